Source: an optimization exercise on an open RTL-to-GDS flow (aim: small area). Production flows keep margins and buffers that such runs may drop. In this exercise RTL edits were held to simulation tests only and were not proved equivalent to the original. The runs stand in the order in which they began. Some may have run side by side, so a run need not build on the results above it, and the first need not be the original design. The series may have gaps, and a smaller design here may also do less where the tests do not look. Power is estimated from default activity; no workload was simulated.

$ cat design/flow/constraint.sdc
create_clock -name core_clock -period 10.0 [get_ports {clk}]
set_input_delay 2.0000 -clock core_clock [delete_from_list [all_inputs] [get_ports {clk}]]
set_output_delay 2.0000 -clock core_clock [all_outputs]
set_load 0.01 [all_outputs]
$ cat design/flow/run.sh
#!/bin/bash
# synth_recipe.tcl (not shown) runs the flow's synth.tcl, then flattens the netlist and writes it again
# the make line also repeats each setting of config.mk as NAME=value (left out here)
make -C /OpenROAD-flow-scripts/flow DESIGN_CONFIG=/design/flow/config.mk WORK_HOME=/design/flow/orfs CLKGATE_MAP_FILE= SYNTH_SCRIPT=/design/flow/synth_recipe.tcl finish
$ cat design/flow/config.mk
export PLATFORM = sky130hd
export DESIGN_NAME = link_rx
export DESIGN_NICKNAME = link_rx
export VERILOG_FILES = /design/flow/design.v
export SDC_FILE = /design/flow/constraint.sdc
export NUM_CORES = 4
export LEC_CHECK = 0
export CAP_MARGIN = 20
export CORE_MARGIN = 2
export CORE_UTILIZATION = 40
export SLEW_MARGIN = 20
$ cat design/flow/design.v
module hamming_decoder (
    input  wire [6:0] cw,
    output wire [3:0] nibble
);
    wire s1 = cw[0] ^ cw[2] ^ cw[4] ^ cw[6];
    wire s2 = cw[1] ^ cw[2] ^ cw[5] ^ cw[6];
    wire s3 = cw[3] ^ cw[4] ^ cw[5] ^ cw[6];
    wire [2:0] pos = {s3, s2, s1};
    reg [6:0] fixed;
    always @* begin
        fixed = cw;
        if (pos != 3'd0)
            fixed[pos - 3'd1] = ~cw[pos - 3'd1];
    end
    assign nibble = {fixed[6], fixed[5], fixed[4], fixed[2]};
endmodule
module link_rx (
    input  wire        clk,
    input  wire        rst,
    input  wire [6:0]  local_addr_in,
    input  wire        rx_valid,
    input  wire [7:0]  rx_data,
    input  wire        rx_timeout,
    output reg         hd_valid,
    output reg  [7:0]  hd_receiver,
    output reg  [7:0]  hd_sender,
    output reg  [7:0]  hd_type,
    output reg  [7:0]  hd_len,
    output reg         pl_valid,
    output reg  [63:0] pl_data,
    output reg         fe_valid,
    output reg  [1:0]  fe_code
);
    localparam [7:0] MARKER    = 8'hFF;
    localparam [7:0] START     = 8'h02;
    localparam [7:0] STOP      = 8'h03;
    localparam [7:0] BROADCAST = 8'h7F;
    localparam [1:0] FE_INVALID_DELIMITERS = 2'd2;
    localparam [1:0] POS_SCAN = 2'd0;
    localparam [1:0] POS_CW   = 2'd1;
    localparam [1:0] POS_END  = 2'd2;
    localparam integer FRAME_MAX = 261;
    reg [6:0] local_addr;
    reg [1:0] bm_pos;
    reg [7:0] bm_cw;
    reg       bm_have_upper;
    reg [3:0] bm_upper;
    reg [7:0] fa_buf [0:FRAME_MAX-1];
    reg [8:0] fa_count;
    reg       rd_active;
    reg [8:0] rd_idx;
    reg [7:0] rd_rem;
    wire [3:0] dec_nibble;
    hamming_decoder u_dec (.cw(bm_cw[6:0]), .nibble(dec_nibble));
    wire good_unit = rx_valid && (bm_pos == POS_END) && (rx_data == MARKER);
    wire push      = good_unit && bm_have_upper;
    wire [7:0] push_byte = {bm_upper, dec_nibble};
    wire [9:0] new_count = {1'b0, fa_count} + 10'd1;
    wire [9:0] need      = {2'b00, fa_buf[4]} + 10'd6;
    wire       complete  = push && (fa_count >= 9'd5) && (new_count >= need);
    wire       delims_ok = (fa_buf[0] == START) && (push_byte == STOP);
    wire       accept    = (fa_buf[1] == {1'b0, local_addr}) || (fa_buf[1] == BROADCAST);
    always @(posedge clk) begin
        if (push)
            fa_buf[fa_count] <= push_byte;
    end
    reg [63:0] rd_word;
    integer i;
    always @* begin
        for (i = 0; i < 8; i = i + 1) begin
            if (rd_idx + i < FRAME_MAX)
                rd_word[8*i +: 8] = fa_buf[rd_idx + i];
            else
                rd_word[8*i +: 8] = 8'h00;
        end
    end
    always @(posedge clk) begin
        if (rst) begin
            local_addr    <= local_addr_in;
            bm_pos        <= POS_SCAN;
            bm_have_upper <= 1'b0;
            fa_count      <= 9'd0;
            rd_active     <= 1'b0;
            hd_valid      <= 1'b0;
            pl_valid      <= 1'b0;
            fe_valid      <= 1'b0;
        end else begin
            hd_valid <= 1'b0;
            pl_valid <= 1'b0;
            fe_valid <= 1'b0;
            if (rd_active) begin
                pl_valid <= 1'b1;
                pl_data  <= rd_word;
                rd_idx   <= rd_idx + 9'd8;
                if (rd_rem <= 8'd8)
                    rd_active <= 1'b0;
                else
                    rd_rem <= rd_rem - 8'd8;
            end
            if (rx_valid) begin
                case (bm_pos)
                    POS_SCAN: if (rx_data == MARKER) bm_pos <= POS_CW;
                    POS_CW: begin
                        bm_cw  <= rx_data;
                        bm_pos <= POS_END;
                    end
                    default: begin
                        bm_pos <= POS_SCAN;
                        if (good_unit) begin
                            if (!bm_have_upper) begin
                                bm_upper      <= dec_nibble;
                                bm_have_upper <= 1'b1;
                            end else begin
                                bm_have_upper <= 1'b0;
                            end
                        end
                    end
                endcase
            end else if (rx_timeout) begin
                bm_pos        <= POS_SCAN;
                bm_have_upper <= 1'b0;
            end
            if (push) begin
                if (complete) begin
                    fa_count <= 9'd0;
                    if (!delims_ok) begin
                        fe_valid <= 1'b1;
                        fe_code  <= FE_INVALID_DELIMITERS;
                    end else if (accept) begin
                        hd_valid    <= 1'b1;
                        hd_receiver <= fa_buf[1];
                        hd_sender   <= fa_buf[2];
                        hd_type     <= fa_buf[3];
                        hd_len      <= fa_buf[4];
                        if (fa_buf[4] != 8'd0) begin
                            rd_active <= 1'b1;
                            rd_idx    <= 9'd5;
                            rd_rem    <= fa_buf[4];
                        end
                    end
                end else begin
                    fa_count <= new_count[8:0];
                end
            end
        end
    end
endmodule
==> results.py, run 1 <==
metrics = {
    "worst_hold_path": {
        "hold_class": "flop to flop",
    },
    "timing": {
        "rsz0062_at_grt": "no",
        "fin_crit_sh_pct": 58.86,
        "period_minus_slack_ns": 5.886,
        "finalSetupTns_ns": 0,
        "slew_viol_final": 0,
        "finClkSkew_ns": 0.08265,
        "fmax_ghz": 0.1699,
        "setup_violations": 0,
        "relSlewSlack_pct": 7.059,
        "hold_violations": 0,
        "worstMarginPinSlew_ns": 1.386,
    },
    "layout": {
        "final_cell_mix": "edfxtp_1, mux4_2, nand2_1",
        "multiInputGateArea_um2": 35810,
        "fin_util_pct": 45.22,
        "drive_gt1_share_pct": 32.84,
        "seqCellArea_um2": 67130,
        "num-fill-cells": 21959,
        "area_growth_pct": 12.20,
        "nets": 5377,
        "final_common_cell": "edfxtp_1",
    },
    "floorplanning": {
        "die_x_um": 516.0,
        "core_area_um2": 260200,
        "die_h_um": 516.0,
        "start_util_pct": 40.31,
        "dieArea_um2": 266300,
        "pin_count": 120,
        "rows": 187,
    },
    "synth": {
        "synth.area.top_cells": "edfxtp_1, mux4_2, mux2i_1",
        "syn_area_um2": 104900,
        "synthCells": 5228,
        "syn_avg_cell_area_um2": 20.06,
        "yosysSeqAreaShare_pct": 64.02,
        "synth.ff_latch_count": 2241,
        "synth_flop_cell": "edfxtp_1",
        "synthDistinctLibCells": 75,
        "synth_edf_count": 2225,
        "yosys_warnings": 2,
        "synth_largest_area_cell": "edfxtp_1",
        "synthArstFlopShare_pct": 0,
        "netlist.area_leader.share_pct": 63.71,
    },
    "flow_run": {
        "maxCapViolCount": 0,
    },
    "setup_path": {
        "cp-end-kind": "flop",
        "cpMostUsedCell": "buf_4",
        "path_delay_family": "buffers and inverters",
        "crit_chain": "buf_4 > buf_12 > buf_4 > buf_4 > mux4_2 > nand2_1 > and3_1 > a311oi_1 > nor3_1 > a2111oi_1 > buf_4",
        "cp_max_fo": 102,
        "worstPathArrival_ns": 6.54,
        "cpPeakStageDelay_ns": 0.88,
        "path_buf_inv": 5,
        "cp.required_ns": 10.66,
        "cp-start-kind": "flop",
        "path_class": "flop to flop",
        "slowest_stage": "nor3_1",
    },
    "global_route": {
        "grt_max_degree": 161,
        "grt_pass1_wl_um": 552400,
        "grtUsageTotal_pct": 31.18,
        "grt_pass1_vias": 59764,
        "globalRouteOverflowTotal": 0,
        "antenna_found_initial": 37,
    },
    "clock_tree": {
        "post_cts_resized": 0,
        "cts_tree": "done",
        "root_buffer": "clkbuf_16",
        "numCtsBuffers": 228,
        "post-cts-setup-buffers": 0,
        "hold_buffers": 0,
        "cts_num_sinks": 2241,
        "cts_max_level": 4,
        "path_clk_slew_ns": 0.07,
        "clk_latency_ns": 0.92,
        "clockBufferDepth": 3,
    },
    "drt": {
        "drt-pass1-iter-count": 9,
        "drc": 0,
        "met3_length_um": 59460,
        "num_vias": 62832,
        "drt-met1-wl_um": 142300,
        "route.met2.wl_um": 187000,
        "drtAntennaViolNets": 0,
        "finalWirelength_um": 418000,
        "routedWlPerCell_um": 46.33,
        "vias_per_cell": 6.963,
        "drtIter0Drc": 12238,
        "top_layer": "met5",
    },
    "run_status": {
        "outcome": "complete, no violations",
    },
    "placement": {
        "port_buffers": 117,
        "place.gp.congestion": 1.036,
        "dp_hpwl_um": 298700,
    },
    "power_and_ir_drop": {
        "power.total_mw": 20.32,
        "vdd_drop_max_uv": 216.5,
        "total_leakage_power_nw": 37.02,
        "power.density_nw_per_um2": 172.7,
    },
}
[synthesized netlist by cell type, types with 17 or more instances]
master    instances
clkbuf_1        145
inv_1            17
a311oi_1         53
o22ai_1          24
o21ai_0          27
buf_2           137
xnor2_1          18
o21bai_1         21
edfxtp_1       2225
nor3_1           46
ha_1             29
nor2_1          289
buf_1            28
nand3_1          42
xor2_1           29
and3_1           53
mux4_2         1211
nand2_1         307
mux2_2           19
buf_4            89
mux2i_1         144
a21oi_1          45
and2_1           18
[flip-flops by register name (all words and copies together) (netlist names), 2 cells and up]
name / count
bm_cw: 7
bm_pos: 2
bm_upper: 4
fa_buf: 2096
fa_count: 9
hd_len: 8
hd_receiver: 8
hd_sender: 8
hd_type: 8
local_addr: 7
pl_data: 64
rd_idx: 7
rd_rem: 8
[per-stage QoR]
stage | cells | instance area (µm²) | hold WS [ns] | worst slack (ns)
2_1_floorplan | 5228 | 104900 | 0.4244 | 3.182
5_1_grt | 9015 | 117600 | 0.5341 | 3.933
3_3_place_gp | 8592 | 110000 | 0.5043 | 3.954
4_1_cts | 9012 | 117600 | 0.5333 | 4.238
3_5_place_dp | 8593 | 110000 | 0.5154 | 3.976
6_report | 9024 | 117700 | 0.5234 | 4.114
[where the power goes]
group / internal (mW) / total, mW / switching [mW] / leakage, nW
sequential: 10.2 / 10.2 / 0.00366 / 20.1
clock: 4.97 / 8.80 / 3.83 / 3.68
combinational: 0.477 / 1.34 / 0.864 / 13.2
total: 15.6 / 20.3 / 4.69 / 37.0
[worst paths after layout]
kind,startpoint,to,slack [ns],depth (start not counted)
worst max register to register,rd_idx[0],pl_data[51],4.11,11
worst min-delay path,fa_buf[3][5],hd_type[5],0.52,0
worst max-delay path,rd_idx[0],pl_data[51],4.11,11
worst min register to register,fa_buf[3][5],hd_type[5],0.52,0
[metal layers]
layer / track usage (%) / vias up
li1: - / 22649
met3: 10.30 / 898
met1: 40.35 / 33584
met4: 17.50 / 24
met5: 0 / -
met2: 46.34 / 5677
[kinds of logic after synthesis]
| kind of cell | after synthesis | share of synthesized area, % |
|---|---|---|
| other cells | 2 | 0.007162 |
| compound gates | 265 | 1.876 |
| simple gates | 830 | 3.486 |
| xor+xnor | 53 | 0.4916 |
| flops | 2241 | 64.02 |
| buf+inv | 432 | 2.137 |
| fa+ha+maj | 29 | 0.3460 |
| mux | 1376 | 27.64 |
[layout make-up]
| cell class | instances | area share [%] |
|---|---|---|
| Antenna cell | 10 | 0.02127 |
| Tap cell | 3496 | 3.718 |
| Clock inverter | 153 | 1.429 |
| Clock buffer | 266 | 5.006 |
| Sequential cell | 2241 | 57.06 |
| Inverter | 18 | 0.06168 |
| Multi-Input combinational cell | 2555 | 30.43 |
| Timing Repair Buffer | 285 | 2.278 |
==> run 2, diff against run 1 <==
==> design/flow/design.v (replaced) <==
module hamming_decoder (
    input  wire [6:0] cw,
    output wire [3:0] nibble
);
    wire s1 = cw[0] ^ cw[2] ^ cw[4] ^ cw[6];
    wire s2 = cw[1] ^ cw[2] ^ cw[5] ^ cw[6];
    wire s3 = cw[3] ^ cw[4] ^ cw[5] ^ cw[6];
    assign nibble[0] = cw[2] ^ ( s1 &  s2 & ~s3);    
    assign nibble[1] = cw[4] ^ ( s1 & ~s2 &  s3);    
    assign nibble[2] = cw[5] ^ (~s1 &  s2 &  s3);    
    assign nibble[3] = cw[6] ^ ( s1 &  s2 &  s3);    
endmodule
module link_rx (
    input  wire        clk,
    input  wire        rst,
    input  wire [6:0]  local_addr_in,
    input  wire        rx_valid,
    input  wire [7:0]  rx_data,
    input  wire        rx_timeout,
    output reg         hd_valid,
    output wire [7:0]  hd_receiver,
    output wire [7:0]  hd_sender,
    output wire [7:0]  hd_type,
    output wire [7:0]  hd_len,
    output wire        pl_valid,
    output wire [63:0] pl_data,
    output reg         fe_valid,
    output wire [1:0]  fe_code
);
    localparam [7:0] MARKER    = 8'hFF;
    localparam [7:0] START     = 8'h02;
    localparam [7:0] STOP      = 8'h03;
    localparam [7:0] BROADCAST = 8'h7F;
    localparam [1:0] POS_SCAN = 2'd0;
    localparam [1:0] POS_CW   = 2'd1;
    localparam [1:0] POS_END  = 2'd2;
    reg [6:0]  local_addr;
    reg [1:0]  bm_pos;
    reg [3:0]  bm_nib;         
    reg        bm_have_upper;
    reg [3:0]  bm_upper;
    reg [2:0]  fa_hdr;         
    reg        fa_start_ok;    
    reg        fa_match;       
    reg        fa_bcast;       
    reg [7:0]  fa_sender;
    reg [7:0]  fa_type;
    reg [7:0]  fa_len;
    reg [7:0]  fa_pc;          
    reg [63:0]   asm_q;        
    reg [2047:0] ring;         
    reg [3:0]    ph;           
    reg        hd_bcast;
    reg        hd_pend;
    reg        rd_active;
    reg [4:0]  rd_beat;
    reg [4:0]  rd_last;
    wire [3:0] dec_nibble;
    hamming_decoder u_dec (.cw(rx_data[6:0]), .nibble(dec_nibble));
    wire is_marker = (rx_data == MARKER);
    wire good_unit = rx_valid && (bm_pos == POS_END) && is_marker;
    wire push      = good_unit && bm_have_upper;
    wire [7:0] push_byte = {bm_upper, bm_nib};
    wire in_payload = (fa_hdr == 3'd5);
    wire last_byte  = in_payload && (fa_pc == fa_len);
    wire complete   = push && last_byte;
    wire delims_ok  = fa_start_ok && (push_byte == STOP);
    wire pl_push    = push && in_payload && !last_byte;
    wire [4:0] kc = fa_pc[7:3];
    wire [2:0] fj = fa_pc[2:0];
    wire [4:0] kp = kc - 5'd1;
    wire hit_cur  = (kc[3:0] == ph);
    wire hit_prev = (kp[3:0] == ph) && (kc != 5'd0);
    reg  [127:0] merged;
    integer c, s;
    always @* begin
        for (s = 0; s < 2; s = s + 1)
            for (c = 0; c < 8; c = c + 1) begin
                if ((c < fj) ? (hit_cur && kc[4] == s) : (hit_prev && kp[4] == s))
                    merged[64*s + 8*c +: 8] = asm_q[8*c +: 8];
                else
                    merged[64*s + 8*c +: 8] = ring[64*s + 8*c +: 8];
            end
    end
    always @(posedge clk) begin
        ring <= {merged, ring[2047:128]};
        if (pl_push)
            asm_q[8*fj +: 8] <= push_byte;
    end
    assign hd_receiver = hd_bcast ? BROADCAST : {1'b0, local_addr};
    assign hd_sender   = fa_sender;
    assign hd_type     = fa_type;
    assign hd_len      = fa_len;
    assign fe_code     = 2'd2;
    assign pl_valid = rd_active && !hd_valid && (rd_beat[3:0] == ph);
    assign pl_data  = rd_beat[4] ? merged[127:64] : merged[63:0];
    wire [7:0] len_m1 = fa_len - 8'd1;
    always @(posedge clk) begin
        if (rst) begin
            local_addr    <= local_addr_in;
            bm_pos        <= POS_SCAN;
            bm_have_upper <= 1'b0;
            fa_hdr        <= 3'd0;
            ph            <= 4'd0;
            hd_pend       <= 1'b0;
            rd_active     <= 1'b0;
            hd_valid      <= 1'b0;
            fe_valid      <= 1'b0;
        end else begin
            ph       <= ph + 4'd1;
            hd_valid <= 1'b0;
            fe_valid <= 1'b0;
            if (rx_valid) begin
                case (bm_pos)
                    POS_SCAN: if (is_marker) bm_pos <= POS_CW;
                    POS_CW: begin
                        bm_nib <= dec_nibble;
                        bm_pos <= POS_END;
                    end
                    default: begin
                        bm_pos <= POS_SCAN;
                        if (good_unit) begin
                            if (!bm_have_upper)
                                bm_upper <= bm_nib;
                            bm_have_upper <= !bm_have_upper;
                        end
                    end
                endcase
            end else if (rx_timeout) begin
                bm_pos        <= POS_SCAN;
                bm_have_upper <= 1'b0;
            end
            if (push) begin
                case (fa_hdr)
                    3'd0: fa_start_ok <= (push_byte == START);
                    3'd1: begin
                        fa_match <= (push_byte == {1'b0, local_addr}) || (push_byte == BROADCAST);
                        fa_bcast <= (push_byte == BROADCAST);
                    end
                    3'd2: fa_sender <= push_byte;
                    3'd3: fa_type   <= push_byte;
                    3'd4: begin
                        fa_len <= push_byte;
                        fa_pc  <= 8'd0;
                    end
                    default: if (!last_byte) fa_pc <= fa_pc + 8'd1;
                endcase
                if (last_byte)
                    fa_hdr <= 3'd0;
                else if (!in_payload)
                    fa_hdr <= fa_hdr + 3'd1;
            end
            if (pl_valid) begin
                rd_beat <= rd_beat + 5'd1;
                if (rd_beat == rd_last)
                    rd_active <= 1'b0;
            end
            if ((complete && delims_ok && fa_match && !rd_active) ||
                (hd_pend && !rd_active)) begin
                hd_valid  <= 1'b1;
                hd_pend   <= 1'b0;
                if (complete)
                    hd_bcast <= fa_bcast;
                rd_beat   <= 5'd0;
                rd_last   <= len_m1[7:3];
                rd_active <= (fa_len != 8'd0);
            end else if (complete && delims_ok && fa_match) begin
                hd_pend  <= 1'b1;
                hd_bcast <= fa_bcast;
            end
            if (complete && !delims_ok)
                fe_valid <= 1'b1;
        end
    end
endmodule
==> results.py, run 2 <==
metrics = {
    "run_status": {
        "outcome": "complete, no violations",
    },
    "timing": {
        "finalSetupTns_ns": 0,
        "finClkSkew_ns": 0.03678,
        "fmax_ghz": 0.1422,
        "slew_viol_final": 0,
        "rsz0062_at_grt": "no",
        "hold_slack_ns": 0.2876,
        "hold_violations": 0,
        "fin_crit_sh_pct": 70.34,
        "period_minus_slack_ns": 7.034,
        "worstMarginPinSlew_ns": 1.039,
        "setup_violations": 0,
        "relSlewSlack_pct": 30.76,
    },
    "clock_tree": {
        "root_buffer": "clkbuf_16",
        "clockBufferDepth": 3,
        "post_cts_resized": 0,
        "hold_buffers": 0,
        "clk_latency_ns": 0.80,
        "cts_num_sinks": 2187,
        "numCtsBuffers": 197,
        "path_clk_slew_ns": 0.07,
        "post-cts-setup-buffers": 0,
        "cts_max_level": 4,
        "cts_tree": "done",
    },
    "drt": {
        "vias_per_cell": 4.187,
        "drc": 0,
        "drt-pass1-iter-count": 5,
        "finalWirelength_um": 82460,
        "routedWlPerCell_um": 15.99,
        "num_vias": 21593,
        "drtAntennaViolNets": 0,
        "drtIter0Drc": 1350,
    },
    "layout": {
        "area_growth_pct": 19.78,
        "largest_reg_flops": 2048,
        "final_common_cell": "dfxtp_1",
        "nets": 3371,
        "top_register": "ring",
        "final_cell_mix": "dfxtp_1, clkbuf_16, edfxtp_1",
        "drive_gt1_share_pct": 13.02,
    },
    "placement": {
        "port_buffers": 116,
        "place.gp.congestion": 0.8143,
        "dp_hpwl_um": 49910,
    },
    "synth": {
        "netlist.area_leader.share_pct": 81.39,
        "synthDistinctLibCells": 75,
        "synth.area.top_cells": "dfxtp_1, edfxtp_1, mux2_2",
        "yosys_warnings": 1,
        "syn_avg_cell_area_um2": 16.58,
        "synthMostInstantiatedCell": "dfxtp_1",
        "synth_flop_cell": "dfxtp_1",
        "synth_edf_count": 125,
        "synthCells": 3059,
        "synth_largest_area_cell": "dfxtp_1",
        "synthArstFlopShare_pct": 0,
        "synth_common_cells": "dfxtp_1, edfxtp_1, nand2_1, inv_1, o21ai_0",
        "yosysSeqAreaShare_pct": 88.79,
        "syn_area_um2": 50720,
        "synth.ff_latch_count": 2187,
    },
    "floorplanning": {
        "rows": 130,
        "start_util_pct": 40.34,
        "dieArea_um2": 129700,
        "core_area_um2": 125700,
        "die_x_um": 360.1,
        "pin_count": 120,
        "die_h_um": 360.1,
    },
    "global_route": {
        "grt_pass1_wl_um": 124400,
        "globalRouteOverflowTotal": 0,
        "antenna_found_initial": 3,
        "grtUsageTotal_pct": 12.75,
        "grt_max_degree": 65,
        "grt_pass1_vias": 21174,
    },
    "worst_hold_path": {
        "hold_class": "flop to flop",
    },
    "power_and_ir_drop": {
        "vdd_drop_max_uv": 158.3,
        "power.density_nw_per_um2": 277.5,
        "total_leakage_power_nw": 24.28,
    },
    "setup_path": {
        "worstPathArrival_ns": 5.03,
        "path_class": "flop to output port",
        "cp.required_ns": 8.00,
        "cp-start-kind": "flop",
        "cp-end-kind": "output port",
        "rrSetupSlack_ns": 6.45,
        "cp_max_fo": 15,
    },
    "flow_run": {
        "maxCapViolCount": 0,
    },
}
run 2: final cells by class:
type	instances	area, µm²
sequential	2187	45030
multi-input combinational	726	5080
tap	1650	2064
antenna	4	10.01
inverter	92	345.3
timing repair buffer	134	1296
clock buffer	281	5759
fill	10515	64980
clock inverter	83	1164
run 2: routing by layer:
metal | vias to the layer above | track usage (%) | wire (µm)
li1 | 10637 | - | -
met4 | 0 | 5.957 | 2825
met2 | 496 | 17.48 | 33200
met5 | - | 0 | 0
met3 | 167 | 4.225 | 5481
met1 | 10293 | 18.05 | 40950
run 2: path summary, 6_finish.rpt:
check	startpoint	endpoint	cells past startpoint
worst max-delay path	fa_pc[3]	pl_data[47]	7
worst max register to register	fa_pc[3]	ring[1992]	5
worst min register to register	ring[1106]	ring[978]	0
worst min-delay path	ring[1106]	ring[978]	0
run 2: cells by family after synthesis:
kind of cell	synth area share (%)
buffers and inverters	1.243
AND/OR/NAND/NOR	2.871
flip-flops	88.79
adder cells (fa/ha/maj)	0.3454
AO/OA/AOI/OAI	3.994
other	0.01481
multiplexers	1.798
XOR/XNOR	0.9473
run 2: worst max-delay path, cell delays in order (launching register included):
cell             delay [ns]
edfxtp_1               0.50
xnor2_1                0.28
nand4_1                0.60
or2_0                  0.74
mux2i_1                0.82
mux2_2                 0.42
mux2_2                 0.35
clkdlybuf4s50_1        0.52
run 2: power breakdown:
group          switching, mW  leakage [nW]  internal (mW)
Combinational         0.0564          2.98         0.0470
Sequential            0.0555          17.9           9.02
Clock                   3.18          3.39           4.50
run 2: metrics by stage:
step / setup WS (ns) / total power, mW / area, µm² / instances / util [%]
after CTS: 2.886 / 17.08 / 60740 / 5153 / 48.31
after global routing: 2.593 / 17.48 / 60740 / 5153 / 48.31
final: 2.966 / 16.86 / 60750 / 5157 / 48.32
after global placement: 3.863 / 9.364 / 53810 / 4789 / 42.80
after floorplan: 4.054 / 9.304 / 50720 / 3060 / -
after detailed placement: 3.785 / 9.374 / 53810 / 4789 / 42.80
==> run 3, diff against run 2 <==
--- a/design/flow/design.v
+++ b/design/flow/design.v
@@ -49,3 +49,3 @@
     reg [7:0]  fa_pc;          
-    reg [63:0]   asm_q;        
+    reg [31:0]   asm_q;        
     reg [2047:0] ring;         
@@ -78,4 +78,5 @@
             for (c = 0; c < 8; c = c + 1) begin
-                if ((c < fj) ? (hit_cur && kc[4] == s) : (hit_prev && kp[4] == s))
-                    merged[64*s + 8*c +: 8] = asm_q[8*c +: 8];
+                if ((c < fj && c + 4 >= fj && hit_cur && kc[4] == s) ||
+                    (c >= fj + 4 && hit_prev && kp[4] == s))
+                    merged[64*s + 8*c +: 8] = asm_q[8*(c%4) +: 8];
                 else
@@ -87,3 +88,3 @@
         if (pl_push)
-            asm_q[8*fj +: 8] <= push_byte;
+            asm_q[8*fj[1:0] +: 8] <= push_byte;
     end
--- a/design/flow/config.mk
+++ b/design/flow/config.mk
@@ -7,2 +7,3 @@
 export LEC_CHECK = 0
+export ABC_AREA = 1
 export CAP_MARGIN = 20
@@ -10,2 +11,3 @@
 export CORE_UTILIZATION = 40
+export CTS_BUF_LIST = sky130_fd_sc_hd__clkbuf_4
 export SLEW_MARGIN = 20
==> results.py, run 3 <==
metrics = {
    "run_status": {
        "outcome": "complete, no violations",
    },
    "flow_run": {
        "maxCapViolCount": 0,
    },
    "synth": {
        "yosys_warnings": 1,
        "synthCells": 3233,
        "netlist.area_leader.share_pct": 83.82,
        "synthArstFlopShare_pct": 0,
        "synth_edf_count": 93,
        "synthDistinctLibCells": 41,
        "synth.area.top_cells": "dfxtp_1, edfxtp_1, nand2_1",
        "synth_flop_cell": "dfxtp_1",
        "synthMostInstantiatedCell": "dfxtp_1",
        "yosysSeqAreaShare_pct": 89.49,
        "synth_common_cells": "dfxtp_1, nand2_1, inv_1, nand3_1, edfxtp_1",
        "synth.ff_latch_count": 2155,
        "syn_area_um2": 49250,
        "synth_largest_area_cell": "dfxtp_1",
        "syn_avg_cell_area_um2": 15.23,
    },
    "drt": {
        "drc": 0,
        "drtAntennaViolNets": 0,
        "drt-pass1-iter-count": 8,
        "routedWlPerCell_um": 14.06,
        "drtIter0Drc": 1141,
        "num_vias": 23310,
        "vias_per_cell": 4.015,
        "finalWirelength_um": 81640,
    },
    "setup_path": {
        "cp.required_ns": 8.00,
        "path_class": "flop to output port",
        "cp-start-kind": "flop",
        "cp-end-kind": "output port",
        "worstPathArrival_ns": 5.06,
        "cp_max_fo": 23,
    },
    "global_route": {
        "grt_pass1_wl_um": 126300,
        "grtUsageTotal_pct": 13.20,
        "globalRouteOverflowTotal": 0,
        "grt_pass1_vias": 23412,
        "grt_max_degree": 57,
        "antenna_found_initial": 4,
    },
    "floorplanning": {
        "die_x_um": 354.9,
        "core_area_um2": 122000,
        "rows": 128,
        "pin_count": 120,
        "dieArea_um2": 125900,
        "die_h_um": 354.9,
        "start_util_pct": 40.36,
    },
    "power_and_ir_drop": {
        "power.density_nw_per_um2": 262.7,
        "total_leakage_power_nw": 24.61,
        "vdd_drop_max_uv": 132.4,
        "power.total_mw": 15.38,
    },
    "layout": {
        "largest_reg_flops": 2048,
        "area_growth_pct": 18.89,
        "final_common_cell": "dfxtp_1",
        "finalInstanceArea_um2": 58550,
        "top_register": "ring",
        "nets": 3845,
        "fin_util_pct": 47.98,
        "final_cell_mix": "dfxtp_1, clkbuf_4, nand2_1",
        "drive_gt1_share_pct": 19.85,
        "instances_no_fill": 5806,
    },
    "clock_tree": {
        "clk_latency_ns": 1.27,
        "post_cts_resized": 0,
        "post-cts-setup-buffers": 0,
        "cts_tree": "done",
        "cts_num_sinks": 2155,
        "root_buffer": "clkbuf_4",
        "cts_max_level": 5,
        "hold_buffers": 0,
        "numCtsBuffers": 490,
        "path_clk_slew_ns": 0.07,
        "clockBufferDepth": 4,
    },
    "timing": {
        "slew_viol_final": 0,
        "fin_crit_sh_pct": 70.58,
        "hold_violations": 0,
        "fmax_ghz": 0.1417,
        "worstMarginPinSlew_ns": 1.070,
        "finalSetupTns_ns": 0,
        "period_minus_slack_ns": 7.058,
        "setup_violations": 0,
        "rsz0062_at_grt": "no",
        "finClkSkew_ns": 0.1059,
        "relSlewSlack_pct": 28.48,
    },
    "placement": {
        "postPlaceCellArea_um2": 52330,
        "place.gp.congestion": 0.8041,
        "dp_hpwl_um": 49850,
        "dp.cells": 4943,
        "port_buffers": 116,
    },
    "worst_hold_path": {
        "hold_class": "flop to flop",
    },
}
==> run 3: changes by cell type in the layout (fill, tap and decap cells not counted), moves of 55 or more <==
cell / previous run / this run
clkbuf_16: 200 / 0
clkinv_1: 5 / 73
mux2_2: 55 / 0
clkbuf_4: 0 / 762
a22o_1: 61 / 0
inv_1: 90 / 160
nand2_1: 114 / 399
nand3_1: 14 / 134
==> run 3: layout make-up <==
| cell class | instances | area, µm² |
|---|---|---|
| Clock inverter | 92 | 485.5 |
| Tap cell | 1625 | 2033 |
| Inverter | 167 | 626.9 |
| Antenna cell | 9 | 22.52 |
| Timing Repair Buffer | 124 | 1221 |
| Multi-Input combinational cell | 872 | 4372 |
| Sequential cell | 2155 | 44070 |
| Clock buffer | 762 | 5720 |
| Fill cell | 10689 | 63480 |
==> run 3: path summary, 6_finish.rpt <==
| check | from | endpoint | slack, ns | cells after the start |
|---|---|---|---|---|
| hold reg to reg | ring[133] | ring[5] | 0.22 | 0 |
| setup / recovery | fa_pc[0] | pl_data[2] | 2.94 | 9 |
| hold / removal | ring[133] | ring[5] | 0.22 | 0 |
| setup reg to reg | fa_pc[0] | ring[1920] | 6.75 | 6 |
==> run 3: per-stage QoR <==
step | hold WS, ns | setup WS [ns]
after floorplan | 0.3096 | 5.824
after global placement | 0.3095 | 4.247
after detailed placement | 0.3121 | 4.125
after CTS | 0.2129 | 2.659
after global routing | 0.2230 | 2.431
final | 0.2189 | 2.942
==> run 3: report_power, final <==
part | switching [mW] | total (mW) | internal, mW
clock network | 3.04 | 6.58 | 3.54
logic | 0.0383 | 0.0643 | 0.0260
registers | 0.0225 | 8.74 | 8.72
total | 3.10 | 15.4 | 12.3
==> run 3: cells by family (layout without fill, tap and decap cells) <==
family / Yosys count / count (layout) / share of synthesized area (%)
AO/OA/AOI/OAI: 159 / 159 / 1.875
XOR/XNOR: 26 / 26 / 0.4624
adder cells (fa/ha/maj): 16 / 16 / 0.4065
buffers and inverters: 207 / 1145 / 1.656
flip-flops: 2155 / 2155 / 89.49
other: 2 / 12 / 0.01525
AND/OR/NAND/NOR: 668 / 668 / 6.095
==> run 3: per-layer routing <==
metal  routed length [µm]  GRT usage [%]  vias to the layer above  share of wire, %
li1                     -              -                    11714                 -
met1                41200          18.10                    10829                50
met2                33660          18.21                      621                41
met3                 4812          5.108                      144               5.9
met4                 1956          6.356                        2               2.4
met5                   13              0                        -             0.016
==> run 3: critical path, cell delays in order, from the launching register on <==
cell and delay, ns:
edfxtp_1 0.73, inv_1 0.34, ha_1 0.51, inv_1 0.17, a22oi_1 0.34, nand3_1 0.54, o21ai_0 0.45, nand2_1 0.09
nand2_1 0.11, clkdlybuf4s50_1 0.54
==> run 4, diff against run 3 <==
--- a/design/flow/config.mk
+++ b/design/flow/config.mk
@@ -10,4 +10,5 @@
 export CORE_MARGIN = 2
-export CORE_UTILIZATION = 40
-export CTS_BUF_LIST = sky130_fd_sc_hd__clkbuf_4
+export CORE_UTILIZATION = 60
+export CTS_BUF_LIST = sky130_fd_sc_hd__clkbuf_8
+export CTS_CLUSTER_SIZE = 30
 export SLEW_MARGIN = 20
==> results.py, run 4 <==
metrics = {
    "run_status": {
        "outcome": "complete, no violations",
    },
    "global_route": {
        "met1_usage_pct": 26.62,
        "grt_pass1_wl_um": 122500,
        "grt_util_met2_pct": 27.81,
        "grt_pass1_vias": 22916,
        "grtUsageTotal_pct": 18.89,
        "grt_max_degree": 67,
        "use_met3_pct": 4.550,
        "top_usage_layer": "met2",
        "antenna_found_initial": 3,
        "globalRouteOverflowTotal": 0,
    },
    "clock_tree": {
        "post-cts-setup-buffers": 0,
        "root_buffer": "clkbuf_8",
        "cts_max_level": 5,
        "path_clk_slew_ns": 0.06,
        "hold_buffers": 0,
        "cts_tree": "done",
        "cts_num_sinks": 2155,
        "numCtsBuffers": 318,
        "clk_latency_ns": 0.93,
        "post_cts_resized": 0,
        "clockBufferDepth": 4,
    },
    "drt": {
        "drc": 0,
        "drtIter0Drc": 1107,
        "num_vias": 22429,
        "routedWlPerCell_um": 15.80,
        "drtAntennaViolNets": 0,
        "vias_per_cell": 4.550,
        "drt-pass1-iter-count": 7,
        "finalWirelength_um": 77890,
    },
    "layout": {
        "drive_gt1_share_pct": 12.30,
        "final_common_cell": "dfxtp_1",
        "instances_no_fill": 4929,
        "top_register": "ring",
        "final_cell_mix": "dfxtp_1, nand2_1, clkbuf_8",
        "largest_reg_flops": 2048,
        "nets": 3670,
        "area_growth_pct": 17.25,
    },
    "power_and_ir_drop": {
        "total_leakage_power_nw": 24.43,
        "vdd_drop_max_uv": 192.8,
        "power.density_nw_per_um2": 266.3,
        "power.total_mw": 15.38,
    },
    "placement": {
        "place_ws_ns": 4.161,
        "place.gp.congestion": 0.8406,
        "dp.cells": 4385,
        "dp_hpwl_um": 47030,
        "port_buffers": 116,
    },
    "synth": {
        "synth.area.top_cells": "dfxtp_1, edfxtp_1, nand2_1",
        "synth-xor-area-share_pct": 0.4624,
        "synthCells": 3233,
        "synth_edf_count": 93,
        "synthMostInstantiatedCell": "dfxtp_1",
        "synth_adder_area_share_pct": 0.4065,
        "synthDistinctLibCells": 41,
        "yosys_warnings": 1,
        "syn_avg_cell_area_um2": 15.23,
        "synth.ff_latch_count": 2155,
        "muxShareOfSynthArea_pct": 0,
        "yosysSeqAreaShare_pct": 89.49,
        "synth_comb_area_leader": "simple AND/OR/NAND/NOR gates",
        "synth_compound_area_share_pct": 1.875,
        "yosys.area_share.simple_pct": 6.095,
        "synthArstFlopShare_pct": 0,
        "netlist.area_leader.share_pct": 83.82,
        "synth_flop_cell": "dfxtp_1",
        "synth_common_cells": "dfxtp_1, nand2_1, inv_1, nand3_1, edfxtp_1",
        "syn_area_um2": 49250,
        "synth_largest_area_cell": "dfxtp_1",
    },
    "timing": {
        "hold_violations": 0,
        "finalSetupTns_ns": 0,
        "worst_slack_ns": 3.236,
        "relSlewSlack_pct": 27.42,
        "fin_crit_sh_pct": 67.64,
        "period_minus_slack_ns": 6.764,
        "hold_slack_ns": 0.2951,
        "slew_viol_final": 0,
        "fmax_ghz": 0.1478,
        "setup_violations": 0,
        "worstMarginPinSlew_ns": 1.085,
        "finClkSkew_ns": 0.05871,
        "rsz0062_at_grt": "no",
    },
    "setup_path": {
        "rr_startpoint": "fa_pc[0]",
        "path_class": "flop to output port",
        "cp-end-kind": "output port",
        "cp-start-kind": "flop",
        "worstPathArrival_ns": 4.76,
        "reg2reg_depth": 10,
        "rrSetupSlack_ns": 6.75,
        "regToRegEndpoint": "rd_beat[4]",
        "cp.required_ns": 8.00,
        "cp_max_fo": 23,
    },
    "floorplanning": {
        "pin_count": 120,
        "die_x_um": 290.5,
        "core_area_um2": 81720,
        "die_h_um": 290.5,
        "rows": 105,
        "start_util_pct": 60.27,
        "dieArea_um2": 84390,
    },
    "worst_hold_path": {
        "min_to": "ring[299]",
        "min-delay-start": "ring[427]",
        "holdPathStages": 0,
        "hold_class": "flop to flop",
    },
    "flow_run": {
        "maxCapViolCount": 0,
    },
}
run 4: cell counts after synthesis:
Identical to the previous run, type by type.
run 4: critical path: stages (launching register included):
cell             delay [ns]
edfxtp_1               0.72
inv_1                  0.33
ha_1                   0.50
inv_1                  0.17
a22oi_1                0.32
nand3_1                0.53
o21ai_0                0.49
nand2_1                0.10
nand2_1                0.12
clkdlybuf4s50_1        0.54
run 4: per-stage QoR:
step / instance area (µm²) / util (%)
after floorplan: 49250 / -
after global placement: 51610 / 63.16
after detailed placement: 51610 / 63.16
after CTS: 57730 / 70.64
after global routing: 57740 / 70.66
final: 57740 / 70.66
run 4: kinds of logic after synthesis:
kind of cell / Yosys count
buffers and inverters: 207
adders and majority gates: 16
other: 2
DFF: 2155
AOI/OAI and AO/OA: 159
and+or+nand+nor: 668
xor gates and xnor gates: 26
run 4: per-layer routing:
layer  share of wire (%)  routed length [µm]
met5                   0                   0
met4                 2.6                2029
met3                 5.0                3882
met2                  44               33950
met1                  49               38030
run 4: how the worst max path moves through the flow:
| stage | to | from | slack [ns] | cells after the start |
|---|---|---|---|---|
| finish | pl_data[2] | fa_pc[0] | 3.24 | 9 |
| global route | pl_data[2] | fa_pc[0] | 2.74 | 9 |
| CTS | pl_data[2] | fa_pc[0] | 3.09 | 9 |
| detailed placement | pl_data[27] | fa_pc[5] | 4.16 | 10 |
| global placement | pl_data[31] | fa_pc[5] | 4.29 | 10 |
| floorplan | asm_q[0] | rx_data[6] | 5.82 | 6 |
run 4: area by class of cell:
cell class / instances / area (µm²)
antenna: 5 / 12.51
clock buffer: 390 / 5368
clock inverter: 149 / 750.7
fill: 5542 / 23970
inverter: 167 / 626.9
multi-input combinational: 872 / 4377
sequential: 2155 / 44070
tap: 1070 / 1339
timing repair buffer: 121 / 1199
run 4: report_power, final:
group	leakage, nW	total, mW	internal, mW	switching, mW
Clock	3.56	6.57	3.61	2.96
Combinational	3.32	0.0603	0.0260	0.0343
Sequential	17.6	8.75	8.72	0.0235
==> run 5, diff against run 4 <==
==> design/flow/flow/run.sh (new file) <==
#!/bin/bash
# Standard layout with two changes: a smaller clock tree (larger leaf
# clusters of clkbuf_8, no dummy loads) and buf_1 as the port buffer cell.
set -euo pipefail
export CTS_ARGS="-sink_clustering_enable -repair_clock_nets -dont_use_dummy_load -sink_clustering_size 16 -sink_clustering_max_diameter 100 -buf_list sky130_fd_sc_hd__clkbuf_8"
export BUFFER_PORTS_ARGS="-buffer_cell sky130_fd_sc_hd__buf_1"
bash standard.sh > standard.log 2>&1
==> design/flow/standard.sh (new file) <==
#!/bin/bash
# synth_recipe.tcl (not shown) runs the flow's synth.tcl, then flattens the netlist and writes it again
# the make line also repeats each setting of config.mk as NAME=value (left out here)
make -C /OpenROAD-flow-scripts/flow DESIGN_CONFIG=/design/flow/config.mk WORK_HOME=/design/flow/orfs CLKGATE_MAP_FILE= SYNTH_SCRIPT=/design/flow/synth_recipe.tcl "${@:-finish}"
--- a/design/flow/config.mk
+++ b/design/flow/config.mk
@@ -7,3 +7,2 @@
 export LEC_CHECK = 0
-export ABC_AREA = 1
 export CAP_MARGIN = 20
@@ -11,4 +10,2 @@
 export CORE_UTILIZATION = 60
-export CTS_BUF_LIST = sky130_fd_sc_hd__clkbuf_8
-export CTS_CLUSTER_SIZE = 30
 export SLEW_MARGIN = 20
removed: design/flow/run.sh
==> results.py, run 5 <==
metrics = {
    "run_status": {
        "outcome": "complete, no violations",
    },
    "global_route": {
        "grtUsageTotal_pct": 17.79,
        "grt_max_degree": 34,
        "antenna_found_initial": 2,
        "globalRouteOverflowTotal": 0,
        "grt_pass1_wl_um": 113100,
        "grt_pass1_vias": 20044,
    },
    "floorplanning": {
        "dieArea_um2": 84400,
        "start_util_pct": 60.28,
        "core_area_um2": 81720,
        "rows": 105,
        "pin_count": 120,
        "die_x_um": 290.5,
        "die_h_um": 290.5,
    },
    "drt": {
        "drt-pass1-iter-count": 5,
        "drc": 0,
        "vias_per_cell": 4.768,
        "routedWlPerCell_um": 17.60,
        "drtIter0Drc": 1156,
        "drtAntennaViolNets": 0,
        "num_vias": 20110,
        "finalWirelength_um": 74250,
    },
    "synth": {
        "synthMostInstantiatedCell": "dfxtp_1",
        "synth.ff_latch_count": 2155,
        "syn_area_um2": 49260,
        "synth_largest_area_cell": "dfxtp_1",
        "synthDistinctLibCells": 77,
        "syn_avg_cell_area_um2": 16.89,
        "netlist.area_leader.share_pct": 83.81,
        "yosys.area_share.simple_pct": 2.931,
        "synth_flop_cell": "dfxtp_1",
        "synth_common_cells": "dfxtp_1, nand2_1, edfxtp_1, mux2_2, o21ai_0",
        "synthArstFlopShare_pct": 0,
        "synth_adder_area_share_pct": 0.4064,
        "synthCells": 2916,
        "yosysSeqAreaShare_pct": 89.48,
        "synth.area.top_cells": "dfxtp_1, edfxtp_1, mux2_2",
        "yosys_warnings": 1,
        "synth_edf_count": 93,
        "synth_comb_area_leader": "compound AO/OA/AOI/OAI gates",
        "synth-xor-area-share_pct": 1.054,
        "muxShareOfSynthArea_pct": 2.256,
        "synth_compound_area_share_pct": 2.987,
    },
    "layout": {
        "final_cell_mix": "dfxtp_1, clkbuf_8, buf_1",
        "fin_util_pct": 64.81,
        "largest_reg_flops": 2048,
        "multiInputGateArea_um2": 4783,
        "nets": 3183,
        "drive_gt1_share_pct": 10.17,
        "num-fill-cells": 5893,
        "final_common_cell": "dfxtp_1",
        "top_register": "ring",
        "seqCellArea_um2": 44070,
        "area_growth_pct": 7.527,
        "instances_no_fill": 4218,
    },
    "clock_tree": {
        "cts_max_level": 4,
        "hold_buffers": 0,
        "path_clk_slew_ns": 0.10,
        "clk_latency_ns": 0.80,
        "clockBufferDepth": 3,
        "root_buffer": "clkbuf_8",
        "numCtsBuffers": 152,
        "post_cts_resized": 0,
        "cts_tree": "done",
        "post-cts-setup-buffers": 0,
        "cts_num_sinks": 2155,
    },
    "timing": {
        "fin_crit_sh_pct": 62.74,
        "worstMarginPinSlew_ns": 1.073,
        "worst_slack_ns": 3.726,
        "hold_violations": 0,
        "relSlewSlack_pct": 28.41,
        "rsz0062_at_grt": "no",
        "slew_viol_final": 0,
        "setup_violations": 0,
        "fmax_ghz": 0.1594,
        "finClkSkew_ns": 0.06757,
        "finalSetupTns_ns": 0,
        "period_minus_slack_ns": 6.274,
    },
    "flow_run": {
        "maxCapViolCount": 0,
    },
    "placement": {
        "port_buffers": 116,
        "dp_hpwl_um": 47800,
        "place.gp.congestion": 0.8350,
        "dp.cells": 4064,
        "place_ws_ns": 4.585,
    },
    "worst_hold_path": {
        "hold_class": "flop to flop",
    },
    "setup_path": {
        "cp-start-kind": "flop",
        "cp-end-kind": "output port",
        "worstPathArrival_ns": 4.27,
        "path_class": "flop to output port",
        "cp.required_ns": 8.00,
        "cp_max_fo": 21,
    },
}
-- run 5: cell types whose count changed after synthesis, sizes merged, moves of 13 or more --
cell	previous run	this run
xnor2	11	36
inv	167	47
o21a	16	0
nand2	403	113
mux2	0	93
nand3	144	34
nor2	42	55
nor3	10	25
and2	48	7
-- run 5: cell families (layout without fill, tap and decap cells) --
logic type | after synthesis | in the layout
AOI/OAI and AO/OA | 208 | 208
adders and majority gates | 16 | 16
and+or+nand+nor | 290 | 290
buffers and inverters | 95 | 324
other | 2 | 5
muxes | 95 | 95
xor gates and xnor gates | 55 | 55
DFF | 2155 | 2155
-- run 5: path summary, 6_finish.rpt --
kind,from,end,slack [ns],cells after the start
setup / recovery,fa_pc[1],pl_data[4],3.73,8
hold / removal,ring[405],ring[277],0.29,0
setup reg to reg,fa_pc[5],rd_beat[0],6.47,6
hold reg to reg,ring[405],ring[277],0.29,0
-- run 5: metal layers --
layer	part of all wire (%)	vias up	GRT usage, %
li1	-	9789	-
met2	43	505	26.58
met5	0	-	0
met3	5.4	197	4.489
met4	3.7	0	7.582
met1	48	9619	24.91
-- run 5: per-stage QoR --
stage / hold slack (ns) / area, µm²
floorplan: 0.3096 / 49260
global placement: 0.3096 / 50850
detailed placement: 0.3121 / 50850
CTS: 0.2800 / 52950
global route: 0.2914 / 52960
finish: 0.2864 / 52960
-- run 5: area by class of cell --
class / instances / share of cell area (%)
Sequential cell: 2155 / 83.21
Multi-Input combinational cell: 667 / 9.031
Clock buffer: 152 / 3.950
Tap cell: 1070 / 2.528
Timing Repair Buffer: 123 / 0.9213
Inverter: 49 / 0.3473
Antenna cell: 2 / 0.009450
-- run 5: worst max-delay path, stage by stage (launching register included) --
cell	delay, ns
edfxtp_1	0.57
clkinv_1	0.46
ha_1	0.59
or3_1	0.45
o21ai_0	0.32
nor2_2	0.25
a21oi_1	0.51
o21ba_2	0.21
buf_1	0.15
Power of run 5 is not shown: the default activity estimate is doubtful for this run.
==> run 6, diff against run 5 <==
--- a/design/flow/design.v
+++ b/design/flow/design.v
@@ -54,5 +54,6 @@
     reg        hd_pend;
-    reg        rd_active;
-    reg [4:0]  rd_beat;
-    reg [4:0]  rd_last;
+    reg        rd_active;      
+    reg        rd_go;          
+    reg        rd_slot;        
+    reg [4:0]  rd_last;        
     wire [3:0] dec_nibble;
@@ -70,5 +71,6 @@
     wire [2:0] fj = fa_pc[2:0];
-    wire [4:0] kp = kc - 5'd1;
+    wire [3:0] ph_n = ph + 4'd1;
     wire hit_cur  = (kc[3:0] == ph);
-    wire hit_prev = (kp[3:0] == ph) && (kc != 5'd0);
+    wire hit_prev = (kc[3:0] == ph_n) && (kc != 5'd0);
+    wire kp_hi    = kc[4] ^ (kc[3:0] == 4'd0);    
     reg  [127:0] merged;
@@ -79,3 +81,3 @@
                 if ((c < fj && c + 4 >= fj && hit_cur && kc[4] == s) ||
-                    (c >= fj + 4 && hit_prev && kp[4] == s))
+                    (c >= fj + 4 && hit_prev && kp_hi == s))
                     merged[64*s + 8*c +: 8] = asm_q[8*(c%4) +: 8];
@@ -95,4 +97,4 @@
     assign fe_code     = 2'd2;
-    assign pl_valid = rd_active && !hd_valid && (rd_beat[3:0] == ph);
-    assign pl_data  = rd_beat[4] ? merged[127:64] : merged[63:0];
+    assign pl_valid = rd_active && !hd_valid && (rd_go || ph == 4'd0);
+    assign pl_data  = rd_slot ? merged[127:64] : merged[63:0];
     wire [7:0] len_m1 = fa_len - 8'd1;
@@ -107,2 +109,4 @@
             rd_active     <= 1'b0;
+            rd_go         <= 1'b0;
+            rd_slot       <= 1'b0;
             hd_valid      <= 1'b0;
@@ -110,3 +114,3 @@
         end else begin
-            ph       <= ph + 4'd1;
+            ph       <= ph_n;
             hd_valid <= 1'b0;
@@ -154,5 +158,10 @@
             if (pl_valid) begin
-                rd_beat <= rd_beat + 5'd1;
-                if (rd_beat == rd_last)
+                rd_go <= 1'b1;
+                if (ph == 4'd15)
+                    rd_slot <= 1'b1;
+                if ({rd_slot, ph} == rd_last) begin
                     rd_active <= 1'b0;
+                    rd_go     <= 1'b0;
+                    rd_slot   <= 1'b0;
+                end
             end
@@ -164,3 +173,2 @@
                     hd_bcast <= fa_bcast;
-                rd_beat   <= 5'd0;
                 rd_last   <= len_m1[7:3];
==> results.py, run 6 <==
metrics = {
    "timing": {
        "relSlewSlack_pct": 24.47,
        "finalSetupTns_ns": 0,
        "finClkSkew_ns": 0.06598,
        "slew_viol_final": 0,
        "setup_violations": 0,
        "worst_slack_ns": 3.935,
        "worstMarginPinSlew_ns": 1.133,
        "period_minus_slack_ns": 6.065,
        "rsz0062_at_grt": "no",
        "fin_crit_sh_pct": 60.65,
        "fmax_ghz": 0.1649,
        "hold_violations": 0,
        "hold_slack_ns": 0.2882,
    },
    "placement": {
        "dp_hpwl_um": 44300,
        "place_ws_ns": 4.282,
        "place.gp.congestion": 0.8388,
        "port_buffers": 116,
    },
    "setup_path": {
        "crit_chain": "inv_1 > ha_1 > nor2_1 > a2111oi_4 > mux2_2 > mux2_2 > buf_1",
        "cp-start-kind": "flop",
        "cpPeakStageDelay_ns": 1.00,
        "slowest_stage": "a2111oi_4",
        "path_class": "flop to output port",
        "worstPathArrival_ns": 4.06,
        "cp_max_fo": 11,
        "cp.required_ns": 8.00,
        "cp-end-kind": "output port",
        "cpMostUsedCell": "mux2_2",
    },
    "synth": {
        "synthMostInstantiatedCell": "dfxtp_1",
        "synth.area.top_cells": "dfxtp_1, edfxtp_1, mux2_2",
        "synth_largest_area_cell": "dfxtp_1",
        "synthArstFlopShare_pct": 0,
        "yosysSeqAreaShare_pct": 88.87,
        "syn_avg_cell_area_um2": 16.91,
        "netlist.area_leader.share_pct": 83.53,
        "synth.ff_latch_count": 2152,
        "synth_flop_cell": "dfxtp_1",
        "synthDistinctLibCells": 66,
        "yosys_warnings": 1,
        "synthCells": 2926,
        "synth_common_cells": "dfxtp_1, mux2_2, edfxtp_1, o21ai_0",
        "syn_area_um2": 49470,
        "synth_edf_count": 88,
    },
    "drt": {
        "route.met2.wl_um": 30870,
        "met3_length_um": 3967,
        "top_layer": "met5",
        "finalWirelength_um": 72740,
        "drt-pass1-iter-count": 5,
        "drtIter0Drc": 1062,
        "drc": 0,
        "drt-met1-wl_um": 35610,
        "drtAntennaViolNets": 0,
        "num_vias": 20172,
        "routedWlPerCell_um": 17.28,
        "vias_per_cell": 4.791,
    },
    "clock_tree": {
        "clk_latency_ns": 0.80,
        "cts_num_sinks": 2152,
        "hold_buffers": 0,
        "cts_tree": "done",
        "post_cts_resized": 0,
        "cts_max_level": 4,
        "path_clk_slew_ns": 0.11,
        "root_buffer": "clkbuf_8",
        "post-cts-setup-buffers": 0,
        "clockBufferDepth": 3,
        "numCtsBuffers": 152,
    },
    "layout": {
        "area_growth_pct": 7.512,
        "nets": 3175,
        "top_register": "ring",
        "final_common_cell": "dfxtp_1",
        "final_cell_mix": "dfxtp_1, clkbuf_8, mux2_2",
        "fin_util_pct": 64.98,
        "drive_gt1_share_pct": 11.12,
        "largest_reg_flops": 2048,
        "num-fill-cells": 5875,
    },
    "global_route": {
        "grtUsageTotal_pct": 17.54,
        "grt_max_degree": 76,
        "globalRouteOverflowTotal": 0,
        "grt_pass1_vias": 20335,
        "grt_pass1_wl_um": 114800,
        "antenna_found_initial": 3,
    },
    "floorplanning": {
        "die_h_um": 291.1,
        "die_x_um": 291.1,
        "dieArea_um2": 84760,
        "pin_count": 120,
        "core_area_um2": 81850,
        "rows": 105,
        "start_util_pct": 60.44,
    },
    "power_and_ir_drop": {
        "total_leakage_power_nw": 20.81,
        "vdd_drop_max_uv": 178.0,
        "power.density_nw_per_um2": 235.4,
    },
    "flow_run": {
        "maxCapViolCount": 0,
    },
    "run_status": {
        "outcome": "complete, no violations",
    },
    "worst_hold_path": {
        "hold_class": "flop to flop",
    },
}
==> run 6: cell type report <==
type                       instances  area (µm²)  share of cell area [%]
inverter                          43       161.4                  0.3035
clock buffer                     152        2092                   3.933
tap                             1070        1339                   2.517
multi-input combinational        663        5087                   9.565
timing repair buffer             129       536.8                   1.009
sequential                      2152       43970                   82.67
antenna                            1       2.502                0.004705
==> run 6: path summary, 6_finish.rpt <==
path	endpoint	start	depth (start not counted)	slack, ns
worst max-delay path	pl_data[0]	fa_pc[0]	7	3.94
worst min-delay path	ring[1539]	ring[1667]	0	0.29
worst max register to register	ring[2039]	fa_pc[0]	7	6.69
worst min register to register	ring[1539]	ring[1667]	0	0.29
==> run 6: routing by layer <==
layer / GRT usage, % / vias to the layer above
li1: - / 9870
met1: 25.60 / 9713
met2: 25.34 / 439
met3: 4.215 / 148
met4: 6.988 / 2
met5: 0 / -
==> run 6: where the power goes <==
group / total [mW] / internal [mW] / switching [mW]
Sequential: 8.76 / 8.73 / 0.0300
Combinational: 0.0667 / 0.0270 / 0.0397
Clock: 3.70 / 1.37 / 2.33
==> run 6: logic make-up after synthesis <==
kind of cell	after synthesis	synth area share, %
AO/OA/AOI/OAI	155	2.016
adder cells (fa/ha/maj)	15	0.3794
multiplexers	147	3.366
buffers and inverters	112	0.9611
AND/OR/NAND/NOR	293	3.427
flip-flops	2152	88.87
other	2	0.01518
XOR/XNOR	50	0.9662
==> run 6: worst max-delay path, delay by kind of cell, from the launching register on <==
| kind | cells | cell delay [ns] |
|---|---|---|
| DFF | 1 | 0.59 |
| and+or+nand+nor | 1 | 0.15 |
| AOI/OAI and AO/OA | 1 | 1.00 |
| muxes | 2 | 0.72 |
| buffers and inverters | 2 | 0.43 |
| adders and majority gates | 1 | 0.38 |
==> run 6: metrics by stage <==
stage	cells	instance area, µm²	total power, mW
4_1_cts	4208	53150	12.68
5_1_grt	4210	53180	13.03
3_5_place_dp	4056	51060	9.022
2_1_floorplan	2927	49470	8.992
6_report	4210	53180	12.52
3_3_place_gp	4056	51050	9.017
==> run 7, diff against run 6 <==
==> design/flow/flow/run.sh (replaced) <==
#!/bin/bash
# Standard layout with three changes:
#  - after the standard synthesis, the combinational cells are re-mapped
#    with an area-oriented ABC script (flow/area.abc) (flip-flops, their names and cell
#    types are kept as the standard synthesis made them);
#  - a smaller clock tree (leaf clusters of 16 sinks on clkbuf_8, no dummy
#    loads);
#  - buf_1 as the port buffer cell.
set -euo pipefail
export CTS_ARGS="-sink_clustering_enable -repair_clock_nets -dont_use_dummy_load -sink_clustering_size 16 -sink_clustering_max_diameter 100 -buf_list sky130_fd_sc_hd__clkbuf_8"
export BUFFER_PORTS_ARGS="-buffer_cell sky130_fd_sc_hd__buf_1"

bash standard.sh synth > synth.log 2>&1

PLAT=$FLOW_HOME/platforms/sky130hd
LIB=$PLAT/lib/sky130_fd_sc_hd__tt_025C_1v80.lib
R=orfs/results/sky130hd/link_rx/base
YOSYS=$(command -v yosys || echo "$FLOW_HOME/../tools/install/yosys/bin/yosys")
DU=$(sed -n '/DONT_USE_CELLS/,/^$/p' $PLAT/config.mk | grep -o 'sky130_fd_sc_hd__[a-z0-9_]*' | sed 's/^/-dont_use /' | tr '\n' ' ')
cp $R/1_2_yosys.v std_synth.v
sed -e "s#@LIB@#$LIB#g" -e "s#@DU@#$DU#" -e "s#@IN@#std_synth.v#" -e "s#@OUT@#$R/1_2_yosys.v#" -e "s#@ABC@#flow/area.abc#" flow/resyn.ys > resyn.ys
"$YOSYS" -s resyn.ys > resyn.log 2>&1
rm -f $R/1_synth.odb $R/1_synth.sdc

bash standard.sh > standard.log 2>&1
==> design/flow/flow/area.abc (new file) <==
strash; dc2; dch -f; amap; topo; dnsize
==> design/flow/flow/resyn.ys (new file) <==
# Re-map the standard synthesis's combinational cells for area; the
# flip-flop and tie cells stay as they are.
read_liberty -ignore_miss_func @LIB@
read_verilog @IN@
hierarchy -top link_rx
setattr -mod -set keep_hierarchy 1 sky130_fd_sc_hd__dfxtp_1 sky130_fd_sc_hd__edfxtp_1 sky130_fd_sc_hd__conb_1
flatten
opt -purge
abc -liberty @LIB@ @DU@ -script @ABC@
opt_clean -purge
stat -liberty @LIB@
select -module link_rx
write_verilog -noattr -selected @OUT@
==> results.py, run 7 <==
metrics = {
    "layout": {
        "area_growth_pct": 8.449,
        "final_cell_mix": "dfxtp_1, o22ai_1, clkinv_1",
        "num-fill-cells": 5442,
        "largest_reg_flops": 2048,
        "drive_gt1_share_pct": 5.572,
        "top_register": "ring",
        "fin_util_pct": 66.04,
        "nets": 3126,
        "final_common_cell": "dfxtp_1",
        "instances_no_fill": 4147,
    },
    "drt": {
        "drt-pass1-iter-count": 6,
        "drc": 0,
        "finalWirelength_um": 70270,
        "routedWlPerCell_um": 16.95,
        "vias_per_cell": 4.755,
        "drtAntennaViolNets": 0,
        "num_vias": 19721,
        "drtIter0Drc": 1101,
    },
    "timing": {
        "period_minus_slack_ns": 7.392,
        "slew_viol_final": 0,
        "finalSetupTns_ns": 0,
        "fin_crit_sh_pct": 73.92,
        "fmax_ghz": 0.1353,
        "rsz0062_at_grt": "no",
        "finClkSkew_ns": 0.07055,
        "relSlewSlack_pct": 30.46,
        "worstMarginPinSlew_ns": 1.035,
        "hold_violations": 0,
        "setup_violations": 0,
    },
    "clock_tree": {
        "hold_buffers": 0,
        "cts_max_level": 4,
        "clockBufferDepth": 3,
        "clk_latency_ns": 0.80,
        "path_clk_slew_ns": 0.10,
        "cts_tree": "done",
        "post_cts_resized": 0,
        "numCtsBuffers": 152,
        "root_buffer": "clkbuf_8",
        "post-cts-setup-buffers": 0,
        "cts_num_sinks": 2152,
    },
    "global_route": {
        "grt_pass1_wl_um": 109500,
        "antenna_found_initial": 1,
        "globalRouteOverflowTotal": 0,
        "grtUsageTotal_pct": 17.79,
        "grt_pass1_vias": 19354,
        "grt_max_degree": 59,
    },
    "setup_path": {
        "path_class": "flop to output port",
        "crit_start": "ph[0]",
        "rr_startpoint": "ph[0]",
        "cp-start-kind": "flop",
        "cp.required_ns": 8.00,
        "cp-end-kind": "output port",
        "cp_max_fo": 11,
        "worstPathArrival_ns": 5.39,
    },
    "power_and_ir_drop": {
        "switching_share_pct": 18.95,
        "clkPwrFrac_pct": 29.3,
        "power.density_nw_per_um2": 243.6,
        "total_leakage_power_nw": 19.95,
        "p_seq_share_pct": 70.3,
        "vdd_drop_max_uv": 177.8,
        "combPwrFrac_pct": 0.5,
        "power.switching_mw": 2.370,
        "p_int_mw": 10.13,
        "power.total_mw": 12.50,
    },
    "synth": {
        "yosys_warnings": 1,
        "syn_avg_cell_area_um2": 16.79,
        "synthCells": 2819,
        "syn_area_um2": 47330,
    },
    "placement": {
        "port_buffers": 116,
        "dp_hpwl_um": 45000,
        "place.gp.congestion": 0.8080,
        "dp.cells": 3992,
    },
    "floorplanning": {
        "core_area_um2": 77720,
        "die_x_um": 284.9,
        "dieArea_um2": 81140,
        "pin_count": 120,
        "rows": 102,
        "die_h_um": 284.9,
        "start_util_pct": 60.89,
    },
    "run_status": {
        "outcome": "complete, no violations",
    },
    "worst_hold_path": {
        "min-delay-start": "ring[1311]",
        "hold_class": "flop to flop",
    },
    "flow_run": {
        "maxCapViolCount": 0,
    },
}
## run 7: path summary, 6_finish.rpt
path,to,slack (ns),cells after the start
worst max-delay path,pl_data[54],2.61,15
worst min-delay path,ring[1183],0.28,0
worst max register to register,ring[1971],5.46,14
worst min register to register,ring[1183],0.28,0
## run 7: through the flow
step                      hold slack (ns)  cell area [µm²]  worst slack [ns]
after floorplan                    0.3096            47330             4.469
after global placement             0.3096            49200             3.614
after global routing               0.2832            51330             2.241
final                              0.2833            51330             2.608
after CTS                          0.2728            51300             2.484
after detailed placement           0.3121            49210             3.365
## run 7: power by group through the flow
stage          clock network [mW]  registers (mW)  logic, mW
3_5_place_dp                    0            8.99     0.0585
4_1_cts                      3.81            8.79     0.0589
3_3_place_gp                    0            8.98     0.0559
2_1_floorplan                   0            8.97     0.0340
5_1_grt                      4.14            8.80     0.0652
6_report                     3.66            8.78     0.0598
## run 7: cell type report
| type | count | area [µm²] | share of cell area [%] |
|---|---|---|---|
| well taps | 1040 | 1301 | 2.535 |
| diodes | 2 | 5.005 | 0.009751 |
| flip-flops and latches | 2152 | 43970 | 85.66 |
| clock buffers | 152 | 2092 | 4.076 |
| multi-input cells | 493 | 2738 | 5.334 |
| inverters | 175 | 656.9 | 1.280 |
| repair buffers | 133 | 568.0 | 1.107 |
## run 7: worst max-delay path: stages, from the launching register on
cell and delay, ns:
dfxtp_1 0.46, clkinv_1 0.12, nor2_1 0.25, clkinv_1 0.17
nor2_1 0.25, nor2_1 0.07, a211oi_1 0.23, nand4_1 0.15
nor2_1 0.63, clkinv_1 0.70, o22ai_1 0.38, buf_4 0.24
clkinv_1 0.30, o22ai_1 0.30, o22ai_1 0.17, buf_1 0.19
## run 7: routing by layer
layer / part of all wire [%] / vias to the layer above / GRT usage (%)
li1: - / 9595 / -
met5: 0 / - / 0
met2: 43 / 502 / 26.45
met1: 48 / 9462 / 25.51
met4: 3.1 / 0 / 7.539
met3: 5.2 / 162 / 3.792
==> run 8, diff against run 7 <==
--- a/design/flow/flow/run.sh
+++ b/design/flow/flow/run.sh
@@ -3,3 +3,3 @@
 #  - after the standard synthesis, the combinational cells are re-mapped
-#    with an area-oriented ABC script (flow/area.abc) (flip-flops, their names and cell
+#    with an area-oriented ABC script (flip-flops, their names and cell
 #    types are kept as the standard synthesis made them);
==> design/flow/flow/area.abc (replaced) <==
strash; dch -f; map -a; topo; dnsize
==> results.py, run 8 <==
metrics = {
    "drt": {
        "finalWirelength_um": 71190,
        "drt-pass1-iter-count": 7,
        "num_vias": 19838,
        "routedWlPerCell_um": 16.45,
        "drtAntennaViolNets": 0,
        "vias_per_cell": 4.584,
        "drc": 0,
        "drtIter0Drc": 1184,
    },
    "setup_path": {
        "cpPeakStageDelay_ns": 0.79,
        "cp.required_ns": 8.00,
        "worstPathArrival_ns": 4.50,
        "crit_chain": "clkinv_1 > nor2_1 > clkinv_1 > nor2_1 > xor2_1 > clkinv_1 > nor2_1 > clkinv_1 > nor3_2 > nor2_1 > a21oi_1 > nand2_1 > nand2_1 > buf_1",
        "path_class": "flop to output port",
        "cp-start-kind": "flop",
        "cp-end-kind": "output port",
        "slowest_stage": "nor3_2",
        "cp_max_fo": 16,
    },
    "synth": {
        "syn_avg_cell_area_um2": 15.95,
        "synthCells": 2991,
        "syn_area_um2": 47710,
        "yosys_warnings": 1,
    },
    "global_route": {
        "grt_pass1_wl_um": 112000,
        "grt_pass1_vias": 19985,
        "grtUsageTotal_pct": 17.93,
        "globalRouteOverflowTotal": 0,
        "antenna_found_initial": 3,
        "grt_max_degree": 39,
    },
    "layout": {
        "largest_reg_flops": 2048,
        "final_common_cell": "dfxtp_1",
        "drive_gt1_share_pct": 5.737,
        "fin_util_pct": 65.56,
        "top_register": "ring",
        "area_growth_pct": 8.382,
        "final_cell_mix": "dfxtp_1, nand2_1, nor2_1",
        "nets": 3298,
    },
    "clock_tree": {
        "clk_latency_ns": 0.82,
        "path_clk_slew_ns": 0.12,
        "cts_tree": "done",
        "clockBufferDepth": 3,
        "hold_buffers": 0,
        "numCtsBuffers": 152,
        "post-cts-setup-buffers": 0,
        "root_buffer": "clkbuf_8",
        "post_cts_resized": 0,
        "cts_max_level": 4,
        "cts_num_sinks": 2152,
    },
    "timing": {
        "finalSetupTns_ns": 0,
        "relSlewSlack_pct": 24.81,
        "worst_slack_ns": 3.497,
        "fmax_ghz": 0.1538,
        "finClkSkew_ns": 0.06837,
        "hold_violations": 0,
        "setup_violations": 0,
        "worstMarginPinSlew_ns": 1.124,
        "slew_viol_final": 0,
        "period_minus_slack_ns": 6.503,
        "fin_crit_sh_pct": 65.03,
        "rsz0062_at_grt": "no",
    },
    "placement": {
        "dp_hpwl_um": 41960,
        "place.gp.congestion": 0.7609,
        "port_buffers": 116,
        "place_ws_ns": 4.393,
    },
    "floorplanning": {
        "die_x_um": 286.0,
        "die_h_um": 286.0,
        "rows": 103,
        "pin_count": 120,
        "dieArea_um2": 81780,
        "start_util_pct": 60.49,
        "core_area_um2": 78870,
    },
    "worst_hold_path": {
        "hold_class": "flop to flop",
    },
    "run_status": {
        "outcome": "complete, no violations",
    },
    "flow_run": {
        "maxCapViolCount": 0,
    },
}
==> run 8: layout make-up <==
type / instances / area, µm²
antenna: 1 / 2.502
clock buffer: 152 / 2092
fill: 5697 / 27160
inverter: 90 / 337.8
multi-input combinational: 750 / 3432
sequential: 2152 / 43970
tap: 1050 / 1314
timing repair buffer: 133 / 563.0
==> run 8: metal layers <==
layer,track usage (%),up-vias,wire length [µm]
met3,4.147,149,3365
met5,0,-,0
li1,-,9893,-
met2,27.54,393,31790
met4,6.675,0,2030
met1,25.07,9403,34010
==> run 8: path summary, 6_finish.rpt <==
| check | start | to | slack, ns | cells after the start |
|---|---|---|---|---|
| worst max-delay path | ph[0] | pl_data[58] | 3.50 | 14 |
| worst min-delay path | ring[456] | ring[328] | 0.27 | 0 |
| worst min register to register | ring[456] | ring[328] | 0.27 | 0 |
| worst max register to register | ph[0] | ring[2043] | 6.56 | 11 |
==> run 8: through the flow <==
step	hold slack, ns	cells	area, µm²
global placement	0.3096	4175	49610
detailed placement	0.3121	4175	49610
floorplan	0.3096	2992	47710
global route	0.2665	4328	51710
finish	0.2709	4328	51710
CTS	0.2601	4327	51700
==> run 8: critical path: cells and delay by family (launching register included) <==
kind,cells,cell delay (ns)
xor gates and xnor gates,1,0.18
AOI/OAI and AO/OA,1,0.19
DFF,1,0.46
and+or+nand+nor,7,2.02
buffers and inverters,5,0.86
Power of run 8 is not shown: the default activity estimate is doubtful for this run.
==> run 9, diff against run 8 <==
--- a/design/flow/flow/run.sh
+++ b/design/flow/flow/run.sh
@@ -3,5 +3,5 @@
 #  - after the standard synthesis, the combinational cells are re-mapped
-#    with an area-oriented ABC script (flip-flops, their names and cell
+#    with an area-oriented ABC script (flow/area.abc) (flip-flops, their names and cell
 #    types are kept as the standard synthesis made them);
-#  - a smaller clock tree (leaf clusters of 16 sinks on clkbuf_8, no dummy
+#  - a smaller clock tree (leaf clusters of up to 10 sinks on clkbuf_4, no dummy
 #    loads);
@@ -9,3 +9,3 @@
 set -euo pipefail
-export CTS_ARGS="-sink_clustering_enable -repair_clock_nets -dont_use_dummy_load -sink_clustering_size 16 -sink_clustering_max_diameter 100 -buf_list sky130_fd_sc_hd__clkbuf_8"
+export CTS_ARGS="-sink_clustering_enable -repair_clock_nets -dont_use_dummy_load -sink_clustering_size 10 -sink_clustering_max_diameter 40 -buf_list sky130_fd_sc_hd__clkbuf_4"
 export BUFFER_PORTS_ARGS="-buffer_cell sky130_fd_sc_hd__buf_1"
==> design/flow/flow/area.abc (replaced) <==
strash; dc2; dch -f; amap; topo; dnsize
==> results.py, run 9 <==
metrics = {
    "clock_tree": {
        "cts_max_level": 4,
        "cts_num_sinks": 2152,
        "post-cts-setup-buffers": 0,
        "numCtsBuffers": 236,
        "path_clk_slew_ns": 0.09,
        "cts_tree": "done",
        "post_cts_resized": 0,
        "hold_buffers": 0,
        "clockBufferDepth": 3,
        "root_buffer": "clkbuf_4",
        "clk_latency_ns": 1.08,
    },
    "timing": {
        "slew_viol_final": 0,
        "relSlewSlack_pct": 32.02,
        "period_minus_slack_ns": 7.763,
        "finClkSkew_ns": 0.1589,
        "worstMarginPinSlew_ns": 1.012,
        "fmax_ghz": 0.1288,
        "hold_violations": 0,
        "fin_crit_sh_pct": 77.63,
        "setup_violations": 0,
        "rsz0062_at_grt": "no",
        "finalSetupTns_ns": 0,
    },
    "layout": {
        "instances_no_fill": 4236,
        "final_cell_mix": "dfxtp_1, clkbuf_4, o22ai_1",
        "drive_gt1_share_pct": 8.059,
        "num-fill-cells": 5551,
        "fin_util_pct": 65.64,
        "largest_reg_flops": 2048,
        "multiInputGateArea_um2": 2738,
        "seqCellArea_um2": 43970,
        "top_register": "ring",
        "nets": 3210,
        "final_common_cell": "dfxtp_1",
        "area_growth_pct": 7.799,
    },
    "global_route": {
        "grt_pass1_wl_um": 111700,
        "antenna_found_initial": 2,
        "grtUsageTotal_pct": 18.06,
        "grt_pass1_vias": 20250,
        "grt_max_degree": 59,
        "globalRouteOverflowTotal": 0,
    },
    "power_and_ir_drop": {
        "power.switching_mw": 2.393,
        "vdd_drop_max_uv": 134.9,
        "p_int_mw": 9.848,
        "switching_share_pct": 19.55,
        "p_seq_share_pct": 71.8,
        "clkPwrFrac_pct": 27.7,
        "power.density_nw_per_um2": 239.9,
        "combPwrFrac_pct": 0.5,
        "total_leakage_power_nw": 19.94,
    },
    "floorplanning": {
        "pin_count": 120,
        "rows": 102,
        "die_x_um": 284.9,
        "core_area_um2": 77720,
        "start_util_pct": 60.89,
        "dieArea_um2": 81140,
        "die_h_um": 284.9,
    },
    "setup_path": {
        "cp.required_ns": 8.00,
        "reg2reg_depth": 14,
        "cp-start-kind": "flop",
        "regToRegEndpoint": "ring[1968]",
        "crit_start": "ph[0]",
        "rrSetupSlack_ns": 5.32,
        "cp-end-kind": "output port",
        "critPathCapture": "pl_data[54]",
        "path_class": "flop to output port",
        "worstPathArrival_ns": 5.76,
        "cp_max_fo": 11,
        "rr_startpoint": "ph[0]",
    },
    "synth": {
        "syn_area_um2": 47330,
        "yosys_warnings": 1,
        "synthCells": 2819,
        "syn_avg_cell_area_um2": 16.79,
    },
    "placement": {
        "dp.cells": 3992,
        "dp_hpwl_um": 45000,
        "place.gp.congestion": 0.8080,
        "port_buffers": 116,
    },
    "drt": {
        "num_vias": 20196,
        "drt-pass1-iter-count": 5,
        "finalWirelength_um": 71210,
        "drtAntennaViolNets": 0,
        "vias_per_cell": 4.768,
        "drc": 0,
        "drtIter0Drc": 1112,
        "routedWlPerCell_um": 16.81,
    },
    "worst_hold_path": {
        "hold_class": "flop to flop",
        "min-delay-start": "ring[1979]",
    },
    "run_status": {
        "outcome": "complete, no violations",
    },
    "flow_run": {
        "maxCapViolCount": 0,
    },
}
[run 9: through the flow]
stage / setup WS, ns / hold slack [ns] / power [mW] / area [µm²]
6_report: 2.237 / 0.2396 / 12.24 / 51020
5_1_grt: 1.911 / 0.2413 / 12.78 / 51020
4_1_cts: 2.208 / 0.2250 / 12.41 / 50980
3_5_place_dp: 3.365 / 0.3121 / 9.044 / 49210
3_3_place_gp: 3.614 / 0.3096 / 9.038 / 49200
2_1_floorplan: 4.469 / 0.3096 / 9.003 / 47330
[run 9: power by group through the flow]
stage | clock network (mW) | registers, mW | logic (mW)
2_1_floorplan | 0 | 8.97 | 0.0340
3_3_place_gp | 0 | 8.98 | 0.0559
3_5_place_dp | 0 | 8.99 | 0.0585
4_1_cts | 3.57 | 8.79 | 0.0589
5_1_grt | 3.92 | 8.80 | 0.0652
6_report | 3.40 | 8.78 | 0.0599
[run 9: how the worst min path moves through the flow]
stage / to / cells after the start
after floorplan: ring[0] / 0
after global placement: ring[790] / 0
after detailed placement: ring[1237] / 0
after CTS: ring[1851] / 0
after global routing: ring[571] / 0
final: ring[1851] / 0
[run 9: critical path, stage by stage (launching register included)]
cell and delay (ns):
dfxtp_1 0.47, clkinv_1 0.12, nor2_1 0.25, clkinv_1 0.17
nor2_1 0.26, nor2_1 0.07, a211oi_1 0.24, nand4_1 0.15
nor2_1 0.69, clkinv_1 0.74, o22ai_1 0.39, buf_4 0.24
clkinv_1 0.29, o22ai_1 0.31, o22ai_1 0.17, buf_1 0.19
[run 9: final cells by class]
type | instances | share of cell area [%]
sequential | 2152 | 86.18
inverter | 175 | 1.288
clock buffer | 236 | 3.473
antenna | 7 | 0.03433
tap | 1040 | 2.551
timing repair buffer | 133 | 1.113
multi-input combinational | 493 | 5.366
[run 9: layer usage]
| metal | wire, µm | share of wire [%] | vias up | global-route usage, % |
|---|---|---|---|---|
| li1 | - | - | 9864 | - |
| met1 | 34150 | 48 | 9652 | 25.40 |
| met2 | 31350 | 44 | 539 | 27.01 |
| met3 | 3976 | 5.6 | 141 | 4.608 |
| met4 | 1736 | 2.4 | 0 | 7.276 |
| met5 | 0 | 0 | - | 0 |
==> run 10, diff against run 9 <==
--- a/design/flow/design.v
+++ b/design/flow/design.v
@@ -54,5 +54,3 @@
     reg        hd_pend;
-    reg        rd_active;      
-    reg        rd_go;          
-    reg        rd_slot;        
+    reg [1:0]  rd_st;          
     reg [4:0]  rd_last;        
@@ -97,3 +95,9 @@
     assign fe_code     = 2'd2;
-    assign pl_valid = rd_active && !hd_valid && (rd_go || ph == 4'd0);
+    localparam [1:0] RD_IDLE = 2'd0;
+    localparam [1:0] RD_WAIT = 2'd1;
+    localparam [1:0] RD_LO   = 2'd2;
+    localparam [1:0] RD_HI   = 2'd3;
+    wire rd_active = (rd_st != RD_IDLE);
+    wire rd_slot   = (rd_st == RD_HI);
+    assign pl_valid = !hd_valid && (rd_st[1] || (rd_st == RD_WAIT && ph == 4'd0));
     assign pl_data  = rd_slot ? merged[127:64] : merged[63:0];
@@ -108,5 +112,3 @@
             hd_pend       <= 1'b0;
-            rd_active     <= 1'b0;
-            rd_go         <= 1'b0;
-            rd_slot       <= 1'b0;
+            rd_st         <= RD_IDLE;
             hd_valid      <= 1'b0;
@@ -158,10 +160,8 @@
             if (pl_valid) begin
-                rd_go <= 1'b1;
-                if (ph == 4'd15)
-                    rd_slot <= 1'b1;
-                if ({rd_slot, ph} == rd_last) begin
-                    rd_active <= 1'b0;
-                    rd_go     <= 1'b0;
-                    rd_slot   <= 1'b0;
-                end
+                if ({rd_slot, ph} == rd_last)
+                    rd_st <= RD_IDLE;
+                else if (ph == 4'd15)
+                    rd_st <= RD_HI;
+                else if (rd_st == RD_WAIT)
+                    rd_st <= RD_LO;
             end
@@ -171,10 +171,10 @@
                 hd_pend   <= 1'b0;
-                if (complete)
-                    hd_bcast <= fa_bcast;
                 rd_last   <= len_m1[7:3];
-                rd_active <= (fa_len != 8'd0);
+                if (fa_len != 8'd0)
+                    rd_st <= RD_WAIT;
             end else if (complete && delims_ok && fa_match) begin
                 hd_pend  <= 1'b1;
+            end
+            if (complete)
                 hd_bcast <= fa_bcast;
-            end
             if (complete && !delims_ok)
==> design/flow/flow/run.sh (replaced) <==
#!/bin/bash
# Standard layout with these changes:
#  - the standard synthesis runs with an area-oriented ABC script
#    (flow/area.abc in place of ORFS's abc_speed.script); nothing else in
#    it changes, so its flip-flops, their names and cell types are the
#    standard ones;
#  - its combinational cells are then re-mapped once more with the ABC
#    scripts flow/area*.abc, keeping the smallest result (flip-flops and
#    tie cells stay as they are);
#  - a smaller clock tree (leaf clusters of up to 10 sinks on clkbuf_4, no
#    dummy loads);
#  - buf_1 as the port buffer cell.
set -euo pipefail
export CTS_ARGS="-sink_clustering_enable -repair_clock_nets -dont_use_dummy_load -sink_clustering_size 10 -sink_clustering_max_diameter 40 -buf_list sky130_fd_sc_hd__clkbuf_4"
export BUFFER_PORTS_ARGS="-buffer_cell sky130_fd_sc_hd__buf_1"

W=$PWD
rm -rf scripts_area
cp -r "$FLOW_HOME/scripts" scripts_area
cp flow/area.abc scripts_area/abc_speed.script
bash standard.sh SCRIPTS_DIR=$W/scripts_area synth > synth.log 2>&1

PLAT=$FLOW_HOME/platforms/sky130hd
LIB=$PLAT/lib/sky130_fd_sc_hd__tt_025C_1v80.lib
R=orfs/results/sky130hd/link_rx/base
YOSYS=$(command -v yosys || echo "$FLOW_HOME/../tools/install/yosys/bin/yosys")
DU=$(sed -n '/DONT_USE_CELLS/,/^$/p' $PLAT/config.mk | grep -o 'sky130_fd_sc_hd__[a-z0-9_]*' | sed 's/^/-dont_use /' | tr '\n' ' ')
cp $R/1_2_yosys.v std_synth.v
best=std_synth.v
best_area=$(grep 'Chip area for module' orfs/reports/sky130hd/link_rx/base/synth_stat.txt | awk '{print $NF}')
echo "standard synthesis: $best_area" > resyn_choice.log
for a in flow/area*.abc; do
  n=$(basename $a .abc)
  sed -e "s#@LIB@#$LIB#g" -e "s#@DU@#$DU#" -e "s#@IN@#std_synth.v#" -e "s#@OUT@#resyn_$n.v#" -e "s#@ABC@#$a#" flow/resyn.ys > resyn_$n.ys
  "$YOSYS" -s resyn_$n.ys > resyn_$n.log 2>&1 || continue
  ar=$(grep 'Chip area for top module' resyn_$n.log | awk '{print $NF}')
  echo "$n: $ar" >> resyn_choice.log
  if [[ -n "$ar" ]] && awk -v a="$ar" -v b="$best_area" 'BEGIN{exit !(a < b)}'; then
    best=resyn_$n.v; best_area=$ar
  fi
done
echo "kept: $best" >> resyn_choice.log
cp $best $R/1_2_yosys.v
rm -f $R/1_synth.odb $R/1_synth.sdc

bash standard.sh > standard.log 2>&1
==> design/flow/flow/area2.abc (new file) <==
strash; dc2; dc2; dch -f; amap; topo; dnsize
==> design/flow/flow/area3.abc (new file) <==
strash; dch -f; amap; strash; dch -f; amap; topo; dnsize
==> results.py, run 10 <==
metrics = {
    "run_status": {
        "outcome": "complete, no violations",
    },
    "drt": {
        "finalWirelength_um": 69530,
        "num_vias": 19965,
        "drtAntennaViolNets": 0,
        "drtIter0Drc": 1028,
        "vias_per_cell": 4.732,
        "drt-pass1-iter-count": 5,
        "routedWlPerCell_um": 16.48,
        "drc": 0,
    },
    "setup_path": {
        "slowest_stage": "o22ai_1",
        "rr_startpoint": "ph[0]",
        "crit_chain": "clkinv_1 > nor2_1 > clkinv_1 > nor2_1 > clkinv_1 > nor2_1 > a21oi_1 > nor4_1 > o2111ai_1 > nor2_1 > clkinv_1 > o22ai_1 > clkinv_1 > o22ai_1 > o22ai_1 > buf_1",
        "cp_max_fo": 11,
        "cp-end-kind": "output port",
        "worstPathArrival_ns": 6.36,
        "path_class": "flop to output port",
        "cp-start-kind": "flop",
        "cp.required_ns": 8.00,
        "cpPeakStageDelay_ns": 1.01,
        "cpMostUsedCell": "clkinv_1",
        "crit_start": "ph[0]",
    },
    "floorplanning": {
        "core_area_um2": 77720,
        "start_util_pct": 60.74,
        "rows": 102,
        "dieArea_um2": 80930,
        "pin_count": 120,
        "die_h_um": 284.5,
        "die_x_um": 284.5,
    },
    "clock_tree": {
        "cts_max_level": 4,
        "numCtsBuffers": 237,
        "path_clk_slew_ns": 0.10,
        "hold_buffers": 0,
        "clockBufferDepth": 3,
        "root_buffer": "clkbuf_4",
        "post_cts_resized": 0,
        "clk_latency_ns": 1.06,
        "cts_tree": "done",
        "cts_num_sinks": 2151,
        "post-cts-setup-buffers": 0,
    },
    "timing": {
        "relSlewSlack_pct": 24.53,
        "fin_crit_sh_pct": 83.63,
        "finalSetupTns_ns": 0,
        "period_minus_slack_ns": 8.363,
        "slew_viol_final": 0,
        "finClkSkew_ns": 0.1295,
        "fmax_ghz": 0.1196,
        "hold_violations": 0,
        "setup_violations": 0,
        "rsz0062_at_grt": "no",
        "worstMarginPinSlew_ns": 1.128,
    },
    "power_and_ir_drop": {
        "clkPwrFrac_pct": 27.8,
        "p_int_mw": 9.858,
        "p_seq_share_pct": 71.8,
        "power.density_nw_per_um2": 240.7,
        "power.switching_mw": 2.389,
        "total_leakage_power_nw": 19.91,
        "vdd_drop_max_uv": 149.5,
        "switching_share_pct": 19.51,
        "combPwrFrac_pct": 0.5,
    },
    "synth": {
        "syn_avg_cell_area_um2": 16.86,
        "synthCells": 2800,
        "yosys_warnings": 1,
        "syn_area_um2": 47210,
    },
    "flow_run": {
        "maxCapViolCount": 0,
    },
    "layout": {
        "largest_reg_flops": 2048,
        "nets": 3191,
        "area_growth_pct": 7.795,
        "drive_gt1_share_pct": 8.107,
        "top_register": "ring",
        "finalInstanceArea_um2": 50890,
        "final_common_cell": "dfxtp_1",
        "final_cell_mix": "dfxtp_1, clkbuf_4, o22ai_1",
    },
    "global_route": {
        "antenna_found_initial": 4,
        "grtUsageTotal_pct": 17.58,
        "grt_pass1_wl_um": 108900,
        "globalRouteOverflowTotal": 0,
        "grt_pass1_vias": 20084,
        "grt_max_degree": 68,
    },
    "placement": {
        "postPlaceCellArea_um2": 49080,
        "dp_hpwl_um": 42790,
        "place.gp.congestion": 0.8329,
        "port_buffers": 116,
    },
    "worst_hold_path": {
        "min-delay-start": "ring[605]",
        "hold_class": "flop to flop",
    },
}
[run 10: path summary, 6_finish.rpt]
kind                                    end  slack [ns]  depth (start not counted)
worst max-delay path            pl_data[40]        1.64                         16
worst min-delay path              ring[477]        0.26                          0
worst max register to register   ring[1961]        4.63                         15
worst min register to register    ring[477]        0.26                          0
[run 10: per-stage QoR]
stage	setup WS, ns	hold slack [ns]	std cells	utilization, %	total power, mW
2_1_floorplan	4.011	0.3096	2801	-	9.007
3_3_place_gp	3.261	0.3097	3973	63.15	9.038
3_5_place_dp	2.828	0.3121	3973	63.15	9.046
4_1_cts	1.636	0.2512	4210	65.44	12.42
5_1_grt	1.062	0.2544	4219	65.47	12.80
6_report	1.637	0.2634	4219	65.47	12.25
[run 10: power groups by stage]
| stage | Sequential (mW) | Combinational (mW) | Clock, mW |
|---|---|---|---|
| floorplan | 8.97 | 0.0344 | 0 |
| global placement | 8.98 | 0.0537 | 0 |
| detailed placement | 8.99 | 0.0560 | 0 |
| CTS | 8.79 | 0.0565 | 3.57 |
| global route | 8.81 | 0.0623 | 3.93 |
| finish | 8.79 | 0.0567 | 3.40 |
[run 10: worst max-delay path, delay by kind of cell (launching register included)]
kind / cells / cell delay (ns)
flip-flops: 1 / 0.44
AO/OA/AOI/OAI: 5 / 1.80
buffers and inverters: 6 / 1.74
AND/OR/NAND/NOR: 5 / 1.40
[run 10: area by class of cell]
type | count | area [µm²]
sequential | 2151 | 43940
fill | 5578 | 26840
multi-input combinational | 463 | 2582
clock buffer | 237 | 1779
tap | 1040 | 1301
inverter | 187 | 701.9
timing repair buffer | 132 | 555.5
antenna | 9 | 22.52
[run 10: layer usage]
metal,routed length [µm],vias up,global-route usage (%)
met5,0,-,0
met4,1970,0,7.500
met3,3594,157,4.559
met2,29890,517,25.79
met1,34080,9480,24.92
li1,-,9811,-

## afterwards: timing with drivers on the ports
The results above use ideal ports. As a check the final layouts listed here were re-extracted and re-timed, cells and wires unchanged. Step 1: set_driving_cell puts a clkbuf_16 on clk and a buf_2 on each other input, an assumption about the parent block. Step 2 moves the port delays by t, midway between the first and last clock arrival at a register: inputs arrive t later, outputs are due t later. That takes back most of the time a late clock gives input paths. Three values: ideal, step 1, step 2; two values: the first two.
run | t (ns) | setup WS [ns] | cell pins on the clock port's net
run 1 | 0.968 | 4.114 / 4.114 / 3.788 | 1
run 2 | 0.861 | 2.966 / 2.889 / 3.750 | 1
run 3 | 1.275 | 2.942 / 2.876 / 4.151 | 1
run 4 | 0.969 | 3.236 / 3.167 / 4.136 | 1
run 5 | 0.828 | 3.726 / 3.664 / 4.492 | 1
run 6 | 0.827 | 3.935 / 3.873 / 4.700 | 1
run 7 | 0.836 | 2.608 / 2.542 / 3.377 | 1
run 8 | 0.847 | 3.497 / 3.438 / 4.284 | 1
run 9 | 1.062 | 2.237 / 2.173 / 3.235 | 1
run 10 | 1.061 | 1.637 / 1.576 / 2.637 | 1
After both steps setup and hold are still met in every run listed. For run 1, which loses most, drivers alone change the setup slack by 0.000 ns; drivers and shift together by -0.326 ns.
